Source: an optimization exercise on an open RTL-to-GDS flow (aim: a short achievable clock period and few clock cycles). Production flows keep margins and buffers that such runs may drop.
Where RTL was checked, it was by simulation tests only, not by an equivalence proof against the original.
Order is by start time. A run may have started before the one above it ended, and the first run may already hold edits.
Not every run is shown, and edits may drop behaviour that the tests do not exercise.
For run 2, only the layout was checked, not whether the RTL still works.
Power and IR drop assume default switching activity.

[design/flow/config.mk]
export PLATFORM = sky130hd
export DESIGN_NAME = risc_core
export DESIGN_NICKNAME = risc_core
export VERILOG_FILES = /design/flow/design.v
export SDC_FILE = /design/flow/constraint.sdc
export NUM_CORES = 4
export LEC_CHECK = 0
export CAP_MARGIN = 20
export CORE_MARGIN = 2
export CORE_UTILIZATION = 40
export SLEW_MARGIN = 20
[design/flow/constraint.sdc]
create_clock -name core_clock -period 13.5 [get_ports {clk}]
set_input_delay 2.7000 -clock core_clock [delete_from_list [all_inputs] [get_ports {clk}]]
set_output_delay 2.7000 -clock core_clock [all_outputs]
set_load 0.01 [all_outputs]
[design/flow/design.v]
localparam [3:0] ALU_ADD = 4'd0,
                 ALU_SUB = 4'd1,
                 ALU_AND = 4'd2,
                 ALU_OR  = 4'd3,
                 ALU_XOR = 4'd4,
                 ALU_SLL = 4'd5,
                 ALU_SRL = 4'd6,
                 ALU_SRA = 4'd7,
                 ALU_SLT = 4'd8,
                 ALU_SGE = 4'd9,
                 ALU_SEQ = 4'd10,
                 ALU_SNE = 4'd11,
                 ALU_MUL = 4'd12,
                 ALU_DIV = 4'd13,
                 ALU_REM = 4'd14;
module risc_alu (
    input  wire [3:0]  op,
    input  wire [31:0] a,
    input  wire [31:0] b,
    output reg  [31:0] y
);
localparam [3:0] ALU_ADD = 4'd0,
                 ALU_SUB = 4'd1,
                 ALU_AND = 4'd2,
                 ALU_OR  = 4'd3,
                 ALU_XOR = 4'd4,
                 ALU_SLL = 4'd5,
                 ALU_SRL = 4'd6,
                 ALU_SRA = 4'd7,
                 ALU_SLT = 4'd8,
                 ALU_SGE = 4'd9,
                 ALU_SEQ = 4'd10,
                 ALU_SNE = 4'd11,
                 ALU_MUL = 4'd12,
                 ALU_DIV = 4'd13,
                 ALU_REM = 4'd14;
    wire [4:0] shamt = b[4:0];
    always @* begin
        case (op)
            ALU_ADD: y = a + b;
            ALU_SUB: y = a - b;
            ALU_AND: y = a & b;
            ALU_OR:  y = a | b;
            ALU_XOR: y = a ^ b;
            ALU_SLL: y = a << shamt;
            ALU_SRL: y = a >> shamt;
            ALU_SRA: y = $signed(a) >>> shamt;
            ALU_SLT: y = {31'd0, $signed(a) <  $signed(b)};
            ALU_SGE: y = {31'd0, $signed(a) >= $signed(b)};
            ALU_SEQ: y = {31'd0, a == b};
            ALU_SNE: y = {31'd0, a != b};
            ALU_MUL: y = a * b;
            default: y = 32'd0;
        endcase
    end
endmodule
module risc_div (
    input  wire        clk,
    input  wire        rst,
    input  wire        start,
    input  wire        want_rem,
    input  wire [31:0] a,
    input  wire [31:0] b,
    output wire        busy,
    output reg         done,
    output wire [31:0] result
);
    reg  [5:0]  count;
    reg  [31:0] quot;
    reg  [31:0] rem;
    reg  [31:0] divisor;
    reg         neg_q;
    reg         neg_r;
    reg         rem_sel;
    wire [31:0] abs_a = a[31] ? -a : a;
    wire [31:0] abs_b = b[31] ? -b : b;
    wire [32:0] trial = {rem, quot[31]} - {1'b0, divisor};
    assign busy = (count != 6'd0);
    always @(posedge clk) begin
        if (rst) begin
            count <= 6'd0;
            done  <= 1'b0;
        end else begin
            done <= 1'b0;
            if (start) begin
                count   <= 6'd32;
                quot    <= abs_a;
                rem     <= 32'd0;
                divisor <= abs_b;
                neg_q   <= a[31] ^ b[31];
                neg_r   <= a[31];
                rem_sel <= want_rem;
            end else if (busy) begin
                if (trial[32]) begin
                    rem  <= {rem[30:0], quot[31]};
                    quot <= {quot[30:0], 1'b0};
                end else begin
                    rem  <= trial[31:0];
                    quot <= {quot[30:0], 1'b1};
                end
                count <= count - 6'd1;
                if (count == 6'd1)
                    done <= 1'b1;
            end
        end
    end
    wire [31:0] q_signed = neg_q ? -quot : quot;
    wire [31:0] r_signed = neg_r ? -rem  : rem;
    assign result = rem_sel ? r_signed : q_signed;
endmodule
module risc_regfile (
    input  wire        clk,
    input  wire        rst,
    input  wire [4:0]  ra1,
    input  wire [4:0]  ra2,
    input  wire [4:0]  ra3,
    output wire [31:0] rd1,
    output wire [31:0] rd2,
    output wire [31:0] rd3,
    input  wire        we,
    input  wire [4:0]  wa,
    input  wire [31:0] wd
);
    reg [31:0] regs [1:31];
    integer i;
    always @(posedge clk) begin
        if (rst) begin
            for (i = 1; i < 32; i = i + 1)
                regs[i] <= 32'd0;
        end else if (we && wa != 5'd0) begin
            regs[wa] <= wd;
        end
    end
    assign rd1 = (ra1 == 5'd0) ? 32'd0 : regs[ra1];
    assign rd2 = (ra2 == 5'd0) ? 32'd0 : regs[ra2];
    assign rd3 = (ra3 == 5'd0) ? 32'd0 : regs[ra3];
endmodule
module risc_core (
    input  wire        clk,
    input  wire        rst,
    output wire [15:0] imem_addr,
    input  wire [31:0] imem_rdata,
    output wire [15:0] dmem_addr,
    output wire        dmem_we,
    output wire [31:0] dmem_wdata,
    input  wire [31:0] dmem_rdata,
    input  wire [31:0] in_data,
    output wire        in_pop,
    output wire        out_valid,
    output wire [31:0] out_data,
    output wire        halted,
    output wire [2:0]  trap_cause,
    output wire [31:0] trap_info,
    output wire [31:0] pc_out,
    input  wire [4:0]  dbg_addr,
    output wire [31:0] dbg_data
);
localparam [3:0] ALU_ADD = 4'd0,
                 ALU_SUB = 4'd1,
                 ALU_AND = 4'd2,
                 ALU_OR  = 4'd3,
                 ALU_XOR = 4'd4,
                 ALU_SLL = 4'd5,
                 ALU_SRL = 4'd6,
                 ALU_SRA = 4'd7,
                 ALU_SLT = 4'd8,
                 ALU_SGE = 4'd9,
                 ALU_SEQ = 4'd10,
                 ALU_SNE = 4'd11,
                 ALU_MUL = 4'd12,
                 ALU_DIV = 4'd13,
                 ALU_REM = 4'd14;
    localparam [2:0] S_FETCH = 3'd0,
                     S_EXEC  = 3'd1,
                     S_LOAD  = 3'd2,
                     S_DIV   = 3'd3,
                     S_HALT  = 3'd4;
    localparam [2:0] CAUSE_NONE  = 3'd0,
                     CAUSE_FETCH = 3'd1,
                     CAUSE_LOAD  = 3'd2,
                     CAUSE_STORE = 3'd3,
                     CAUSE_DIV0  = 3'd4;
    localparam [6:0] OPC_OP     = 7'h33,
                     OPC_OPIMM  = 7'h13,
                     OPC_OPEXT  = 7'h0B,
                     OPC_LOAD   = 7'h03,
                     OPC_STORE  = 7'h23,
                     OPC_BRANCH = 7'h63,
                     OPC_JALR   = 7'h67,
                     OPC_JAL    = 7'h6F,
                     OPC_LUI    = 7'h37,
                     OPC_SYSTEM = 7'h73;
    reg [2:0]  state;
    reg [31:0] pc;
    reg [2:0]  cause;
    reg [31:0] info;
    reg [4:0]  pend_rd;
    wire [31:0] ir     = imem_rdata;
    wire [6:0]  opcode = ir[6:0];
    wire [4:0]  rd     = ir[11:7];
    wire [2:0]  f3     = ir[14:12];
    wire [4:0]  rs1    = ir[19:15];
    wire [4:0]  rs2    = ir[24:20];
    wire [6:0]  f7     = ir[31:25];
    wire [31:0] imm_i  = {{20{ir[31]}}, ir[31:20]};
    wire [31:0] imm_s  = {{20{ir[31]}}, ir[31:25], ir[11:7]};
    wire [31:0] imm_b  = {{20{ir[31]}}, ir[31], ir[7], ir[30:25], ir[11:8]};
    wire [31:0] imm_u  = {ir[31:12], 12'd0};
    wire [31:0] imm_j  = {{12{ir[31]}}, ir[31:12]};
    reg        dec_valid;
    reg        dec_alu;       
    reg        dec_use_imm;   
    reg [3:0]  dec_aluop;
    reg        dec_div;       
    reg        dec_load;
    reg        dec_store;
    reg        dec_branch;
    reg        dec_jal;
    reg        dec_jalr;
    reg        dec_lui;
    reg        dec_ebreak;
    reg        dec_eread;
    reg        dec_ewrite;
    always @* begin
        dec_valid   = 1'b0;
        dec_alu     = 1'b0;
        dec_use_imm = 1'b0;
        dec_aluop   = ALU_ADD;
        dec_div     = 1'b0;
        dec_load    = 1'b0;
        dec_store   = 1'b0;
        dec_branch  = 1'b0;
        dec_jal     = 1'b0;
        dec_jalr    = 1'b0;
        dec_lui     = 1'b0;
        dec_ebreak  = 1'b0;
        dec_eread   = 1'b0;
        dec_ewrite  = 1'b0;
        case (opcode)
            OPC_OP: begin
                dec_valid = 1'b1;
                case ({f7, f3})
                    {7'h00, 3'd0}: dec_aluop = ALU_ADD;
                    {7'h00, 3'd1}: dec_aluop = ALU_SLL;
                    {7'h00, 3'd2}: dec_aluop = ALU_SLT;
                    {7'h00, 3'd4}: dec_aluop = ALU_XOR;
                    {7'h00, 3'd5}: dec_aluop = ALU_SRL;
                    {7'h00, 3'd6}: dec_aluop = ALU_OR;
                    {7'h00, 3'd7}: dec_aluop = ALU_AND;
                    {7'h20, 3'd0}: dec_aluop = ALU_SUB;
                    {7'h20, 3'd5}: dec_aluop = ALU_SRA;
                    {7'h01, 3'd0}: dec_aluop = ALU_MUL;
                    {7'h01, 3'd4}: dec_aluop = ALU_DIV;
                    {7'h01, 3'd6}: dec_aluop = ALU_REM;
                    {7'h10, 3'd0}: dec_aluop = ALU_SEQ;
                    {7'h10, 3'd1}: dec_aluop = ALU_SNE;
                    {7'h10, 3'd5}: dec_aluop = ALU_SGE;
                    default:       dec_valid = 1'b0;
                endcase
            end
            OPC_OPIMM: begin
                dec_valid   = 1'b1;
                dec_use_imm = 1'b1;
                case (f3)
                    3'd0: dec_aluop = ALU_ADD;
                    3'd1: begin
                        dec_aluop = ALU_SLL;
                        dec_valid = (f7 == 7'h00);
                    end
                    3'd2: dec_aluop = ALU_SLT;
                    3'd4: dec_aluop = ALU_XOR;
                    3'd5: begin
                        dec_aluop = (f7 == 7'h20) ? ALU_SRA : ALU_SRL;
                        dec_valid = (f7 == 7'h00) || (f7 == 7'h20);
                    end
                    3'd6: dec_aluop = ALU_OR;
                    3'd7: dec_aluop = ALU_AND;
                    default: dec_valid = 1'b0;
                endcase
            end
            OPC_OPEXT: begin
                dec_valid   = 1'b1;
                dec_use_imm = 1'b1;
                case (f3)
                    3'd0: dec_aluop = ALU_SUB;
                    3'd1: dec_aluop = ALU_SEQ;
                    3'd2: dec_aluop = ALU_SNE;
                    3'd3: dec_aluop = ALU_SGE;
                    3'd4: dec_aluop = ALU_MUL;
                    3'd5: dec_aluop = ALU_DIV;
                    3'd6: dec_aluop = ALU_REM;
                    default: dec_valid = 1'b0;
                endcase
            end
            OPC_LOAD: begin
                dec_valid = (f3 == 3'd2);
                dec_load  = 1'b1;
            end
            OPC_STORE: begin
                dec_valid = (f3 == 3'd2);
                dec_store = 1'b1;
            end
            OPC_BRANCH: begin
                dec_valid  = (f3 == 3'd0) || (f3 == 3'd1) || (f3 == 3'd4) || (f3 == 3'd5);
                dec_branch = 1'b1;
            end
            OPC_JALR: begin
                dec_valid = (f3 == 3'd0);
                dec_jalr  = 1'b1;
            end
            OPC_JAL: begin
                dec_valid = 1'b1;
                dec_jal   = 1'b1;
            end
            OPC_LUI: begin
                dec_valid = 1'b1;
                dec_lui   = 1'b1;
            end
            OPC_SYSTEM: begin
                if (ir == 32'h0000_0073) begin
                    dec_valid  = 1'b1;
                    dec_ebreak = 1'b1;
                end else if (f7 == 7'd1 && ir[24:15] == 10'd0 && f3 == 3'd0) begin
                    dec_valid = 1'b1;
                    dec_eread = 1'b1;
                end else if (f7 == 7'd2 && ir[24:20] == 5'd0 && f3 == 3'd0 && rd == 5'd0) begin
                    dec_valid  = 1'b1;
                    dec_ewrite = 1'b1;
                end
            end
            default: dec_valid = 1'b0;
        endcase
        dec_div = (opcode == OPC_OP || opcode == OPC_OPEXT) &&
                  (dec_aluop == ALU_DIV || dec_aluop == ALU_REM);
        dec_alu = (opcode == OPC_OP || opcode == OPC_OPIMM || opcode == OPC_OPEXT) && !dec_div;
    end
    wire [31:0] x1v, x2v;
    reg         rf_we;
    reg  [4:0]  rf_wa;
    reg  [31:0] rf_wd;
    risc_regfile u_rf (
        .clk (clk),
        .rst (rst),
        .ra1 (rs1),
        .ra2 (rs2),
        .ra3 (dbg_addr),
        .rd1 (x1v),
        .rd2 (x2v),
        .rd3 (dbg_data),
        .we  (rf_we),
        .wa  (rf_wa),
        .wd  (rf_wd)
    );
    wire [31:0] alu_b = dec_use_imm ? imm_i : x2v;
    wire [31:0] alu_y;
    risc_alu u_alu (
        .op (dec_aluop),
        .a  (x1v),
        .b  (alu_b),
        .y  (alu_y)
    );
    wire        in_exec   = (state == S_EXEC);
    wire        div_zero  = (alu_b == 32'd0);
    wire        div_start = in_exec && dec_valid && dec_div && !div_zero;
    wire        div_busy;
    wire        div_done;
    wire [31:0] div_y;
    risc_div u_div (
        .clk      (clk),
        .rst      (rst),
        .start    (div_start),
        .want_rem (dec_aluop == ALU_REM),
        .a        (x1v),
        .b        (alu_b),
        .busy     (div_busy),
        .done     (div_done),
        .result   (div_y)
    );
    wire [31:0] pc_next  = pc + 32'd1;
    wire [31:0] ea_load  = x1v + imm_i;
    wire [31:0] ea_store = x1v + imm_s;
    wire        load_oor  = (ea_load[31:16]  != 16'd0);
    wire        store_oor = (ea_store[31:16] != 16'd0);
    wire        fetch_oor = (pc[31:16] != 16'd0);
    reg br_taken;
    always @* begin
        case (f3)
            3'd0:    br_taken = (x1v == x2v);
            3'd1:    br_taken = (x1v != x2v);
            3'd4:    br_taken = ($signed(x1v) <  $signed(x2v));
            default: br_taken = ($signed(x1v) >= $signed(x2v));
        endcase
    end
    assign imem_addr  = pc[15:0];
    assign dmem_addr  = dec_store ? ea_store[15:0] : ea_load[15:0];
    assign dmem_we    = in_exec && dec_valid && dec_store && !store_oor;
    assign dmem_wdata = x2v;
    assign in_pop     = in_exec && dec_valid && dec_eread;
    assign out_valid  = in_exec && dec_valid && dec_ewrite;
    assign out_data   = x1v;
    always @* begin
        rf_we = 1'b0;
        rf_wa = rd;
        rf_wd = alu_y;
        if (state == S_LOAD) begin
            rf_we = 1'b1;
            rf_wa = pend_rd;
            rf_wd = dmem_rdata;
        end else if (state == S_DIV) begin
            rf_we = div_done;
            rf_wa = pend_rd;
            rf_wd = div_y;
        end else if (in_exec && dec_valid) begin
            if (dec_alu) begin
                rf_we = 1'b1;
                rf_wd = alu_y;
            end else if (dec_lui) begin
                rf_we = 1'b1;
                rf_wd = imm_u;
            end else if (dec_jal || dec_jalr) begin
                rf_we = 1'b1;
                rf_wd = pc_next;
            end else if (dec_eread) begin
                rf_we = 1'b1;
                rf_wd = in_data;
            end
        end
    end
    always @(posedge clk) begin
        if (rst) begin
            state   <= S_FETCH;
            pc      <= 32'd0;
            cause   <= CAUSE_NONE;
            info    <= 32'd0;
            pend_rd <= 5'd0;
        end else begin
            case (state)
                S_FETCH: begin
                    if (fetch_oor) begin
                        cause <= CAUSE_FETCH;
                        info  <= pc;
                        state <= S_HALT;
                    end else begin
                        state <= S_EXEC;
                    end
                end
                S_EXEC: begin
                    state <= S_FETCH;
                    if (!dec_valid) begin
                        state <= S_HALT;
                    end else if (dec_div) begin
                        if (div_zero) begin
                            cause <= CAUSE_DIV0;
                            info  <= pc;
                            state <= S_HALT;
                        end else begin
                            pend_rd <= rd;
                            pc      <= pc_next;
                            state   <= S_DIV;
                        end
                    end else if (dec_load) begin
                        if (load_oor) begin
                            cause <= CAUSE_LOAD;
                            info  <= ea_load;
                            state <= S_HALT;
                        end else begin
                            pend_rd <= rd;
                            pc      <= pc_next;
                            state   <= S_LOAD;
                        end
                    end else if (dec_store) begin
                        if (store_oor) begin
                            cause <= CAUSE_STORE;
                            info  <= ea_store;
                            state <= S_HALT;
                        end else begin
                            pc <= pc_next;
                        end
                    end else if (dec_branch) begin
                        pc <= br_taken ? pc_next + imm_b : pc_next;
                    end else if (dec_jal) begin
                        pc <= pc_next + imm_j;
                    end else if (dec_jalr) begin
                        pc <= x1v + imm_i;
                    end else if (dec_ebreak) begin
                        pc    <= pc_next;
                        state <= S_HALT;
                    end else begin
                        pc <= pc_next;
                    end
                end
                S_LOAD: state <= S_FETCH;
                S_DIV:  if (div_done) state <= S_FETCH;
                default: state <= S_HALT;
            endcase
        end
    end
    assign halted     = (state == S_HALT);
    assign trap_cause = cause;
    assign trap_info  = info;
    assign pc_out     = pc;
endmodule
[design/flow/run.sh]
#!/bin/bash
# synth_recipe.tcl (not shown) runs the flow's synth.tcl, then flattens the netlist and writes it again
# the make line also repeats each setting of config.mk as NAME=value (left out here)
make -C /OpenROAD-flow-scripts/flow DESIGN_CONFIG=/design/flow/config.mk WORK_HOME=/design/flow/orfs CLKGATE_MAP_FILE= SYNTH_SCRIPT=/design/flow/synth_recipe.tcl finish
==> impl_metrics.xml, run 1 <==
<?xml version="1.0" encoding="UTF-8"?>
<metrics>
  <group name="run_status">
    <metric name="status" unit="">complete, no violations</metric>
  </group>
  <group name="global_route">
    <metric name="first_global_vias" unit="">95900</metric>
    <metric name="antenna_found_initial" unit="">50</metric>
    <metric name="globalRouteOverflowTotal" unit="">0</metric>
    <metric name="grt_first_pass_wirelength" unit="um">803000</metric>
    <metric name="maximum_number_of_pins_on_one_net_before_global_route_repair" unit="">95</metric>
    <metric name="grtUsageTotal" unit="">0.429</metric>
  </group>
  <group name="yosys">
    <metric name="synthDominantAreaCellType" unit="">edfxtp_1</metric>
    <metric name="number_of_flops_mapped_to_enable_cells_by_yosys" unit="">1123</metric>
    <metric name="synth.yosys.warnings" unit="">4</metric>
    <metric name="ys_top_cells_by_count" unit="">nor2_1 (1,826), edfxtp_1 (1,123), mux4_2 (738), nand2_1 (721), inv_1 (636)</metric>
    <metric name="synth-seq-area-share" unit="">0.330</metric>
    <metric name="synth_top_flop_cell" unit="">edfxtp_1</metric>
    <metric name="synthDominantCellAreaShare" unit="">0.315</metric>
    <metric name="yosysUniqueCellTypes" unit="">105</metric>
    <metric name="ys_async_sr_fraction" unit="">0</metric>
    <metric name="synthTopCellsByArea" unit="">edfxtp_1 (32%), mux4_2 (16%), fa_1 (7.8%)</metric>
    <metric name="postSynthCellCount" unit="">10400</metric>
    <metric name="post_synth_instance_area" unit="um2">107000</metric>
    <metric name="syn-mean-instance-area" unit="um2">10.3</metric>
    <metric name="most_numerous_cell_in_the_yosys_netlist" unit="">nor2_1</metric>
    <metric name="synthesis_stage_register_bit_count" unit="">1205</metric>
  </group>
  <group name="sta">
    <metric name="maxClockFrequency" unit="GHz">0.0754</metric>
    <metric name="min_period_over_period" unit="">0.982</metric>
    <metric name="timing.max_slew.rel_slack" unit="">0.138</metric>
    <metric name="final-setup-viol-count" unit="">0</metric>
    <metric name="timing.final.crit_period" unit="ns">13.26</metric>
    <metric name="clock_skew_after_layout" unit="ns">0.0865</metric>
    <metric name="report.final.hold_viol_count" unit="">0</metric>
    <metric name="final-max-slew-violation-count" unit="">0</metric>
    <metric name="max_slew.worst_pin.slew" unit="ns">1.28</metric>
    <metric name="rsz_0062_raised_after_global_routing" unit="">no</metric>
    <metric name="worst_hold_slack" unit="ns">0.495</metric>
  </group>
  <group name="layout">
    <metric name="final_cell_area" unit="um2">124000</metric>
    <metric name="final-instance-count-excl-fill" unit="">14500</metric>
    <metric name="final_core_util" unit="">0.466</metric>
    <metric name="areaGrowthSynthToFinish" unit="%">15.5</metric>
    <metric name="nNetsFinal" unit="">11800</metric>
    <metric name="share_of_post_route_cells_with_drive_strength_above_1" unit="">0.189</metric>
  </group>
  <group name="critical_path">
    <metric name="worstPathArrival" unit="ns">13.80</metric>
    <metric name="crit_path_top_delay_cell" unit="">fa_1</metric>
    <metric name="critical_path_required" unit="ns">14.05</metric>
    <metric name="timing.critical_path.mode_cell" unit="">fa_1</metric>
    <metric name="worstSetupPathType" unit="">input pin to register</metric>
    <metric name="worstSetupEndpointType" unit="">register</metric>
    <metric name="maximum_fanout_encountered_on_the_critical_timing_path" unit="">32</metric>
    <metric name="critical_path.reg2reg.endpoint" unit="">u_rf.regs[11][28]</metric>
    <metric name="r2r_slack" unit="ns">2.37</metric>
    <metric name="timing.rr.start" unit="">u_rf.regs[30][4]</metric>
    <metric name="timing.critical_path.slowest_cell_delay" unit="ns">0.54</metric>
    <metric name="worst-path-buf-inv" unit="">13</metric>
    <metric name="critical_path.top_delay_family" unit="">adder cells</metric>
    <metric name="crit_cells" unit="">41</metric>
    <metric name="worstRegToRegCells" unit="">38</metric>
    <metric name="worstSetupStartpointType" unit="">input pin</metric>
    <metric name="worst_setup_path_startpoint" unit="">imem_rdata[20]</metric>
  </group>
  <group name="place">
    <metric name="placed_cells_incl_taps" unit="">14200</metric>
    <metric name="dpl_cell_area" unit="um2">119000</metric>
    <metric name="port_buffers" unit="">301</metric>
    <metric name="gpl_congestion" unit="">1.05</metric>
    <metric name="hpwlAfterDp" unit="um">438000</metric>
  </group>
  <group name="route">
    <metric name="drt_iter0_drc" unit="">15600</metric>
    <metric name="firstDrtPassIters" unit="">9</metric>
    <metric name="detail_route.wl_per_cell" unit="um">41.0</metric>
    <metric name="remaining_routing_drc_violations" unit="">0</metric>
    <metric name="postRouteAntennaNets" unit="">0</metric>
    <metric name="detailroute.via_count" unit="">99200</metric>
    <metric name="drt-total-wl" unit="um">595000</metric>
    <metric name="drt-vias-per-instance" unit="">6.83</metric>
  </group>
  <group name="pwr">
    <metric name="cellLeakagePower" unit="nW">49.0</metric>
    <metric name="p_sw" unit="mW">12.2</metric>
    <metric name="finalPower" unit="mW">26.6</metric>
    <metric name="combPwrFrac" unit="">0.678</metric>
    <metric name="power.clock.fraction" unit="">0.146</metric>
    <metric name="seq_power_share" unit="">0.176</metric>
    <metric name="power_internal" unit="mW">14.4</metric>
    <metric name="pwr_density_cell" unit="nW/um2">215</metric>
    <metric name="power.switching_fraction" unit="">0.458</metric>
    <metric name="vdd_drop_max" unit="mV">0.642</metric>
  </group>
  <group name="clocking">
    <metric name="post_cts_hold_buffer_count" unit="">0</metric>
    <metric name="cts-buffers-inserted" unit="">148</metric>
    <metric name="tritoncts" unit="">built</metric>
    <metric name="maximum_level_of_the_cts_h_tree" unit="">4</metric>
    <metric name="clock_path_buffers" unit="">4</metric>
    <metric name="root_buffer" unit="">clkbuf_16</metric>
    <metric name="cts.clk_slew.worst_paths" unit="ns">0.06</metric>
    <metric name="cts_num_sinks" unit="">1205</metric>
    <metric name="worstSkewPairLatency" unit="ns">0.88</metric>
  </group>
  <group name="min_path">
    <metric name="holdCritPathClass" unit="">register to register</metric>
    <metric name="worst_case_hold_path_end_point" unit="">info[9]</metric>
    <metric name="worstHoldStart" unit="">info[9]</metric>
    <metric name="timing.hold.worst_path_depth" unit="">2</metric>
  </group>
  <group name="die">
    <metric name="die_width" unit="um">521</metric>
    <metric name="placementRows" unit="">189</metric>
    <metric name="core_area" unit="um2">266000</metric>
    <metric name="die_h" unit="um">521</metric>
    <metric name="design.die.area" unit="um2">272000</metric>
    <metric name="initial_utilization" unit="">0.403</metric>
    <metric name="io_pins" unit="">302</metric>
  </group>
  <group name="run">
    <metric name="maxCapViolCount" unit="">0</metric>
  </group>
</metrics>
==> sequential cells by signal, summed over array words and instances (netlist names), 3 cells and up <==
| signal | cells |
|---|---|
| cause | 3 |
| info | 32 |
| pc | 32 |
| pend_rd | 5 |
| state | 3 |
| u_div.count | 6 |
| u_div.divisor | 32 |
| u_div.quot | 32 |
| u_div.rem | 32 |
| u_rf.regs | 1024 |
==> area by class of cell <==
class                           count  area [um2]
Inverter                          665        2500
Antenna cell                       26        65.1
Clock buffer                      187        3940
Sequential cell                  1205       35400
Clock inverter                     61         508
Multi-Input combinational cell   7718       66400
Timing Repair Buffer             1129       10500
Tap cell                         3533        4420
Fill cell                       24600      142000
==> power by group through the flow <==
stage | clock [mW] | sequential [mW] | combinational, mW
after CTS | 3.89 | 4.65 | 17.7
after detailed placement | 0 | 4.73 | 17.6
final | 3.89 | 4.67 | 18.0
after global placement | 0 | 4.72 | 17.5
after global routing | 4.02 | 4.69 | 19.3
after floorplan | 0 | 4.64 | 9.63
==> worst max path at each step <==
stage | to | slack (ns)
after CTS | u_rf.regs[11][28] | 0.14
after floorplan | u_rf.regs[17][31] | 0.33
after detailed placement | u_rf.regs[11][28] | -0.99
final | u_rf.regs[11][28] | 0.24
after global routing | u_rf.regs[11][28] | 0.05
after global placement | u_rf.regs[29][28] | -0.92
==> what timing repair did <==
action	in CTS	in global routing
endpoints found under the setup margin	32	32
setup buffers	0	1
gates resized for setup	1	2
pin swaps	0	1
hold endpoints to repair	0	0
==> worst reg2reg max path: cells and delay by family (launching register included) <==
kind	cells	cell delay (ns)
muxes	3	1.00
DFF	1	0.45
adders and majority gates	10	3.76
AOI/OAI and AO/OA	10	2.90
buffers and inverters	10	1.71
and+or+nand+nor	5	0.99
==> metal layers <==
layer | GRT usage | part of all wire | up-vias
met5 | 0 | 0.00047 | -
met4 | 0.328 | 0.092 | 28
met3 | 0.128 | 0.13 | 2074
met2 | 0.637 | 0.43 | 8452
met1 | 0.523 | 0.35 | 49800
li1 | - | - | 38900
==> cells by family after synthesis <==
| kind of cell | after synthesis | share of synthesized area |
|---|---|---|
| AO/OA/AOI/OAI | 1967 | 0.119 |
| XOR/XNOR | 391 | 0.0329 |
| adder cells (fa/ha/maj) | 792 | 0.122 |
| buffers and inverters | 1527 | 0.0589 |
| flip-flops | 1205 | 0.330 |
| multiplexers | 1310 | 0.209 |
| other | 1 | 0.0000350 |
| AND/OR/NAND/NOR | 3226 | 0.128 |
==> through the flow <==
stage | TNS [ns] | setup slack [ns]
global route | 0 | 0.0501
global placement | -29.34 | -0.925
floorplan | 0 | 0.327
CTS | 0 | 0.138
finish | 0 | 0.242
detailed placement | -33.06 | -0.993
==> placed cells by master, fill, tap and decap left out, types with 109 or more instances in the layout <==
cell,n
a211oi_1,113
xor2_1,109
o21ai_0,356
edfxtp_1,1123
nand2_1,658
mux2i_1,534
nor3_1,115
a22oi_1,135
fa_1,415
buf_4,731
nor2_1,1808
ha_1,377
clkbuf_16,151
a21oi_1,555
nand3_1,122
clkdlybuf4s50_1,283
mux4_2,738
xnor2_1,275
inv_1,635
Testbench counts, summed over its fixed seeds: cycles 361,821.
==> run 2, diff against run 1 <==
==> design/flow/design.v (replaced) <==
localparam [6:0] OPC_OP     = 7'h33,
                 OPC_OPIMM  = 7'h13,
                 OPC_OPEXT  = 7'h0B,
                 OPC_LOAD   = 7'h03,
                 OPC_STORE  = 7'h23,
                 OPC_BRANCH = 7'h63,
                 OPC_JALR   = 7'h67,
                 OPC_JAL    = 7'h6F,
                 OPC_LUI    = 7'h37,
                 OPC_SYSTEM = 7'h73;
localparam [2:0] CAUSE_NONE  = 3'd0,
                 CAUSE_FETCH = 3'd1,
                 CAUSE_LOAD  = 3'd2,
                 CAUSE_STORE = 3'd3,
                 CAUSE_DIV0  = 3'd4;
module risc_alu (
    input  wire [31:0] a,
    input  wire [31:0] b,
    input  wire        s_add,
    input  wire        s_sub,
    input  wire        s_and,
    input  wire        s_or,
    input  wire        s_xor,
    input  wire        s_sll,
    input  wire        s_srl,
    input  wire        s_sra,
    input  wire        s_slt,
    input  wire        s_sge,
    input  wire        s_seq,
    input  wire        s_sne,
    input  wire        s_oth,
    input  wire [31:0] oth,
    output wire [31:0] y
);
    wire [4:0]  sh  = b[4:0];
    wire [31:0] add = a + b;
    wire [31:0] sub = a - b;
    wire        lt  = $signed(a) < $signed(b);
    wire        eq  = a == b;
    wire [31:0] sll = a << sh;
    wire [31:0] srl = a >> sh;
    wire [31:0] sra = $signed(a) >>> sh;
    assign y = ({32{s_add}} & add)
             | ({32{s_sub}} & sub)
             | ({32{s_and}} & (a & b))
             | ({32{s_or}}  & (a | b))
             | ({32{s_xor}} & (a ^ b))
             | ({32{s_sll}} & sll)
             | ({32{s_srl}} & srl)
             | ({32{s_sra}} & sra)
             | {31'd0, (s_slt & lt) | (s_sge & ~lt) | (s_seq & eq) | (s_sne & ~eq)}
             | ({32{s_oth}} & oth);
endmodule
module risc_div #(
    parameter R = 2
) (
    input  wire        clk,
    input  wire        rst,
    input  wire        start,
    input  wire        want_rem,
    input  wire [31:0] a,
    input  wire [31:0] b,
    output wire        hold,
    output wire        fin,
    output wire [31:0] result
);
    localparam [1:0] S_IDLE = 2'd0,
                     S_NORM = 2'd1,
                     S_ITER = 2'd2,
                     S_FIN  = 2'd3;
    reg [1:0]  st;
    reg [31:0] ra, rb;
    reg        rem_sel, neg_q, neg_r;
    reg [31:0] r, q;
    reg [31:0] d;       
    reg [33:0] d3;      
    reg [4:0]  cnt;     
    function [5:0] clz32(input [31:0] x);
        integer i;
        reg     found;
        begin
            clz32 = 6'd32;
            found = 1'b0;
            for (i = 31; i >= 0; i = i - 1)
                if (!found && x[i]) begin
                    clz32 = 31 - i;
                    found = 1'b1;
                end
        end
    endfunction
    wire [31:0] aa  = ra[31] ? -ra : ra;
    wire [31:0] ab  = rb[31] ? -rb : rb;
    wire [33:0] ab3 = {2'b00, ab} + {1'b0, ab, 1'b0};
    wire [5:0]  za  = clz32(aa);
    wire [5:0]  zb  = clz32(ab);
    wire        early = (za > zb);
    wire [5:0]  s   = zb - za;
    wire [4:0]  sh  = {s[4:1], 1'b0};      
    wire [4:0]  h   = s[5:1] + 5'd1;
    reg [31:0] rr, qq, dd;
    reg [33:0] dd3;
    reg [34:0] t1, t2, t3;
    integer k;
    always @* begin
        rr  = r;
        qq  = q;
        dd  = d;
        dd3 = d3;
        for (k = 0; k < R; k = k + 1) begin
            t1 = {3'b000, rr} - {3'b000, dd};
            t2 = {3'b000, rr} - {2'b00, dd, 1'b0};
            t3 = {3'b000, rr} - {1'b0, dd3};
            if (cnt > k) begin
                if (!t3[34]) begin
                    rr = t3[31:0];
                    qq = {qq[29:0], 2'd3};
                end else if (!t2[34]) begin
                    rr = t2[31:0];
                    qq = {qq[29:0], 2'd2};
                end else if (!t1[34]) begin
                    rr = t1[31:0];
                    qq = {qq[29:0], 2'd1};
                end else begin
                    qq = {qq[29:0], 2'd0};
                end
                dd  = {2'b00, dd[31:2]};
                dd3 = {2'b00, dd3[33:2]};
            end
        end
    end
    always @(posedge clk) begin
        if (rst) begin
            st <= S_IDLE;
        end else begin
            case (st)
                S_NORM: st <= early ? S_FIN : S_ITER;
                S_ITER: if (cnt <= R) st <= S_FIN;
                default: st <= start ? S_NORM : S_IDLE;    
            endcase
        end
    end
    always @(posedge clk) begin
        case (st)
            S_IDLE, S_FIN: begin
                ra      <= a;
                rb      <= b;
                rem_sel <= want_rem;
                neg_q   <= a[31] ^ b[31];
                neg_r   <= a[31];
            end
            S_NORM: begin
                r   <= aa;
                q   <= 32'd0;
                d   <= ab << sh;
                d3  <= ab3 << sh;
                cnt <= h;
            end
            S_ITER: begin
                r   <= rr;
                q   <= qq;
                d   <= dd;
                d3  <= dd3;
                cnt <= (cnt > R) ? cnt - R : 5'd0;
            end
            default: ;
        endcase
    end
    assign hold   = (st == S_NORM && !early) || (st == S_ITER && cnt > R);
    assign fin    = (st == S_FIN);
    assign result = rem_sel ? (neg_r ? -r : r) : (neg_q ? -q : q);
endmodule
module risc_regfile (
    input  wire        clk,
    input  wire        rst,
    input  wire [4:0]  ra1,
    input  wire [4:0]  ra2,
    input  wire [4:0]  ra3,
    output wire [31:0] rd1,
    output wire [31:0] rd2,
    output wire [31:0] rd3,
    input  wire        wea,
    input  wire [4:0]  waa,
    input  wire [31:0] wda,
    input  wire        web,
    input  wire [4:0]  wab,
    input  wire [31:0] wdb
);
    wire [1023:0] q;
    assign q[31:0] = 32'd0;
    genvar i;
    generate
        for (i = 1; i < 32; i = i + 1) begin : g_reg
            reg [31:0] r;
            always @(posedge clk) begin
                if (rst)
                    r <= 32'd0;
                else if (wea && waa == i)
                    r <= wda;
                else if (web && wab == i)
                    r <= wdb;
            end
            assign q[i*32 +: 32] = r;
        end
    endgenerate
    assign rd1 = q[ra1*32 +: 32];
    assign rd2 = q[ra2*32 +: 32];
    assign rd3 = q[ra3*32 +: 32];
endmodule
module risc_core (
    input  wire        clk,
    input  wire        rst,
    output wire [15:0] imem_addr,
    input  wire [31:0] imem_rdata,
    output wire [15:0] dmem_addr,
    output wire        dmem_we,
    output wire [31:0] dmem_wdata,
    input  wire [31:0] dmem_rdata,
    input  wire [31:0] in_data,
    output wire        in_pop,
    output wire        out_valid,
    output wire [31:0] out_data,
    output wire        halted,
    output wire [2:0]  trap_cause,
    output wire [31:0] trap_info,
    output wire [31:0] pc_out,
    input  wire [4:0]  dbg_addr,
    output wire [31:0] dbg_data
);
localparam [6:0] OPC_OP     = 7'h33,
                 OPC_OPIMM  = 7'h13,
                 OPC_OPEXT  = 7'h0B,
                 OPC_LOAD   = 7'h03,
                 OPC_STORE  = 7'h23,
                 OPC_BRANCH = 7'h63,
                 OPC_JALR   = 7'h67,
                 OPC_JAL    = 7'h6F,
                 OPC_LUI    = 7'h37,
                 OPC_SYSTEM = 7'h73;
localparam [2:0] CAUSE_NONE  = 3'd0,
                 CAUSE_FETCH = 3'd1,
                 CAUSE_LOAD  = 3'd2,
                 CAUSE_STORE = 3'd3,
                 CAUSE_DIV0  = 3'd4;
    reg [15:0] fa;         
    reg [31:0] pc;         
    reg        iv;         
    reg        ptk;        
    reg        stop;       
    reg        halt_r;
    reg [2:0]  cause;
    reg [31:0] info;
    reg        l1_v, l2_v;
    reg [4:0]  l1_rd, l2_rd;
    reg        m_v, m2_v;
    reg [4:0]  m_rd, m2_rd;
    reg [31:0] m_a, m_b;
    reg [31:0] mp0;
    reg [15:0] mp1, mp2;
    reg [4:0]  dv_rd;
    reg [15:0] da;
    reg        dwe;
    reg [31:0] dwd;
    reg        ov_r;
    reg [31:0] od_r;
    reg        bt_v;
    reg [15:0] bt_tag;
    reg [15:0] bt_tgt;
    wire [31:0] ir     = imem_rdata;
    wire [6:0]  opcode = ir[6:0];
    wire [4:0]  rd     = ir[11:7];
    wire [2:0]  f3     = ir[14:12];
    wire [4:0]  rs1    = ir[19:15];
    wire [4:0]  rs2    = ir[24:20];
    wire [6:0]  f7     = ir[31:25];
    wire [31:0] imm_i  = {{20{ir[31]}}, ir[31:20]};
    wire [31:0] imm_s  = {{20{ir[31]}}, ir[31:25], ir[11:7]};
    wire [31:0] imm_b  = {{20{ir[31]}}, ir[31], ir[7], ir[30:25], ir[11:8]};
    wire [31:0] imm_u  = {ir[31:12], 12'd0};
    wire [31:0] imm_j  = {{12{ir[31]}}, ir[31:12]};
    wire o_op    = (opcode == OPC_OP);
    wire o_opimm = (opcode == OPC_OPIMM);
    wire o_opext = (opcode == OPC_OPEXT);
    wire o_load  = (opcode == OPC_LOAD);
    wire o_store = (opcode == OPC_STORE);
    wire o_br    = (opcode == OPC_BRANCH);
    wire o_jalr  = (opcode == OPC_JALR);
    wire o_jal   = (opcode == OPC_JAL);
    wire o_lui   = (opcode == OPC_LUI);
    wire o_sys   = (opcode == OPC_SYSTEM);
    wire [9:0] ff = {f7, f3};
    wire r_add = o_op && ff == {7'h00, 3'd0};
    wire r_sll = o_op && ff == {7'h00, 3'd1};
    wire r_slt = o_op && ff == {7'h00, 3'd2};
    wire r_xor = o_op && ff == {7'h00, 3'd4};
    wire r_srl = o_op && ff == {7'h00, 3'd5};
    wire r_or  = o_op && ff == {7'h00, 3'd6};
    wire r_and = o_op && ff == {7'h00, 3'd7};
    wire r_sub = o_op && ff == {7'h20, 3'd0};
    wire r_sra = o_op && ff == {7'h20, 3'd5};
    wire r_mul = o_op && ff == {7'h01, 3'd0};
    wire r_div = o_op && ff == {7'h01, 3'd4};
    wire r_rem = o_op && ff == {7'h01, 3'd6};
    wire r_seq = o_op && ff == {7'h10, 3'd0};
    wire r_sne = o_op && ff == {7'h10, 3'd1};
    wire r_sge = o_op && ff == {7'h10, 3'd5};
    wire i_add = o_opimm && f3 == 3'd0;
    wire i_sll = o_opimm && f3 == 3'd1 && f7 == 7'h00;
    wire i_slt = o_opimm && f3 == 3'd2;
    wire i_xor = o_opimm && f3 == 3'd4;
    wire i_srl = o_opimm && f3 == 3'd5 && f7 == 7'h00;
    wire i_sra = o_opimm && f3 == 3'd5 && f7 == 7'h20;
    wire i_or  = o_opimm && f3 == 3'd6;
    wire i_and = o_opimm && f3 == 3'd7;
    wire e_sub = o_opext && f3 == 3'd0;
    wire e_seq = o_opext && f3 == 3'd1;
    wire e_sne = o_opext && f3 == 3'd2;
    wire e_sge = o_opext && f3 == 3'd3;
    wire e_mul = o_opext && f3 == 3'd4;
    wire e_div = o_opext && f3 == 3'd5;
    wire e_rem = o_opext && f3 == 3'd6;
    wire d_lw     = o_load  && f3 == 3'd2;
    wire d_sw     = o_store && f3 == 3'd2;
    wire d_br     = o_br    && (f3 == 3'd0 || f3 == 3'd1 || f3 == 3'd4 || f3 == 3'd5);
    wire d_jalr   = o_jalr  && f3 == 3'd0;
    wire d_ebreak = (ir == 32'h0000_0073);
    wire d_eread  = o_sys && f7 == 7'd1 && ir[24:12] == 13'd0;
    wire d_ewrite = o_sys && f7 == 7'd2 && ir[24:20] == 5'd0 && f3 == 3'd0 && rd == 5'd0;
    wire d_mul = r_mul | e_mul;
    wire d_div = r_div | r_rem | e_div | e_rem;
    wire d_rem = r_rem | e_rem;
    wire s_add = r_add | i_add;
    wire s_sub = r_sub | e_sub;
    wire s_and = r_and | i_and;
    wire s_or  = r_or  | i_or;
    wire s_xor = r_xor | i_xor;
    wire s_sll = r_sll | i_sll;
    wire s_srl = r_srl | i_srl;
    wire s_sra = r_sra | i_sra;
    wire s_slt = r_slt | i_slt;
    wire s_sge = r_sge | e_sge;
    wire s_seq = r_seq | e_seq;
    wire s_sne = r_sne | e_sne;
    wire s_lui  = o_lui;
    wire s_link = o_jal | d_jalr;
    wire s_in   = d_eread;
    wire d_alu = s_add | s_sub | s_and | s_or | s_xor | s_sll | s_srl | s_sra |
                 s_slt | s_sge | s_seq | s_sne;
    wire d_valid = d_alu | d_mul | d_div | d_lw | d_sw | d_br | d_jalr | o_jal |
                   o_lui | d_ebreak | d_eread | d_ewrite;
    wire use_imm = o_opimm | o_opext;
    wire use1 = o_op | o_opimm | o_opext | o_load | o_store | o_br | o_jalr |
                (o_sys && f7 == 7'd2);
    wire use2 = o_op | o_store | o_br;
    wire wr_a = d_alu | o_lui | o_jal | d_jalr | d_eread;
    wire [31:0] x1v, x2v;
    wire        rf_wea;
    wire [31:0] rf_wda;
    wire        rf_web;
    wire [4:0]  rf_wab;
    wire [31:0] rf_wdb;
    risc_regfile u_rf (
        .clk (clk),
        .rst (rst),
        .ra1 (rs1),
        .ra2 (rs2),
        .ra3 (dbg_addr),
        .rd1 (x1v),
        .rd2 (x2v),
        .rd3 (dbg_data),
        .wea (rf_wea),
        .waa (rd),
        .wda (rf_wda),
        .web (rf_web),
        .wab (rf_wab),
        .wdb (rf_wdb)
    );
    wire [31:0] opb = use_imm ? imm_i : x2v;
    wire [31:0] pc_inc = pc + 32'd1;
    wire [31:0] oth = s_lui ? imm_u : s_link ? pc_inc : in_data;
    wire [31:0] alu_y;
    risc_alu u_alu (
        .a     (x1v),
        .b     (opb),
        .s_add (s_add),
        .s_sub (s_sub),
        .s_and (s_and),
        .s_or  (s_or),
        .s_xor (s_xor),
        .s_sll (s_sll),
        .s_srl (s_srl),
        .s_sra (s_sra),
        .s_slt (s_slt),
        .s_sge (s_sge),
        .s_seq (s_seq),
        .s_sne (s_sne),
        .s_oth (s_lui | s_link | s_in),
        .oth   (oth),
        .y     (alu_y)
    );
    reg br_taken;
    always @* begin
        case (f3)
            3'd0:    br_taken = (x1v == x2v);
            3'd1:    br_taken = (x1v != x2v);
            3'd4:    br_taken = ($signed(x1v) <  $signed(x2v));
            default: br_taken = ($signed(x1v) >= $signed(x2v));
        endcase
    end
    wire [31:0] t_br   = pc_inc + imm_b;
    wire [31:0] t_jal  = pc_inc + imm_j;
    wire [31:0] t_jalr = x1v + imm_i;
    wire        br_nz  = (imm_b != 32'd0);
    wire        jal_nz = (imm_j != 32'd0);
    wire [31:0] ea_l = x1v + imm_i;
    wire [31:0] ea_s = x1v + imm_s;
    wire        l_oor = (ea_l[31:16] != 16'd0);
    wire        s_oor = (ea_s[31:16] != 16'd0);
    wire        div0  = (opb == 32'd0);
    wire pc_oor = (pc[31:16] != 16'd0);
    wire d_hold, d_fin;
    wire ex = iv && !stop && !pc_oor;
    wire hz1 = use1 && rs1 != 5'd0 &&
               ((l1_v && rs1 == l1_rd) || (l2_v && rs1 == l2_rd) ||
                (m_v && rs1 == m_rd) || (m2_v && rs1 == m2_rd) || (d_fin && rs1 == dv_rd));
    wire hz2 = use2 && rs2 != 5'd0 &&
               ((l1_v && rs2 == l1_rd) || (l2_v && rs2 == l2_rd) ||
                (m_v && rs2 == m_rd) || (m2_v && rs2 == m2_rd) || (d_fin && rs2 == dv_rd));
    wire stall = hz1 || hz2;
    wire go = ex && !stall;
    wire ev_inval = go && !d_valid;
    wire ev_ebrk  = go && d_ebreak;
    wire ev_div0  = go && d_div && div0;
    wire ev_lo    = go && d_lw && l_oor;
    wire ev_so    = go && d_sw && s_oor;
    wire ev_fetch = iv && !stop && pc_oor;
    wire ev_keep  = ev_inval | ev_div0 | ev_lo | ev_so;    
    wire halt_ev  = ev_keep | ev_ebrk | ev_fetch;
    wire tk_br  = d_br && br_taken && br_nz;
    wire tk_jal = o_jal && jal_nz;
    reg [31:0] npc;
    always @* begin
        if (tk_br)       npc = t_br;
        else if (tk_jal) npc = t_jal;
        else if (d_jalr) npc = t_jalr;
        else             npc = pc_inc;
    end
    wire redirect = ptk ? !tk_br : (tk_br | tk_jal | d_jalr);
    wire d_start = go && d_div && !div0;
    wire        bt_hit = bt_v && (bt_tag == fa);
    wire [15:0] fa_pred = bt_hit ? bt_tgt : fa + 16'd1;
    always @(posedge clk) begin
        if (rst) begin
            fa   <= 16'd0;
            iv   <= 1'b0;
            ptk  <= 1'b0;
            bt_v <= 1'b0;
        end else if (!stop) begin
            if (!iv) begin
                if (!d_hold) begin
                    fa  <= fa_pred;
                    ptk <= bt_hit;
                    iv  <= 1'b1;
                end
            end else if (!go) begin
                fa  <= pc[15:0];
                iv  <= 1'b0;
                ptk <= 1'b0;
            end else if (d_div) begin
                fa  <= pc_inc[15:0];
                iv  <= 1'b0;
                ptk <= 1'b0;
            end else if (redirect) begin
                fa  <= npc[15:0];
                iv  <= 1'b0;
                ptk <= 1'b0;
            end else begin
                fa  <= fa_pred;
                ptk <= bt_hit;
            end
            if (go && tk_br && imm_b[31] && !ptk) begin
                bt_v   <= 1'b1;
                bt_tag <= pc[15:0];
                bt_tgt <= t_br[15:0];
            end
        end
    end
    reg [31:0] epc;
    reg        keep;
    always @(posedge clk) begin
        if (rst) begin
            pc    <= 32'd0;
            stop  <= 1'b0;
            keep  <= 1'b0;
            cause <= CAUSE_NONE;
            info  <= 32'd0;
        end else begin
            if (go) begin
                pc  <= npc;
                epc <= pc;
            end
            if (halt_ev) begin
                stop <= 1'b1;
                keep <= ev_keep;
            end
            if (ev_div0)  begin cause <= CAUSE_DIV0;  info <= pc;   end
            if (ev_lo)    begin cause <= CAUSE_LOAD;  info <= ea_l; end
            if (ev_so)    begin cause <= CAUSE_STORE; info <= ea_s; end
            if (ev_fetch) begin cause <= CAUSE_FETCH; info <= pc;   end
        end
    end
    always @(posedge clk) begin
        if (rst) halt_r <= 1'b0;
        else     halt_r <= (stop || halt_ev) && !l1_v && !m_v;
    end
    wire wr_now = go && wr_a && rd != 5'd0;
    wire wr_any = go && (wr_a || (d_lw && !l_oor) || d_mul || (d_div && !div0));
    always @(posedge clk) begin
        if (rst) begin
            l1_v  <= 1'b0;
            l2_v  <= 1'b0;
            m_v   <= 1'b0;
            dwe   <= 1'b0;
            ov_r  <= 1'b0;
        end else begin
            l1_v  <= go && d_lw && !l_oor && rd != 5'd0;
            l2_v  <= l1_v && !(wr_any && rd == l1_rd);
            m_v   <= go && d_mul && rd != 5'd0;
            m2_v  <= m_v && !(wr_any && rd == m_rd);
            dwe   <= go && d_sw && !s_oor;
            ov_r  <= go && d_ewrite;
        end
        l1_rd <= rd;
        l2_rd <= l1_rd;
        m_rd  <= rd;
        m_a   <= x1v;
        m_b   <= opb;
        m2_rd <= m_rd;
        mp0   <= m_a[15:0] * m_b[15:0];
        mp1   <= m_a[31:16] * m_b[15:0];
        mp2   <= m_a[15:0] * m_b[31:16];
        if (d_start) dv_rd <= rd;
        da    <= o_store ? ea_s[15:0] : ea_l[15:0];
        dwd  <= x2v;
        od_r <= x1v;
    end
    wire [31:0] dv_y;
    risc_div u_div (
        .clk      (clk),
        .rst      (rst),
        .start    (d_start),
        .want_rem (d_rem),
        .a        (x1v),
        .b        (opb),
        .hold     (d_hold),
        .fin      (d_fin),
        .result   (dv_y)
    );
    wire [31:0] m_y = mp0 + {mp1 + mp2, 16'd0};
    assign rf_wea = wr_now;
    assign rf_wda = alu_y;
    assign rf_web = l2_v | m2_v | d_fin;
    assign rf_wab = l2_v ? l2_rd : m2_v ? m2_rd : dv_rd;
    assign rf_wdb = l2_v ? dmem_rdata : m2_v ? m_y : dv_y;
    assign imem_addr  = fa;
    assign dmem_addr  = da;
    assign dmem_we    = dwe;
    assign dmem_wdata = dwd;
    assign in_pop     = ex && d_eread;
    assign out_valid  = ov_r;
    assign out_data   = od_r;
    assign halted     = halt_r;
    assign trap_cause = cause;
    assign trap_info  = info;
    assign pc_out     = keep ? epc : pc;
endmodule
==> design/flow/flow/run.sh (new file) <==
#!/bin/bash
set -euo pipefail
bash standard.sh SETUP_SLACK_MARGIN=6.3 TNS_END_PERCENT=20 finish > standard.log 2>&1
==> design/flow/standard.sh (new file) <==
#!/bin/bash
# synth_recipe.tcl (not shown) runs the flow's synth.tcl, then flattens the netlist and writes it again
# the make line also repeats each setting of config.mk as NAME=value (left out here)
make -C /OpenROAD-flow-scripts/flow DESIGN_CONFIG=/design/flow/config.mk WORK_HOME=/design/flow/orfs CLKGATE_MAP_FILE= SYNTH_SCRIPT=/design/flow/synth_recipe.tcl "${@:-finish}"
--- a/design/flow/config.mk
+++ b/design/flow/config.mk
@@ -5,6 +5,7 @@
 export SDC_FILE = /design/flow/constraint.sdc
 export NUM_CORES = 4
 export LEC_CHECK = 0
+export ABC_CLOCK_PERIOD_IN_PS = 4000
 export CAP_MARGIN = 20
 export CORE_MARGIN = 2
 export CORE_UTILIZATION = 40
removed: design/flow/run.sh
==> run 2 against run 1 <==
Net effect:
- still clean
- flip-flop and latch count rose by 340
- synthesized cell count rose by 54%
- clock-buffer cell count rose by 82
- register-to-register slack improved by 3.5 ns
- total power rose by 59%
- global-route usage fell by 3.7 points
- largest cell class unchanged
- largest power group unchanged
==> impl_metrics.xml, run 2 <==
<?xml version="1.0" encoding="UTF-8"?>
<metrics>
  <group name="yosys">
    <metric name="most_numerous_cell_in_the_yosys_netlist" unit="">a211oi_1</metric>
    <metric name="synth-seq-area-share" unit="">0.237</metric>
    <metric name="postSynthCellCount" unit="">16100</metric>
    <metric name="ys_top_cells_by_count" unit="">a211oi_1 (1,951), nor2_1 (1,663), clkbuf_1 (1,274), dfxtp_1 (1,274), nand2_1 (1,060)</metric>
    <metric name="synthesis_stage_register_bit_count" unit="">1545</metric>
    <metric name="yosysUniqueCellTypes" unit="">101</metric>
    <metric name="ys_async_sr_fraction" unit="">0</metric>
    <metric name="synth.yosys.warnings" unit="">3</metric>
    <metric name="synth_top_flop_cell" unit="">dfxtp_1</metric>
    <metric name="post_synth_instance_area" unit="um2">142000</metric>
    <metric name="synthDominantAreaCellType" unit="">dfxtp_1</metric>
    <metric name="synthTopCellsByArea" unit="">dfxtp_1 (18%), mux4_2 (13%), a211oi_1 (10%)</metric>
    <metric name="number_of_flops_mapped_to_enable_cells_by_yosys" unit="">271</metric>
    <metric name="syn-mean-instance-area" unit="um2">8.85</metric>
    <metric name="synthDominantCellAreaShare" unit="">0.179</metric>
  </group>
  <group name="sta">
    <metric name="min_period_over_period" unit="">0.597</metric>
    <metric name="rsz_0062_raised_after_global_routing" unit="">yes</metric>
    <metric name="final-max-slew-violation-count" unit="">0</metric>
    <metric name="timing.max_slew.rel_slack" unit="">0.102</metric>
    <metric name="maxClockFrequency" unit="GHz">0.124</metric>
    <metric name="final.setup.tns" unit="ns">0</metric>
    <metric name="report.final.hold_viol_count" unit="">0</metric>
    <metric name="max_slew.worst_pin.slew" unit="ns">1.33</metric>
    <metric name="final-setup-viol-count" unit="">0</metric>
    <metric name="worst_hold_slack" unit="ns">0.420</metric>
    <metric name="clock_skew_after_layout" unit="ns">0.206</metric>
    <metric name="timing.final.crit_period" unit="ns">8.07</metric>
  </group>
  <group name="critical_path">
    <metric name="timing.critical_path.mode_cell" unit="">buf_6</metric>
    <metric name="worstSetupStartpointType" unit="">input pin</metric>
    <metric name="worstSetupEndpointType" unit="">register</metric>
    <metric name="worst-path-buf-inv" unit="">7</metric>
    <metric name="crit_path_top_delay_cell" unit="">buf_12</metric>
    <metric name="critical_path.top_delay_family" unit="">compound AO/OA/AOI/OAI gates</metric>
    <metric name="maximum_fanout_encountered_on_the_critical_timing_path" unit="">51</metric>
    <metric name="timing.rr.start" unit="">u_div.d3[5]</metric>
    <metric name="worstPathArrival" unit="ns">8.88</metric>
    <metric name="worstSetupPathType" unit="">input pin to register</metric>
    <metric name="cp_cell_sequence" unit="">buf_6 -&gt; buf_12 -&gt; mux4_2 -&gt; mux2i_2 -&gt; buf_6 -&gt; o21a_1 -&gt; inv_1 -&gt; ha_1 -&gt; a21oi_1 -&gt; nor2_1 -&gt; nor2_1 -&gt; nand2_1 -&gt; a211o_1 -&gt; a41oi_2 -&gt; buf_4 -&gt; nor2_2 -&gt; o21a_1 -&gt; o32a_1 -&gt; a22oi_2 -&gt; a2111oi_4 -&gt; buf_6 -&gt; buf_12 -&gt; a211oi_1</metric>
    <metric name="critical_path_required" unit="ns">14.32</metric>
    <metric name="worst_setup_path_startpoint" unit="">imem_rdata[23]</metric>
    <metric name="timing.critical_path.slowest_cell_delay" unit="ns">0.55</metric>
  </group>
  <group name="place">
    <metric name="port_buffers" unit="">301</metric>
    <metric name="gpl_congestion" unit="">1.05</metric>
    <metric name="hpwlAfterDp" unit="um">476000</metric>
  </group>
  <group name="clocking">
    <metric name="tritoncts" unit="">built</metric>
    <metric name="cts_num_sinks" unit="">1545</metric>
    <metric name="root_buffer" unit="">clkbuf_16</metric>
    <metric name="post_cts_hold_buffer_count" unit="">0</metric>
    <metric name="maximum_level_of_the_cts_h_tree" unit="">4</metric>
    <metric name="cts.clk_slew.worst_paths" unit="ns">0.06</metric>
    <metric name="clock_path_buffers" unit="">4</metric>
    <metric name="cts-buffers-inserted" unit="">192</metric>
    <metric name="worstSkewPairLatency" unit="ns">1.07</metric>
  </group>
  <group name="global_route">
    <metric name="first_global_vias" unit="">134000</metric>
    <metric name="antenna_found_initial" unit="">73</metric>
    <metric name="grtUsageTotal" unit="">0.392</metric>
    <metric name="maximum_number_of_pins_on_one_net_before_global_route_repair" unit="">87</metric>
    <metric name="globalRouteOverflowTotal" unit="">0</metric>
    <metric name="grt_first_pass_wirelength" unit="um">1030000</metric>
  </group>
  <group name="layout">
    <metric name="layout_commonest_cell" unit="">a211oi_1</metric>
    <metric name="largest-register" unit="">u_rf.g.r</metric>
    <metric name="largest_register_ffs" unit="">992</metric>
    <metric name="biggestRegsByFlops" unit="">u_rf.g.r x992, u_div.d3 x34</metric>
    <metric name="share_of_post_route_cells_with_drive_strength_above_1" unit="">0.199</metric>
    <metric name="areaGrowthSynthToFinish" unit="%">19.3</metric>
    <metric name="seq_area" unit="um2">33700</metric>
    <metric name="final_cell_mix" unit="">a211oi_1 (1,787), nor2_1 (1,606), dfxtp_1 (1,265)</metric>
    <metric name="filler_cell_count" unit="">33100</metric>
    <metric name="multiInputGateArea" unit="um2">105000</metric>
    <metric name="nNetsFinal" unit="">17200</metric>
  </group>
  <group name="run">
    <metric name="maxCapViolCount" unit="">0</metric>
  </group>
  <group name="die">
    <metric name="io_pins" unit="">302</metric>
    <metric name="design.die.area" unit="um2">360000</metric>
    <metric name="die_h" unit="um">600</metric>
    <metric name="die_width" unit="um">600</metric>
    <metric name="initial_utilization" unit="">0.403</metric>
    <metric name="core_area" unit="um2">353000</metric>
    <metric name="placementRows" unit="">218</metric>
  </group>
  <group name="route">
    <metric name="detail_route.wl_per_cell" unit="um">35.4</metric>
    <metric name="remaining_routing_drc_violations" unit="">0</metric>
    <metric name="detailroute.via_count" unit="">146000</metric>
    <metric name="drt_iter0_drc" unit="">23800</metric>
    <metric name="firstDrtPassIters" unit="">9</metric>
    <metric name="drt-vias-per-instance" unit="">6.97</metric>
    <metric name="drt-total-wl" unit="um">743000</metric>
    <metric name="postRouteAntennaNets" unit="">0</metric>
  </group>
  <group name="pwr">
    <metric name="power.clock.fraction" unit="">0.134</metric>
    <metric name="cellLeakagePower" unit="nW">64.1</metric>
    <metric name="power.switching_fraction" unit="">0.529</metric>
    <metric name="vdd_drop_max" unit="mV">0.560</metric>
    <metric name="p_sw" unit="mW">22.3</metric>
    <metric name="combPwrFrac" unit="">0.716</metric>
    <metric name="pwr_density_cell" unit="nW/um2">249</metric>
    <metric name="power_internal" unit="mW">19.9</metric>
    <metric name="seq_power_share" unit="">0.150</metric>
  </group>
  <group name="min_path">
    <metric name="holdCritPathClass" unit="">register to register</metric>
    <metric name="worstHoldStart" unit="">m_rd[3]</metric>
  </group>
  <group name="run_status">
    <metric name="status" unit="">complete, no violations</metric>
  </group>
</metrics>
[run 2: changes by cell type after synthesis, moves of 209 or more]
| cell | previous run | this run |
|---|---|---|
| edfxtp_1 | 1123 | 271 |
| clkbuf_1 | 557 | 1274 |
| dfxtp_1 | 82 | 1274 |
| inv_1 | 636 | 845 |
| and2_1 | 36 | 277 |
| ha_1 | 377 | 689 |
| nand2_1 | 721 | 1060 |
| o21ai_0 | 357 | 594 |
| a211oi_1 | 115 | 1951 |
[run 2: layout make-up]
class | count | share of cell area
inverter | 852 | 0.0198
timing repair buffer | 1309 | 0.0897
antenna | 46 | 0.000678
multi-input combinational | 12200 | 0.618
tap | 4730 | 0.0349
sequential | 1545 | 0.198
clock buffer | 269 | 0.0325
clock inverter | 77 | 0.00633
[run 2: kinds of logic after synthesis]
logic type                 share of synthesized area
AOI/OAI and AO/OA                              0.238
and+or+nand+nor                                0.136
buffers and inverters                         0.0635
DFF                                            0.237
muxes                                          0.175
adders and majority gates                      0.113
xor gates and xnor gates                      0.0380
[run 2: what timing repair did]
action,CTS,global route
setup buffers,319,129
pin swaps,120,100
cloned,95,27
gates resized for setup,867,332
endpoints found under the setup margin,1280,1228
[run 2: layer usage]
metal / wire length (um) / global-route usage / up-vias
li1: - / - / 60600
met1: 268000 / 0.490 / 71200
met2: 296000 / 0.545 / 11600
met3: 107000 / 0.139 / 3051
met4: 71600 / 0.307 / 60
met5: 564 / 0.00238 / -
[run 2: worst paths after layout]
kind,end,slack [ns],cells after the start
worst min register to register,m2_rd[3],0.42,0
worst max register to register,u_div.r[31],5.86,30
worst min-delay path,m2_rd[3],0.42,0
worst max-delay path,u_rf.g_reg[4].r[26],5.43,23
[run 2: metrics by stage]
stage | worst slack, ns | instance area [um2] | power [mW] | instances | util
3_5_place_dp | 2.22 | 151000 | 32.5 | 20000 | 0.427
4_1_cts | 5.69 | 166000 | 40.5 | 20800 | 0.471
3_3_place_gp | 2.18 | 151000 | 32.6 | 20000 | 0.426
5_1_grt | 5.40 | 170000 | 43.9 | 21000 | 0.480
2_1_floorplan | 4.98 | 143000 | 24.3 | 16100 | -
6_report | 5.43 | 170000 | 42.2 | 21000 | 0.480
[run 2: power by group through the flow]
stage | Combinational, mW | Clock, mW | Sequential (mW)
after detailed placement | 26.1 | 0 | 6.42
after floorplan | 18.3 | 0 | 6.04
after global routing | 31.7 | 5.81 | 6.36
after CTS | 28.6 | 5.64 | 6.31
after global placement | 26.1 | 0 | 6.42
final | 30.2 | 5.66 | 6.35
==> run 3, diff against run 2 <==
--- a/design/flow/design.v
+++ b/design/flow/design.v
@@ -76,16 +76,18 @@
     reg [33:0] d3;      
     reg [4:0]  cnt;     
     function [5:0] clz32(input [31:0] x);
-        integer i;
-        reg     found;
+        reg [31:0] v;
+        reg [5:0]  n;
         begin
-            clz32 = 6'd32;
-            found = 1'b0;
-            for (i = 31; i >= 0; i = i - 1)
-                if (!found && x[i]) begin
-                    clz32 = 31 - i;
-                    found = 1'b1;
-                end
+            v = x;
+            n = 6'd0;
+            if (v[31:16] == 16'd0) begin n = n + 6'd16; v = {v[15:0], 16'd0}; end
+            if (v[31:24] == 8'd0)  begin n = n + 6'd8;  v = {v[23:0], 8'd0};  end
+            if (v[31:28] == 4'd0)  begin n = n + 6'd4;  v = {v[27:0], 4'd0};  end
+            if (v[31:30] == 2'd0)  begin n = n + 6'd2;  v = {v[29:0], 2'd0};  end
+            if (v[31] == 1'b0)     begin n = n + 6'd1;  v = {v[30:0], 1'd0};  end
+            if (v[31] == 1'b0)     n = n + 6'd1;
+            clz32 = n;
         end
     endfunction
     wire [31:0] aa  = ra[31] ? -ra : ra;
@@ -519,6 +521,7 @@
             l1_v  <= 1'b0;
             l2_v  <= 1'b0;
             m_v   <= 1'b0;
+            m2_v  <= 1'b0;
             dwe   <= 1'b0;
             ov_r  <= 1'b0;
         end else begin
==> run 3 against run 2 <==
Net effect:
- critical path type unchanged
- critical endpoint is now u_rf.g_reg[22].r[20]
- sequential share of layout area down 0.45 points
- utilization up 1.6 points
- the layout now fails its checks (max-capacitance violations, max-slew violations)
- die area down 1.1%
==> impl_metrics.xml, run 3 <==
<?xml version="1.0" encoding="UTF-8"?>
<metrics>
  <group name="layout">
    <metric name="final_cell_mix" unit="">nor2_1 (1,572), nand2_1 (1,484), a211oi_1 (1,425)</metric>
    <metric name="final_cell_area" unit="um2">173000</metric>
    <metric name="largest_register_ffs" unit="">992</metric>
    <metric name="nNetsFinal" unit="">17600</metric>
    <metric name="layout_commonest_cell" unit="">nor2_1</metric>
    <metric name="biggestRegsByFlops" unit="">u_rf.g.r x992, u_div.d3 x34</metric>
    <metric name="share_of_post_route_cells_with_drive_strength_above_1" unit="">0.233</metric>
    <metric name="areaGrowthSynthToFinish" unit="%">23.3</metric>
    <metric name="largest-register" unit="">u_rf.g.r</metric>
  </group>
  <group name="clocking">
    <metric name="cts-buffers-inserted" unit="">193</metric>
    <metric name="cts_num_sinks" unit="">1545</metric>
    <metric name="clock_path_buffers" unit="">4</metric>
    <metric name="maximum_level_of_the_cts_h_tree" unit="">4</metric>
    <metric name="tritoncts" unit="">built</metric>
    <metric name="worstSkewPairLatency" unit="ns">1.01</metric>
    <metric name="root_buffer" unit="">clkbuf_16</metric>
    <metric name="cts.clk_slew.worst_paths" unit="ns">0.07</metric>
    <metric name="post_cts_hold_buffer_count" unit="">0</metric>
  </group>
  <group name="place">
    <metric name="dpl_worst_slack" unit="ns">2.62</metric>
    <metric name="port_buffers" unit="">301</metric>
    <metric name="dpl_cell_area" unit="um2">149000</metric>
    <metric name="hpwlAfterDp" unit="um">474000</metric>
    <metric name="gpl_congestion" unit="">1.04</metric>
  </group>
  <group name="sta">
    <metric name="timing.max_slew.rel_slack" unit="">-0.250</metric>
    <metric name="final.setup.tns" unit="ns">0</metric>
    <metric name="clock_skew_after_layout" unit="ns">0.166</metric>
    <metric name="maxClockFrequency" unit="GHz">0.121</metric>
    <metric name="final-setup-viol-count" unit="">0</metric>
    <metric name="report.final.hold_viol_count" unit="">0</metric>
    <metric name="min_period_over_period" unit="">0.613</metric>
    <metric name="rsz_0062_raised_after_global_routing" unit="">yes</metric>
    <metric name="final-max-slew-violation-count" unit="">13</metric>
    <metric name="layout_setup_ws" unit="ns">5.23</metric>
    <metric name="timing.final.crit_period" unit="ns">8.27</metric>
    <metric name="max_slew.worst_pin.slew" unit="ns">1.87</metric>
  </group>
  <group name="pwr">
    <metric name="vdd_drop_max" unit="mV">2.01</metric>
    <metric name="pwr_density_cell" unit="nW/um2">337</metric>
    <metric name="power.clock.fraction" unit="">0.098</metric>
    <metric name="finalPower" unit="mW">58.4</metric>
    <metric name="p_sw" unit="mW">30.9</metric>
    <metric name="power_internal" unit="mW">27.5</metric>
    <metric name="power.switching_fraction" unit="">0.529</metric>
    <metric name="combPwrFrac" unit="">0.791</metric>
    <metric name="cellLeakagePower" unit="nW">66.6</metric>
    <metric name="seq_power_share" unit="">0.110</metric>
  </group>
  <group name="route">
    <metric name="detailroute.via_count" unit="">147000</metric>
    <metric name="drt-total-wl" unit="um">755000</metric>
    <metric name="dr_wl_met2" unit="um">307000</metric>
    <metric name="detail_route.wl_per_cell" unit="um">35.6</metric>
    <metric name="routed-wl-met3" unit="um">106000</metric>
    <metric name="drt_iter0_drc" unit="">22800</metric>
    <metric name="firstDrtPassIters" unit="">11</metric>
    <metric name="postRouteAntennaNets" unit="">0</metric>
    <metric name="drt-vias-per-instance" unit="">6.91</metric>
    <metric name="highest_layer" unit="">met5</metric>
    <metric name="met1_length" unit="um">270000</metric>
    <metric name="remaining_routing_drc_violations" unit="">0</metric>
  </group>
  <group name="min_path">
    <metric name="holdCritPathClass" unit="">register to register</metric>
  </group>
  <group name="critical_path">
    <metric name="worstPathArrival" unit="ns">9.04</metric>
    <metric name="worstSetupPathType" unit="">input pin to register</metric>
    <metric name="critical_path_required" unit="ns">14.27</metric>
    <metric name="timing.critical_path.slowest_cell_delay" unit="ns">0.65</metric>
    <metric name="crit_path_top_delay_cell" unit="">a21oi_1</metric>
    <metric name="worstSetupEndpointType" unit="">register</metric>
    <metric name="timing.critical_path.mode_cell" unit="">buf_4</metric>
    <metric name="cp_cell_sequence" unit="">buf_16 -&gt; buf_4 -&gt; buf_12 -&gt; buf_16 -&gt; buf_4 -&gt; buf_4 -&gt; mux4_2 -&gt; mux4_2 -&gt; mux2i_4 -&gt; a21oi_2 -&gt; inv_2 -&gt; ha_1 -&gt; nor2_1 -&gt; a211oi_1 -&gt; a21oi_1 -&gt; o21ai_0 -&gt; a221o_1 -&gt; a21oi_1 -&gt; o31ai_1 -&gt; a21oi_2 -&gt; o21ai_2 -&gt; buf_4 -&gt; nor2_1 -&gt; a311oi_1</metric>
    <metric name="worstSetupStartpointType" unit="">input pin</metric>
    <metric name="maximum_fanout_encountered_on_the_critical_timing_path" unit="">31</metric>
    <metric name="worst-path-buf-inv" unit="">8</metric>
    <metric name="critical_path.top_delay_family" unit="">compound AO/OA/AOI/OAI gates</metric>
  </group>
  <group name="yosys">
    <metric name="synth_top_flop_cell" unit="">dfxtp_1</metric>
    <metric name="syn-mean-instance-area" unit="um2">8.75</metric>
    <metric name="synthTopCellsByArea" unit="">dfxtp_1 (18%), mux4_2 (14%), a211oi_1 (8.2%)</metric>
    <metric name="synthesis_stage_register_bit_count" unit="">1545</metric>
    <metric name="yosysUniqueCellTypes" unit="">98</metric>
    <metric name="synth.yosys.warnings" unit="">3</metric>
    <metric name="synth_mux_area_frac" unit="">0.178</metric>
    <metric name="synth-seq-area-share" unit="">0.239</metric>
    <metric name="synth_comb_area_leader" unit="">compound AO/OA/AOI/OAI gates</metric>
    <metric name="synth_adder_area_share" unit="">0.115</metric>
    <metric name="synthDominantAreaCellType" unit="">dfxtp_1</metric>
    <metric name="ys_top_cells_by_count" unit="">nor2_1 (1,691), nand2_1 (1,569), a211oi_1 (1,532), dfxtp_1 (1,275), clkbuf_1 (1,208)</metric>
    <metric name="synthSimpleGateAreaFrac" unit="">0.143</metric>
    <metric name="number_of_flops_mapped_to_enable_cells_by_yosys" unit="">270</metric>
    <metric name="ys_async_sr_fraction" unit="">0</metric>
    <metric name="synth_compound_gate_area_share" unit="">0.224</metric>
    <metric name="synthDominantCellAreaShare" unit="">0.181</metric>
    <metric name="postSynthCellCount" unit="">16100</metric>
    <metric name="post_synth_instance_area" unit="um2">141000</metric>
    <metric name="synth_xor_area_frac" unit="">0.0399</metric>
    <metric name="most_numerous_cell_in_the_yosys_netlist" unit="">nor2_1</metric>
  </group>
  <group name="global_route">
    <metric name="maximum_number_of_pins_on_one_net_before_global_route_repair" unit="">183</metric>
    <metric name="globalRouteOverflowTotal" unit="">0</metric>
    <metric name="antenna_found_initial" unit="">52</metric>
    <metric name="grt_first_pass_wirelength" unit="um">1040000</metric>
    <metric name="grtUsageTotal" unit="">0.403</metric>
    <metric name="first_global_vias" unit="">135000</metric>
  </group>
  <group name="die">
    <metric name="die_h" unit="um">597</metric>
    <metric name="core_area" unit="um2">350000</metric>
    <metric name="design.die.area" unit="um2">356000</metric>
    <metric name="placementRows" unit="">217</metric>
    <metric name="io_pins" unit="">302</metric>
    <metric name="die_width" unit="um">597</metric>
    <metric name="initial_utilization" unit="">0.402</metric>
  </group>
  <group name="run_status">
    <metric name="status" unit="">failed layout checks</metric>
    <metric name="layout.failed_checks" unit="">max-capacitance violations, max-slew violations</metric>
  </group>
  <group name="run">
    <metric name="maxCapViolCount" unit="">1</metric>
  </group>
</metrics>
[run 3: final cells by class]
type	instances	area, um2
Timing Repair Buffer	1553	18000
Inverter	859	3360
Tap cell	4599	5750
Antenna cell	43	108
Multi-Input combinational cell	12300	106000
Timing Repair inverter	2	17.5
Sequential cell	1545	33600
Clock buffer	253	5460
Fill cell	32400	176000
Clock inverter	103	1330
[run 3: kinds of logic (layout without fill, tap and decap cells)]
| logic type | Yosys count | after routing |
|---|---|---|
| AO/OA/AOI/OAI | 4559 | 4563 |
| multiplexers | 1394 | 1394 |
| adder cells (fa/ha/maj) | 1069 | 1069 |
| XOR/XNOR | 640 | 640 |
| other | 0 | 43 |
| buffers and inverters | 2290 | 2770 |
| AND/OR/NAND/NOR | 4576 | 4601 |
| flip-flops | 1545 | 1545 |
[run 3: power by group through the flow]
stage               logic (mW)  registers, mW  clock network [mW]
floorplan                 23.1           6.30                   0
global placement          32.7           6.51                   0
detailed placement        32.7           6.51                   0
CTS                       42.5           6.42                5.73
global route              48.1           6.45                5.90
finish                    46.2           6.44                5.75
[run 3: final timing paths]
check | cells after the start | to | from | slack, ns
worst min-delay path | 0 | m2_rd[2] | m_rd[2] | 0.42
worst max register to register | 41 | u_div.r[15] | u_div.r[1] | 5.43
worst min register to register | 0 | m2_rd[2] | m_rd[2] | 0.42
worst max-delay path | 24 | u_rf.g_reg[22].r[20] | imem_rdata[20] | 5.23
[run 3: routing by layer]
| layer | vias up | track usage |
|---|---|---|
| met1 | 71600 | 0.502 |
| met4 | 46 | 0.317 |
| met2 | 11500 | 0.572 |
| li1 | 60300 | - |
| met5 | - | 0 |
| met3 | 3104 | 0.130 |
[run 3: stage by stage]
stage,instances,util,hold WS [ns]
2_1_floorplan,16100,-,0.397
3_3_place_gp,20000,0.427,0.424
3_5_place_dp,20000,0.427,0.429
4_1_cts,21000,0.482,0.420
5_1_grt,21200,0.496,0.426
6_report,21200,0.496,0.416
[run 3: worst reg2reg max path, delay by kind of cell, from the launching register on]
family	cells	cell delay [ns]
DFF	1	0.44
and+or+nand+nor	6	0.89
buffers and inverters	12	1.57
adders and majority gates	3	0.92
AOI/OAI and AO/OA	20	4.01
[run 3: repair_timing]
item                                    4_1_cts  5_1_grt
pin swaps                                   326      197
endpoints found under the setup margin     1272     1264
gates cloned                                123       34
gates resized for setup                    1169      556
setup buffers                               549      133
Testbench counts for the RTL of run 3, summed over its fixed seeds: cycles 145,830.
==> run 4, diff against run 3 <==
--- a/design/flow/design.v
+++ b/design/flow/design.v
@@ -354,7 +354,7 @@
                 (o_sys && f7 == 7'd2);
     wire use2 = o_op | o_store | o_br;
     wire wr_a = d_alu | o_lui | o_jal | d_jalr | d_eread;
-    wire [31:0] x1v, x2v;
+    wire [31:0] r1v, r2v;
     wire        rf_wea;
     wire [31:0] rf_wda;
     wire        rf_web;
@@ -366,16 +366,21 @@
         .ra1 (rs1),
         .ra2 (rs2),
         .ra3 (dbg_addr),
-        .rd1 (x1v),
-        .rd2 (x2v),
+        .rd1 (r1v),
+        .rd2 (r2v),
         .rd3 (dbg_data),
         .wea (rf_wea),
-        .waa (rd),
+        .waa (wb_rd),
         .wda (rf_wda),
         .web (rf_web),
         .wab (rf_wab),
         .wdb (rf_wdb)
     );
+    reg         wb_v;
+    reg  [4:0]  wb_rd;
+    reg  [31:0] wb_d;
+    wire [31:0] x1v = (wb_v && wb_rd == rs1) ? wb_d : r1v;
+    wire [31:0] x2v = (wb_v && wb_rd == rs2) ? wb_d : r2v;
     wire [31:0] opb = use_imm ? imm_i : x2v;
     wire [31:0] pc_inc = pc + 32'd1;
     wire [31:0] oth = s_lui ? imm_u : s_link ? pc_inc : in_data;
@@ -559,8 +564,14 @@
         .result   (dv_y)
     );
     wire [31:0] m_y = mp0 + {mp1 + mp2, 16'd0};
-    assign rf_wea = wr_now;
-    assign rf_wda = alu_y;
+    always @(posedge clk) begin
+        if (rst) wb_v <= 1'b0;
+        else     wb_v <= wr_now;
+        wb_rd <= rd;
+        wb_d  <= alu_y;
+    end
+    assign rf_wea = wb_v;
+    assign rf_wda = wb_d;
     assign rf_web = l2_v | m2_v | d_fin;
     assign rf_wab = l2_v ? l2_rd : m2_v ? m2_rd : dv_rd;
     assign rf_wdb = l2_v ? dmem_rdata : m2_v ? m_y : dv_y;
==> run 4 against run 3 <==
Net effect:
- the run now finishes clean
- routed wire length down 1.4%
- fmax up 3.2%
- utilization down 1.3 points
- sequential power up 3.6%
- highest routed layer unchanged
==> impl_metrics.xml, run 4 <==
<?xml version="1.0" encoding="UTF-8"?>
<metrics>
  <group name="place">
    <metric name="placed_cells_incl_taps" unit="">21000</metric>
    <metric name="gpl_congestion" unit="">1.06</metric>
    <metric name="hpwlAfterDp" unit="um">484000</metric>
    <metric name="port_buffers" unit="">301</metric>
    <metric name="dpl_worst_slack" unit="ns">2.46</metric>
  </group>
  <group name="yosys">
    <metric name="yosysUniqueCellTypes" unit="">99</metric>
    <metric name="synth-seq-area-share" unit="">0.239</metric>
    <metric name="synth_top_flop_cell" unit="">dfxtp_1</metric>
    <metric name="synthTopCellsByArea" unit="">dfxtp_1 (18%), mux4_2 (12%), ha_1 (6.1%)</metric>
    <metric name="synthDominantAreaCellType" unit="">dfxtp_1</metric>
    <metric name="synth.yosys.warnings" unit="">3</metric>
    <metric name="most_numerous_cell_in_the_yosys_netlist" unit="">nand2_1</metric>
    <metric name="synthesis_stage_register_bit_count" unit="">1578</metric>
    <metric name="post_synth_instance_area" unit="um2">143000</metric>
    <metric name="ys_async_sr_fraction" unit="">0</metric>
    <metric name="syn-mean-instance-area" unit="um2">8.43</metric>
    <metric name="number_of_flops_mapped_to_enable_cells_by_yosys" unit="">270</metric>
    <metric name="postSynthCellCount" unit="">17000</metric>
    <metric name="synthDominantCellAreaShare" unit="">0.183</metric>
    <metric name="ys_top_cells_by_count" unit="">nand2_1 (2,246), nor2_1 (1,655), dfxtp_1 (1,308), clkbuf_1 (1,268), o21ai_0 (1,129)</metric>
  </group>
  <group name="pwr">
    <metric name="power_internal" unit="mW">25.9</metric>
    <metric name="power.switching_fraction" unit="">0.521</metric>
    <metric name="p_sw" unit="mW">28.2</metric>
    <metric name="vdd_drop_max" unit="mV">0.920</metric>
    <metric name="finalPower" unit="mW">54.1</metric>
    <metric name="pwr_density_cell" unit="nW/um2">314</metric>
    <metric name="seq_power_share" unit="">0.123</metric>
    <metric name="power.clock.fraction" unit="">0.105</metric>
    <metric name="cellLeakagePower" unit="nW">67.6</metric>
    <metric name="combPwrFrac" unit="">0.772</metric>
  </group>
  <group name="route">
    <metric name="drt_iter0_drc" unit="">25000</metric>
    <metric name="detail_route.wl_per_cell" unit="um">33.6</metric>
    <metric name="detailroute.via_count" unit="">150000</metric>
    <metric name="drt-vias-per-instance" unit="">6.78</metric>
    <metric name="postRouteAntennaNets" unit="">0</metric>
    <metric name="drt-total-wl" unit="um">744000</metric>
    <metric name="remaining_routing_drc_violations" unit="">0</metric>
    <metric name="firstDrtPassIters" unit="">10</metric>
  </group>
  <group name="clocking">
    <metric name="worstSkewPairLatency" unit="ns">1.06</metric>
    <metric name="cts.clk_slew.worst_paths" unit="ns">0.06</metric>
    <metric name="cts-buffers-inserted" unit="">196</metric>
    <metric name="post_cts_hold_buffer_count" unit="">0</metric>
    <metric name="root_buffer" unit="">clkbuf_16</metric>
    <metric name="cts_num_sinks" unit="">1578</metric>
    <metric name="tritoncts" unit="">built</metric>
    <metric name="clock_path_buffers" unit="">4</metric>
    <metric name="maximum_level_of_the_cts_h_tree" unit="">4</metric>
  </group>
  <group name="layout">
    <metric name="largest-register" unit="">u_rf.g.r</metric>
    <metric name="areaGrowthSynthToFinish" unit="%">20.1</metric>
    <metric name="nNetsFinal" unit="">18300</metric>
    <metric name="final-instance-count-excl-fill" unit="">22100</metric>
    <metric name="filler_cell_count" unit="">33700</metric>
    <metric name="largest_register_ffs" unit="">992</metric>
    <metric name="final_cell_mix" unit="">nand2_1 (2,158), nor2_1 (1,603), dfxtp_1 (1,299)</metric>
    <metric name="share_of_post_route_cells_with_drive_strength_above_1" unit="">0.196</metric>
    <metric name="layout_commonest_cell" unit="">nand2_1</metric>
    <metric name="biggestRegsByFlops" unit="">u_rf.g.r x992, u_div.d3 x34</metric>
  </group>
  <group name="critical_path">
    <metric name="timing.critical_path.slowest_cell_delay" unit="ns">0.64</metric>
    <metric name="cp_cell_sequence" unit="">buf_16 -&gt; buf_12 -&gt; buf_16 -&gt; buf_12 -&gt; buf_4 -&gt; mux4_2 -&gt; a222oi_1 -&gt; o211ai_1 -&gt; o211ai_1 -&gt; nand2_1 -&gt; o21ai_2 -&gt; inv_1 -&gt; nor4_1 -&gt; nand4_1 -&gt; a211oi_1 -&gt; buf_4 -&gt; and2_4 -&gt; inv_1 -&gt; nand2_2 -&gt; nor3_4 -&gt; buf_12 -&gt; a211oi_1 -&gt; nor3_1</metric>
    <metric name="critical_path_required" unit="ns">14.30</metric>
    <metric name="worstSetupEndpointType" unit="">register</metric>
    <metric name="r2r_slack" unit="ns">5.70</metric>
    <metric name="worstSetupStartpointType" unit="">input pin</metric>
    <metric name="maximum_fanout_encountered_on_the_critical_timing_path" unit="">13</metric>
    <metric name="worstSetupPathType" unit="">input pin to register</metric>
    <metric name="timing.critical_path.mode_cell" unit="">buf_12</metric>
    <metric name="crit_path_top_delay_cell" unit="">nor4_1</metric>
    <metric name="worstPathArrival" unit="ns">8.81</metric>
  </group>
  <group name="sta">
    <metric name="layout_setup_ws" unit="ns">5.49</metric>
    <metric name="clock_skew_after_layout" unit="ns">0.170</metric>
    <metric name="min_period_over_period" unit="">0.594</metric>
    <metric name="rsz_0062_raised_after_global_routing" unit="">yes</metric>
    <metric name="max_slew.worst_pin.slew" unit="ns">1.31</metric>
    <metric name="final.setup.tns" unit="ns">0</metric>
    <metric name="timing.max_slew.rel_slack" unit="">0.120</metric>
    <metric name="final-max-slew-violation-count" unit="">0</metric>
    <metric name="timing.final.crit_period" unit="ns">8.01</metric>
    <metric name="maxClockFrequency" unit="GHz">0.125</metric>
    <metric name="worst_hold_slack" unit="ns">0.458</metric>
    <metric name="final-setup-viol-count" unit="">0</metric>
    <metric name="report.final.hold_viol_count" unit="">0</metric>
  </group>
  <group name="global_route">
    <metric name="grtUsageTotal" unit="">0.392</metric>
    <metric name="globalRouteOverflowTotal" unit="">0</metric>
    <metric name="maximum_number_of_pins_on_one_net_before_global_route_repair" unit="">182</metric>
    <metric name="antenna_found_initial" unit="">66</metric>
    <metric name="first_global_vias" unit="">137000</metric>
    <metric name="grt_first_pass_wirelength" unit="um">1040000</metric>
  </group>
  <group name="run_status">
    <metric name="status" unit="">complete, no violations</metric>
  </group>
  <group name="die">
    <metric name="initial_utilization" unit="">0.402</metric>
    <metric name="placementRows" unit="">219</metric>
    <metric name="core_area" unit="um2">356000</metric>
    <metric name="die_h" unit="um">602</metric>
    <metric name="design.die.area" unit="um2">363000</metric>
    <metric name="io_pins" unit="">302</metric>
    <metric name="die_width" unit="um">602</metric>
  </group>
  <group name="min_path">
    <metric name="holdCritPathClass" unit="">register to register</metric>
  </group>
  <group name="run">
    <metric name="maxCapViolCount" unit="">0</metric>
  </group>
</metrics>
run 4: cell count changes in the layout (fill, tap and decap cells not counted), moves of 113 or more:
cell,delta
mux4_2,-113
o21ai_0,+550
nand2_1,+674
a211oi_1,-1192
mux2i_1,+232
o211ai_1,+604
run 4: timing repair:
item                                    in CTS  in global routing
endpoints found under the setup margin     311                298
setup buffers                              413                172
gates cloned                                94                 16
resized for setup                         1076                323
pin swaps                                  259                155
run 4: metal layers:
metal / vias up / GRT usage / wire, um
met5: - / 0.000793 / 262
met4: 42 / 0.332 / 78400
met3: 3446 / 0.145 / 108000
met2: 12100 / 0.547 / 296000
met1: 72000 / 0.477 / 262000
li1: 62500 / - / -
run 4: power by group through the flow:
stage	Clock (mW)	Combinational [mW]	Sequential [mW]
detailed placement	0	29.4	6.77
global route	5.85	43.3	6.67
floorplan	0	20.3	6.37
CTS	5.67	38.5	6.62
global placement	0	29.5	6.77
finish	5.69	41.7	6.67
run 4: worst paths after layout:
check                               startpoint    endpoint  cells past startpoint
worst min-delay path                      bt_v        bt_v                      1
worst min register to register            bt_v        bt_v                      1
worst max-delay path            imem_rdata[20]    info[27]                     23
worst max register to register      u_div.r[1]  u_div.r[1]                     40
run 4: final cells by class:
cell class	instances	area (um2)	area share
clock buffers	257	5520	0.0321
multi-input cells	13100	106000	0.614
flip-flops and latches	1578	34300	0.200
repair buffers	1424	15900	0.0924
inverters	885	3440	0.0200
well taps	4751	5940	0.0346
clock inverters	105	1110	0.00645
diodes	52	130	0.000757
run 4: worst max-delay path: cells and delay by family:
| family | cells | cell delay (ns) |
|---|---|---|
| buf+inv | 9 | 1.64 |
| compound gates | 6 | 1.69 |
| mux | 1 | 0.50 |
| simple gates | 7 | 2.21 |
run 4: cells by family after synthesis:
group / synth area share
AOI/OAI and AO/OA: 0.217
xor gates and xnor gates: 0.0385
adders and majority gates: 0.113
buffers and inverters: 0.0625
DFF: 0.239
muxes: 0.172
and+or+nand+nor: 0.157
run 4: stage by stage:
stage	instance area [um2]	util
after global placement	151000	0.424
final	172000	0.483
after detailed placement	151000	0.424
after CTS	168000	0.472
after global routing	172000	0.483
after floorplan	144000	-
Testbench counts for the RTL of run 4, summed over its fixed seeds: cycles 145,830.
==> run 5, diff against run 4 <==
--- a/design/flow/design.v
+++ b/design/flow/design.v
@@ -354,7 +354,7 @@
                 (o_sys && f7 == 7'd2);
     wire use2 = o_op | o_store | o_br;
     wire wr_a = d_alu | o_lui | o_jal | d_jalr | d_eread;
-    wire [31:0] r1v, r2v;
+    wire [31:0] x1v, x2v;
     wire        rf_wea;
     wire [31:0] rf_wda;
     wire        rf_web;
@@ -366,21 +366,16 @@
         .ra1 (rs1),
         .ra2 (rs2),
         .ra3 (dbg_addr),
-        .rd1 (r1v),
-        .rd2 (r2v),
+        .rd1 (x1v),
+        .rd2 (x2v),
         .rd3 (dbg_data),
         .wea (rf_wea),
-        .waa (wb_rd),
+        .waa (rd),
         .wda (rf_wda),
         .web (rf_web),
         .wab (rf_wab),
         .wdb (rf_wdb)
     );
-    reg         wb_v;
-    reg  [4:0]  wb_rd;
-    reg  [31:0] wb_d;
-    wire [31:0] x1v = (wb_v && wb_rd == rs1) ? wb_d : r1v;
-    wire [31:0] x2v = (wb_v && wb_rd == rs2) ? wb_d : r2v;
     wire [31:0] opb = use_imm ? imm_i : x2v;
     wire [31:0] pc_inc = pc + 32'd1;
     wire [31:0] oth = s_lui ? imm_u : s_link ? pc_inc : in_data;
@@ -564,14 +559,8 @@
         .result   (dv_y)
     );
     wire [31:0] m_y = mp0 + {mp1 + mp2, 16'd0};
-    always @(posedge clk) begin
-        if (rst) wb_v <= 1'b0;
-        else     wb_v <= wr_now;
-        wb_rd <= rd;
-        wb_d  <= alu_y;
-    end
-    assign rf_wea = wb_v;
-    assign rf_wda = wb_d;
+    assign rf_wea = wr_now;
+    assign rf_wda = alu_y;
     assign rf_web = l2_v | m2_v | d_fin;
     assign rf_wab = l2_v ? l2_rd : m2_v ? m2_rd : dv_rd;
     assign rf_wdb = l2_v ? dmem_rdata : m2_v ? m_y : dv_y;
==> design/flow/run.sh (new file) <==
#!/bin/bash
# synth_recipe.tcl (not shown) runs the flow's synth.tcl, then flattens the netlist and writes it again
# the make line also repeats each setting of config.mk as NAME=value (left out here)
make -C /OpenROAD-flow-scripts/flow DESIGN_CONFIG=/design/flow/config.mk WORK_HOME=/design/flow/orfs CLKGATE_MAP_FILE= SYNTH_SCRIPT=/design/flow/synth_recipe.tcl finish
==> design/flow/config.mk (replaced) <==
export PLATFORM = sky130hd
export DESIGN_NAME = risc_core
export DESIGN_NICKNAME = risc_core
export VERILOG_FILES = /design/flow/design.v
export SDC_FILE = /design/flow/constraint.sdc
export NUM_CORES = 4
export LEC_CHECK = 0
export CAP_MARGIN = 30
export CORE_MARGIN = 2
export CORE_UTILIZATION = 30
export SETUP_SLACK_MARGIN = 3
export SLEW_MARGIN = 30
removed: design/flow/flow/run.sh
removed: design/flow/standard.sh
==> run 5 against run 4 <==
Net effect:
- now fails the layout checks on max-capacitance violations, max-slew violations
- clock skew shrank 0.075 ns
- total power down 13%
- via count is 8.5% lower
- non-clock buffer count shrank 652
- setup slack worse by 2.4 ns
- combinational power is 16% lower
- largest cell class unchanged
==> impl_metrics.xml, run 5 <==
<?xml version="1.0" encoding="UTF-8"?>
<metrics>
  <group name="clocking">
    <metric name="clock_path_buffers" unit="">4</metric>
    <metric name="root_buffer" unit="">clkbuf_16</metric>
    <metric name="tritoncts" unit="">built</metric>
    <metric name="maximum_level_of_the_cts_h_tree" unit="">4</metric>
    <metric name="cts_num_sinks" unit="">1545</metric>
    <metric name="cts.clk_slew.worst_paths" unit="ns">0.06</metric>
    <metric name="cts-buffers-inserted" unit="">194</metric>
    <metric name="post_cts_hold_buffer_count" unit="">0</metric>
    <metric name="worstSkewPairLatency" unit="ns">0.99</metric>
  </group>
  <group name="pwr">
    <metric name="pwr_density_cell" unit="nW/um2">298</metric>
    <metric name="p_sw" unit="mW">26.6</metric>
    <metric name="power_internal" unit="mW">20.4</metric>
    <metric name="power.clock.fraction" unit="">0.120</metric>
    <metric name="cellLeakagePower" unit="nW">59.2</metric>
    <metric name="combPwrFrac" unit="">0.745</metric>
    <metric name="seq_power_share" unit="">0.135</metric>
    <metric name="power.switching_fraction" unit="">0.566</metric>
    <metric name="vdd_drop_max" unit="mV">2.18</metric>
  </group>
  <group name="run">
    <metric name="maxCapViolCount" unit="">1</metric>
  </group>
  <group name="layout">
    <metric name="final-instance-count-excl-fill" unit="">22000</metric>
    <metric name="layout_commonest_cell" unit="">nor2_1</metric>
    <metric name="biggestRegsByFlops" unit="">u_rf.g.r x992, u_div.d3 x34</metric>
    <metric name="final_core_util" unit="">0.338</metric>
    <metric name="largest_register_ffs" unit="">992</metric>
    <metric name="nNetsFinal" unit="">16800</metric>
    <metric name="share_of_post_route_cells_with_drive_strength_above_1" unit="">0.137</metric>
    <metric name="largest-register" unit="">u_rf.g.r</metric>
    <metric name="areaGrowthSynthToFinish" unit="%">12.3</metric>
    <metric name="final_cell_mix" unit="">nor2_1 (1,635), nand2_1 (1,539), a211oi_1 (1,528)</metric>
  </group>
  <group name="yosys">
    <metric name="number_of_flops_mapped_to_enable_cells_by_yosys" unit="">270</metric>
    <metric name="synthSimpleGateAreaFrac" unit="">0.143</metric>
    <metric name="synthesis_stage_register_bit_count" unit="">1545</metric>
    <metric name="postSynthCellCount" unit="">16100</metric>
    <metric name="syn-mean-instance-area" unit="um2">8.75</metric>
    <metric name="synth_adder_area_share" unit="">0.115</metric>
    <metric name="synth.yosys.warnings" unit="">3</metric>
    <metric name="synth_comb_area_leader" unit="">compound AO/OA/AOI/OAI gates</metric>
    <metric name="yosysUniqueCellTypes" unit="">98</metric>
    <metric name="synth-seq-area-share" unit="">0.239</metric>
    <metric name="synthDominantAreaCellType" unit="">dfxtp_1</metric>
    <metric name="post_synth_instance_area" unit="um2">141000</metric>
    <metric name="synth_compound_gate_area_share" unit="">0.224</metric>
    <metric name="synth_xor_area_frac" unit="">0.0399</metric>
    <metric name="synthDominantCellAreaShare" unit="">0.181</metric>
    <metric name="synthTopCellsByArea" unit="">dfxtp_1 (18%), mux4_2 (14%), a211oi_1 (8.2%)</metric>
    <metric name="most_numerous_cell_in_the_yosys_netlist" unit="">nor2_1</metric>
    <metric name="synth_top_flop_cell" unit="">dfxtp_1</metric>
    <metric name="synth_mux_area_frac" unit="">0.178</metric>
    <metric name="ys_async_sr_fraction" unit="">0</metric>
    <metric name="ys_top_cells_by_count" unit="">nor2_1 (1,691), nand2_1 (1,569), a211oi_1 (1,532), dfxtp_1 (1,275), clkbuf_1 (1,208)</metric>
  </group>
  <group name="sta">
    <metric name="timing.max_slew.rel_slack" unit="">-0.0117</metric>
    <metric name="final.setup.tns" unit="ns">0</metric>
    <metric name="timing.final.crit_period" unit="ns">10.44</metric>
    <metric name="final-max-slew-violation-count" unit="">3</metric>
    <metric name="final-setup-viol-count" unit="">0</metric>
    <metric name="report.final.hold_viol_count" unit="">0</metric>
    <metric name="maxClockFrequency" unit="GHz">0.0958</metric>
    <metric name="rsz_0062_raised_after_global_routing" unit="">yes</metric>
    <metric name="layout_setup_ws" unit="ns">3.06</metric>
    <metric name="max_slew.worst_pin.slew" unit="ns">1.50</metric>
    <metric name="min_period_over_period" unit="">0.773</metric>
    <metric name="clock_skew_after_layout" unit="ns">0.0944</metric>
  </group>
  <group name="route">
    <metric name="drt_iter0_drc" unit="">19800</metric>
    <metric name="drt-vias-per-instance" unit="">6.22</metric>
    <metric name="firstDrtPassIters" unit="">6</metric>
    <metric name="routed-wl-met3" unit="um">86800</metric>
    <metric name="drt-total-wl" unit="um">673000</metric>
    <metric name="detailroute.via_count" unit="">137000</metric>
    <metric name="detail_route.wl_per_cell" unit="um">30.5</metric>
    <metric name="postRouteAntennaNets" unit="">0</metric>
    <metric name="remaining_routing_drc_violations" unit="">0</metric>
    <metric name="met1_length" unit="um">250000</metric>
    <metric name="dr_wl_met2" unit="um">281000</metric>
    <metric name="highest_layer" unit="">met5</metric>
  </group>
  <group name="die">
    <metric name="initial_utilization" unit="">0.301</metric>
    <metric name="core_area" unit="um2">467000</metric>
    <metric name="die_width" unit="um">689</metric>
    <metric name="design.die.area" unit="um2">474000</metric>
    <metric name="placementRows" unit="">251</metric>
    <metric name="die_h" unit="um">689</metric>
    <metric name="io_pins" unit="">302</metric>
  </group>
  <group name="critical_path">
    <metric name="critical_path.reg2reg.endpoint" unit="">u_div.d[26]</metric>
    <metric name="crit_end" unit="">u_rf.g_reg[24].r[31]</metric>
    <metric name="worstSetupStartpointType" unit="">input pin</metric>
    <metric name="maximum_fanout_encountered_on_the_critical_timing_path" unit="">53</metric>
    <metric name="worst_setup_path_startpoint" unit="">imem_rdata[21]</metric>
    <metric name="worstSetupPathType" unit="">input pin to register</metric>
    <metric name="worstRegToRegCells" unit="">24</metric>
    <metric name="critical_path_required" unit="ns">14.29</metric>
    <metric name="timing.rr.start" unit="">u_div.rb[6]</metric>
    <metric name="worstPathArrival" unit="ns">11.22</metric>
    <metric name="worstSetupEndpointType" unit="">register</metric>
    <metric name="r2r_slack" unit="ns">3.43</metric>
  </group>
  <group name="global_route">
    <metric name="globalRouteOverflowTotal" unit="">0</metric>
    <metric name="maximum_number_of_pins_on_one_net_before_global_route_repair" unit="">181</metric>
    <metric name="first_global_vias" unit="">128000</metric>
    <metric name="antenna_found_initial" unit="">70</metric>
    <metric name="grt_first_pass_wirelength" unit="um">950000</metric>
    <metric name="grtUsageTotal" unit="">0.273</metric>
  </group>
  <group name="place">
    <metric name="placed_cells_incl_taps" unit="">21600</metric>
    <metric name="port_buffers" unit="">301</metric>
    <metric name="hpwlAfterDp" unit="um">466000</metric>
    <metric name="gpl_congestion" unit="">1.06</metric>
    <metric name="dpl_worst_slack" unit="ns">2.20</metric>
  </group>
  <group name="run_status">
    <metric name="layout.failed_checks" unit="">max-capacitance violations, max-slew violations</metric>
    <metric name="status" unit="">failed layout checks</metric>
  </group>
  <group name="min_path">
    <metric name="holdCritPathClass" unit="">register to register</metric>
  </group>
</metrics>
run 5: final cells by class:
cell class | instances | area (um2)
sequential | 1545 | 33600
inverter | 859 | 3230
multi-input combinational | 12200 | 99700
timing repair buffer | 772 | 6850
antenna | 80 | 200
tap | 6198 | 7750
clock inverter | 86 | 1120
clock buffer | 266 | 5510
fill | 47900 | 309000
run 5: worst max-delay path, cell delays in order:
cell and delay [ns]:
buf_8 0.39, buf_4 0.57, buf_4 0.81, mux4_2 0.41, mux4_2 0.55, a21oi_1 0.78
inv_1 0.15, o21ai_0 0.57, inv_1 0.20, ha_1 0.30, or3_1 0.39, nor3_1 0.23
a31oi_1 0.26, a2111oi_1 0.74, o41a_1 0.33, nor2_1 0.07, a311oi_1 0.38, mux2i_1 0.16
a21oi_2 0.36, buf_4 0.44, a221oi_1 0.16
run 5: worst min-delay path by stage:
stage	start	to	slack, ns	depth (start not counted)
after floorplan	m_rd[2]	m2_rd[2]	0.40	0
after global placement	m_rd[3]	m2_rd[3]	0.43	0
after detailed placement	m_rd[3]	m2_rd[3]	0.43	0
after CTS	m_rd[3]	m2_rd[3]	0.44	0
after global routing	m_rd[3]	m2_rd[3]	0.46	0
final	m_rd[3]	m2_rd[3]	0.44	0
run 5: what timing repair did:
action                                  4_1_cts  5_1_grt
endpoints found under the hold margin         0        0
resized for setup                             0       15
endpoints found under the setup margin        0      170
setup buffers                                 0        7
run 5: cells by family (layout without fill, tap and decap cells):
group                      Yosys count  in the layout
and+or+nand+nor                   4576           4576
AOI/OAI and AO/OA                 4559           4560
buffers and inverters             2290           1983
DFF                               1545           1545
muxes                             1394           1394
adders and majority gates         1069           1069
xor gates and xnor gates           640            640
other                                0             80
run 5: layer usage:
layer	GRT usage	up-vias
met5	0.00316	-
met4	0.187	46
met3	0.0893	2116
met2	0.400	9082
met1	0.340	67400
li1	-	58600
run 5: power groups by stage:
| stage | combinational, mW | sequential (mW) | clock [mW] |
|---|---|---|---|
| after global routing | 37.1 | 6.39 | 5.82 |
| after floorplan | 23.0 | 6.30 | 0 |
| after global placement | 33.3 | 6.46 | 0 |
| after CTS | 33.7 | 6.37 | 5.65 |
| final | 35.1 | 6.37 | 5.63 |
| after detailed placement | 33.5 | 6.47 | 0 |
run 5: metrics by stage:
stage / hold slack [ns] / area (um2) / total power, mW
after global placement: 0.429 / 151000 / 39.7
after global routing: 0.455 / 158000 / 49.3
after floorplan: 0.397 / 141000 / 29.3
after CTS: 0.439 / 157000 / 45.7
final: 0.444 / 158000 / 47.1
after detailed placement: 0.427 / 151000 / 40.0
Testbench counts for the RTL of run 5, summed over its fixed seeds: cycles 145,830.

separate check: timing with driven ports:
How much do the figures lean on ideal ports? The routed layouts below were timed once more, with nothing changed but the port constraints. Step 1, drivers: a clkbuf_16 drives clk and a buf_2 each remaining input, both assumed. Step 2 also shifts input and output timing later by t, the mid clock arrival at the registers, as if the neighbouring blocks saw the same clock. Slacks: ideal ports / drivers / drivers and shift; pairs: ideal ports / drivers.
run	t (ns)	setup slack, ns	hold slack, ns
run 1	0.940	0.242 / 0.294 / -0.645	0.495 / 0.495 / 0.495
run 2	1.079	5.434 / 5.002 / 3.923	0.420 / 0.420 / 0.420
run 3	1.043	5.228 / 4.951 / 3.908	0.416 / 0.416 / 0.416
run 4	1.108	5.488 / 5.117 / 4.009	0.458 / 0.458 / 0.458
run 5	1.062	3.060 / 2.986 / 1.924	0.444 / 0.444 / 0.444
With both steps, setup timing fails in run 1, where it was met with ideal ports. For run 2, which loses most, drivers alone change the setup slack by -0.432 ns; drivers and shift together by -1.511 ns.
